Context: an optimization exercise on an open-source flow, tuned for small area, a short achievable clock period and few clock cycles. The choices shown serve that exercise and are no tape-out recipe.
In this exercise RTL edits were held to simulation tests only and were not proved equivalent to the original.
Runs are listed by start time; runs that overlapped did not see each other's results, and the first one shown may already differ from the original design.
The series may have gaps, and a smaller design here may also do less where the tests do not look.
Power and IR drop assume default switching activity.

File: flow/run.sh
#!/bin/bash
# synth_recipe.tcl (not shown) runs the flow's synth.tcl, then flattens the netlist and writes it again
# the make line also repeats each setting of config.mk as NAME=value (left out here)
make -C /OpenROAD-flow-scripts/flow DESIGN_CONFIG=/design/flow/config.mk WORK_HOME=/design/flow/orfs CLKGATE_MAP_FILE= SYNTH_SCRIPT=/design/flow/synth_recipe.tcl finish
File: flow/config.mk
export PLATFORM = sky130hd
export DESIGN_NAME = rate_matcher_engine
export DESIGN_NICKNAME = rate_matcher_engine
export VERILOG_FILES = /design/flow/design.v
export SDC_FILE = /design/flow/constraint.sdc
export NUM_CORES = 4
export LEC_CHECK = 0
export CAP_MARGIN = 20
export CORE_MARGIN = 2
export CORE_UTILIZATION = 40
export SLEW_MARGIN = 20
File: flow/constraint.sdc
create_clock -name core_clock -period 20.0 [get_ports {clk}]
set_input_delay 4.0000 -clock core_clock [delete_from_list [all_inputs] [get_ports {clk}]]
set_output_delay 4.0000 -clock core_clock [all_outputs]
set_load 0.01 [all_outputs]
File: flow/design.v
module rate_matcher_engine (
    input  wire         clk,
    input  wire         rst,
    input  wire         cfg_valid,
    output wire         cfg_ready,
    input  wire [46:0]  cfg_data,
    input  wire         in_valid,
    output wire         in_ready,
    input  wire [127:0] in_data,
    input  wire         in_last,
    output wire         out_valid,
    input  wire         out_ready,
    output wire [127:0] out_data,
    output wire         out_last,
    output wire [2:0]   err_code
);
    localparam integer MAX_WORDS = 11;
    localparam integer QBITS     = 128 * MAX_WORDS;    
    localparam [2:0] S_AWAIT = 3'd1,
                     S_RECV  = 3'd2,
                     S_PROC  = 3'd3,
                     S_EMIT  = 3'd4;
    localparam [2:0] P_CHECK = 3'd0,
                     P_ZC    = 3'd1,
                     P_K0    = 3'd2,
                     P_E     = 3'd3,
                     P_K0M   = 3'd4,
                     P_STEP  = 3'd5;
    localparam [2:0] ERR_NONE         = 3'd0,
                     ERR_INVALID_PARAM = 3'd2,
                     ERR_INSUFF_DATA   = 3'd3;
    reg  [2:0]   state;
    reg  [3:0]   count;
    reg  [2:0]   err;
    reg  [15:0]  inlen;
    reg  [15:0]  outlen;
    reg  [1:0]   rv;
    reg  [2:0]   nlayers;
    reg  [3:0]   qm;
    reg  [5:0]   nref;
    reg  [QBITS-1:0] qbits;
    reg  [2:0]   pstep;
    reg          bg1;
    reg  [10:0]  ncb;
    reg  [4:0]   zc;
    reg  [10:0]  k0;
    reg  [15:0]  e_len;
    reg  [15:0]  rows;
    reg  [10:0]  k0m;      
    reg  [10:0]  rstep;    
    reg  [10:0]  base;     
    reg  [10:0]  addr;     
    reg  [3:0]   col;      
    reg  [15:0]  bits_left;
    reg  [6:0]   wpos;
    reg  [127:0] wbuf;
    reg          wfull;
    reg          wlast;
    assign cfg_ready = !rst && (state == S_AWAIT);
    assign in_ready  = !rst && (state == S_RECV) && (count < MAX_WORDS);
    assign out_valid = !rst && (state == S_EMIT) && wfull;
    assign out_last  = out_valid && wlast;
    assign out_data  = wbuf;
    assign err_code  = rst ? 3'd0 : err;
    wire cfg_xfer = cfg_valid && cfg_ready;
    wire in_xfer  = in_valid && in_ready;
    wire out_xfer = out_valid && out_ready;
    reg bg1_calc;
    always @(*) begin
        case (inlen)
            16'd132,  16'd198,  16'd264,  16'd330,  16'd396,  16'd462,
            16'd528,  16'd594,  16'd660,  16'd726,  16'd792,  16'd858,
            16'd924,  16'd990,  16'd1056, 16'd1188, 16'd1320, 16'd1452,
            16'd1584, 16'd1716, 16'd1848, 16'd1980, 16'd2112, 16'd2376,
            16'd2640, 16'd2904, 16'd3168, 16'd3432, 16'd3696, 16'd3960,
            16'd4224, 16'd4752, 16'd5280, 16'd5808, 16'd6336, 16'd6864,
            16'd7392, 16'd7920, 16'd8448, 16'd9504, 16'd10560, 16'd11616,
            16'd12672, 16'd13728, 16'd14784, 16'd15840, 16'd16896,
            16'd19008, 16'd21120, 16'd23232, 16'd25344:
                bg1_calc = 1'b1;
            default:
                bg1_calc = 1'b0;
        endcase
    end
    reg [5:0] kcoef;
    always @(*) begin
        case ({bg1, rv})
            3'b1_00: kcoef = 6'd0;
            3'b1_01: kcoef = 6'd17;
            3'b1_10: kcoef = 6'd33;
            3'b1_11: kcoef = 6'd56;
            3'b0_00: kcoef = 6'd0;
            3'b0_01: kcoef = 6'd13;
            3'b0_10: kcoef = 6'd25;
            default: kcoef = 6'd43;
        endcase
    end
    reg          div_busy;
    reg  [4:0]   div_cnt;
    reg  [16:0]  div_q;       
    reg  [11:0]  div_r;
    reg  [10:0]  div_d;
    reg          div_start;
    reg  [16:0]  div_start_n;
    reg  [10:0]  div_start_d;
    wire [11:0]  div_r_sh  = {div_r[10:0], div_q[16]};
    wire [12:0]  div_diff  = {1'b0, div_r_sh} - {2'b00, div_d};
    wire         div_ge    = !div_diff[12];
    wire         div_done  = div_busy && (div_cnt == 5'd0);
    always @(posedge clk) begin
        if (rst) begin
            div_busy <= 1'b0;
            div_cnt  <= 5'd0;
        end else if (div_start) begin
            div_busy <= 1'b1;
            div_cnt  <= 5'd17;
            div_q    <= div_start_n;
            div_r    <= 12'd0;
            div_d    <= div_start_d;
        end else if (div_busy && div_cnt != 5'd0) begin
            div_cnt  <= div_cnt - 5'd1;
            div_q    <= {div_q[15:0], div_ge};
            div_r    <= div_ge ? div_diff[11:0] : div_r_sh;
        end else begin
            div_busy <= 1'b0;
        end
    end
    wire [16:0] div_quot = div_q;
    wire [10:0] div_rem  = div_r[10:0];
    wire [6:0]  nq       = nlayers * qm;
    wire [10:0] ncb_calc = (nref == 6'd0)            ? inlen[10:0] :
                           ({10'd0, nref} < inlen)    ? {5'd0, nref} : inlen[10:0];
    wire        bad_inlen = (inlen == 16'd0);
    wire        short_in  = (inlen > QBITS);
    wire        bad_nq    = (nq == 7'd0);
    wire        last_col  = (col == qm - 4'd1);
    wire [10:0] base_inc  = (base + 11'd1 == ncb) ? 11'd0 : base + 11'd1;
    wire [11:0] addr_add  = {1'b0, addr} + {1'b0, rstep};
    wire [10:0] addr_step = (addr_add >= {1'b0, ncb}) ? addr_add[10:0] - ncb : addr_add[10:0];
    wire        cur_bit   = qbits[addr];
    always @(*) begin
        div_start   = 1'b0;
        div_start_n = 17'd0;
        div_start_d = 11'd1;
        if (!rst && state == S_PROC) begin
            case (pstep)
                P_CHECK: begin
                    div_start   = !(bad_inlen || short_in || bad_nq);
                    div_start_n = {1'b0, inlen};
                    div_start_d = bg1_calc ? 11'd66 : 11'd50;
                end
                P_ZC: begin
                    div_start   = div_done;
                    div_start_n = kcoef * ncb;
                    div_start_d = inlen[10:0];
                end
                P_K0: begin
                    div_start   = div_done;
                    div_start_n = {1'b0, outlen};
                    div_start_d = {4'd0, nq};
                end
                P_E: begin
                    div_start   = div_done && (div_quot[15:0] != 16'd0);
                    div_start_n = {6'd0, k0};
                    div_start_d = ncb;
                end
                P_K0M: begin
                    div_start   = div_done;
                    div_start_n = {1'b0, rows};
                    div_start_d = ncb;
                end
                default: ;
            endcase
        end
    end
    always @(posedge clk) begin
        if (rst || state > S_EMIT || state < S_AWAIT) begin
            state     <= S_AWAIT;
            count     <= 4'd0;
            err       <= ERR_NONE;
            pstep     <= P_CHECK;
            wfull     <= 1'b0;
            wlast     <= 1'b0;
        end else begin
            case (state)
                S_AWAIT: begin
                    if (cfg_xfer) begin
                        inlen   <= cfg_data[15:0];
                        outlen  <= cfg_data[31:16];
                        rv      <= cfg_data[33:32];
                        nlayers <= cfg_data[36:34];
                        qm      <= cfg_data[40:37];
                        nref    <= cfg_data[46:41];
                        err     <= ERR_NONE;
                        count   <= 4'd0;
                        state   <= S_RECV;
                    end
                end
                S_RECV: begin
                    if (in_xfer) begin
                        if (count == MAX_WORDS - 1) begin
                            count <= 4'd0;
                            pstep <= P_CHECK;
                            state <= S_PROC;
                        end else begin
                            count <= count + 4'd1;
                        end
                    end
                end
                S_PROC: begin
                    case (pstep)
                        P_CHECK: begin
                            ncb <= ncb_calc;
                            bg1 <= bg1_calc;
                            if (bad_inlen) begin
                                err   <= ERR_INVALID_PARAM;
                                state <= S_AWAIT;
                            end else if (short_in) begin
                                err   <= ERR_INSUFF_DATA;
                                state <= S_AWAIT;
                            end else if (bad_nq) begin
                                err   <= ERR_INVALID_PARAM;
                                state <= S_AWAIT;
                            end else begin
                                pstep <= P_ZC;
                            end
                        end
                        P_ZC: if (div_done) begin
                            zc    <= div_quot[4:0];
                            pstep <= P_K0;
                        end
                        P_K0: if (div_done) begin
                            k0    <= div_quot[5:0] * zc;
                            pstep <= P_E;
                        end
                        P_E: if (div_done) begin
                            e_len <= div_quot[15:0] * nq;
                            rows  <= div_quot[15:0] * nlayers;
                            if (div_quot[15:0] == 16'd0) begin
                                pstep <= P_CHECK;
                                state <= S_AWAIT;
                            end else begin
                                pstep <= P_K0M;
                            end
                        end
                        P_K0M: if (div_done) begin
                            k0m   <= div_rem;
                            pstep <= P_STEP;
                        end
                        default: if (div_done) begin    
                            rstep     <= div_rem;
                            base      <= k0m;
                            addr      <= k0m;
                            col       <= 4'd0;
                            bits_left <= e_len;
                            wpos      <= 7'd0;
                            wbuf      <= 128'd0;
                            wfull     <= 1'b0;
                            wlast     <= 1'b0;
                            pstep     <= P_CHECK;
                            state     <= S_EMIT;
                        end
                    endcase
                end
                S_EMIT: begin
                    if (wfull) begin
                        if (out_xfer) begin
                            wfull <= 1'b0;
                            wbuf  <= 128'd0;
                            wpos  <= 7'd0;
                            if (wlast) begin
                                wlast <= 1'b0;
                                state <= S_AWAIT;
                            end
                        end
                    end else begin
                        wbuf[7'd127 - wpos] <= cur_bit;
                        wpos      <= wpos + 7'd1;
                        bits_left <= bits_left - 16'd1;
                        if (wpos == 7'd127 || bits_left == 16'd1) begin
                            wfull <= 1'b1;
                            wlast <= (bits_left == 16'd1);
                        end
                        if (last_col) begin
                            col  <= 4'd0;
                            base <= base_inc;
                            addr <= base_inc;
                        end else begin
                            col  <= col + 4'd1;
                            addr <= addr_step;
                        end
                    end
                end
                default: state <= S_AWAIT;
            endcase
        end
    end
    genvar g;
    wire [127:0] in_rev;
    generate
        for (g = 0; g < 128; g = g + 1) begin : g_rev
            assign in_rev[g] = in_data[127 - g];
        end
    endgenerate
    always @(posedge clk) begin
        if (in_xfer)
            qbits <= {in_rev, qbits[QBITS-1:128]};
    end
endmodule
==> results of run 1 <==
-- layout make-up --
cell class / instances / share of cell area
Sequential cell: 1773 / 0.586
Multi-Input combinational cell: 2607 / 0.264
Clock buffer: 221 / 0.0510
Timing Repair Buffer: 389 / 0.0421
Tap cell: 2640 / 0.0365
Inverter: 258 / 0.0107
Clock inverter: 99 / 0.00954
Antenna cell: 20 / 0.000553
-- stage by stage --
stage	cells	setup WS, ns
floorplan	4897	3.42
global placement	7666	10.12
detailed placement	7666	10.06
CTS	7986	10.07
global route	8006	9.94
finish	8007	10.10
-- routing by layer --
layer,up-vias,GRT usage,part of all wire
li1,19600,-,-
met1,22200,0.241,0.39
met2,1327,0.341,0.53
met3,289,0.0282,0.049
met4,2,0.0619,0.029
met5,-,0,0.000067
-- worst paths after layout --
check	end	slack, ns	cells past startpoint
worst min-delay path	qbits[763]$_DFFE_PP_	0.43	0
worst min register to register	qbits[763]$_DFFE_PP_	0.43	0
worst max-delay path	out_last	10.10	5
worst max register to register	e_len[15]$_DFFE_PP_	12.78	21
-- kinds of logic (layout without fill, tap and decap cells) --
family                     count (synthesis)  in the layout  synth area share
and+or+nand+nor                         1018           1018            0.0602
adders and majority gates                253            253            0.0515
muxes                                    472            472             0.113
AOI/OAI and AO/OA                        728            728            0.0609
DFF                                     1773           1773             0.670
buffers and inverters                    517            967            0.0294
xor gates and xnor gates                 135            135            0.0149
other                                      1             21         0.0000474
-- worst max-delay path, delay by kind of cell --
kind / cells / cell delay [ns]
buffers and inverters: 3 / 1.47
and+or+nand+nor: 2 / 0.43
-- cell usage after synthesis, types with 45 or more instances --
| master | number | area [sq um] |
|---|---|---|
| nor2_1 | 288 | 1080 |
| o21ai_0 | 112 | 561 |
| and2_1 | 103 | 644 |
| a311oi_1 | 45 | 394 |
| buf_2 | 50 | 250 |
| a211oi_1 | 48 | 360 |
| inv_1 | 256 | 961 |
| nor3_1 | 87 | 435 |
| xor2_1 | 48 | 420 |
| ha_1 | 132 | 1650 |
| clkbuf_1 | 139 | 522 |
| fa_1 | 121 | 2420 |
| a22oi_1 | 75 | 563 |
| mux2i_1 | 118 | 1180 |
| nand2_1 | 297 | 1110 |
| edfxtp_1 | 1753 | 52600 |
| mux4_2 | 333 | 7500 |
| xnor2_1 | 87 | 762 |
| a21oi_1 | 206 | 1030 |
| nand3_1 | 64 | 320 |
-- power by group through the flow --
stage,clock [mW],sequential (mW),combinational [mW]
after global placement,0,4.31,0.975
after global routing,3.39,4.24,1.12
after detailed placement,0,4.31,0.994
final,3.18,4.23,0.982
after CTS,3.25,4.23,0.997
after floorplan,0,4.31,0.727
==> impl_metrics.py, run 1 <==
metrics = {
    "run_status": {
        "status": "complete, no violations",
    },
    "detailed_routing": {
        "wl_microns": 195000,
        "drc_errors": 0,
        "drtAntennaViolNets": 0,
        "vias": 43500,
        "wl_per_cell_microns": 24.4,
        "firstDrtPassIters": 6,
        "initialDrtViolationCount": 4181,
        "vias_per_cell": 5.43,
    },
    "power": {
        "p_int_mw": 6.38,
        "pwr-share-seq": 0.504,
        "p_clk_frac": 0.379,
        "combinationalPowerShare": 0.117,
        "power_density_mw_per_mm2": 92.7,
        "irDropWorstVdd_v": 0.0000739,
        "fin_total_pwr_mw": 8.40,
        "p_switching_mw": 2.02,
        "p_leak_nw": 30.2,
        "swShare": 0.241,
    },
    "cts": {
        "cts_tree": "built",
        "cts_buffers": 177,
        "clk_pin_slew_ns": 0.06,
        "cts_hold_buffers": 0,
        "post_cts_resized": 0,
        "cts_sinks": 1773,
        "cts_htree_levels": 4,
        "cts_setup_buffers": 0,
        "clk_latency_ns": 0.82,
        "root_buffer": "clkbuf_16",
        "clockBufferDepth": 3,
    },
    "grt": {
        "grt_pass1_vias": 44100,
        "grt_max_degree": 204,
        "overflow": 0,
        "antenna_found_initial": 27,
        "grt_pass1_wl_microns": 290000,
        "grt_usage": 0.192,
    },
    "layout": {
        "syn_to_final_growth_pct": 14.4,
        "layout_commonest_cell": "edfxtp_1",
        "layout-drive-gt1-share": 0.134,
        "final_cell_mix": "edfxtp_1 (1753), mux4_2 (333), clkdlybuf4s50_1 (313)",
        "ff_latch_area_sq_mm": 0.0530,
        "finalNetCount": 5640,
        "regMostFlops": "qbits",
        "postLayoutCellArea_sq_mm": 0.0905,
        "largest_reg_flops": 1408,
        "multiInputGateArea_sq_mm": 0.0239,
        "fillers": 17000,
        "postLayoutCoreUtil": 0.459,
    },
    "floorplanning": {
        "core-area_sq_mm": 0.197,
        "die-height_microns": 449,
        "start_util": 0.402,
        "io-pin-count": 316,
        "die_w_microns": 449,
        "die_area_sq_mm": 0.201,
        "rows": 163,
    },
    "sta": {
        "slew_headroom": 0.198,
        "fin_crit_sh": 0.495,
        "hold_viol_final": 0,
        "finalSetupViolations": 0,
        "tns_ns": 0,
        "worst_pin_slew_ns": 1.20,
        "finalClockSkew_ns": 0.0395,
        "max_freq_ghz": 0.101,
        "drv_slew": 0,
        "rsz0062_at_grt": "no",
        "period_needed_ns": 9.90,
        "holdWs_ns": 0.434,
    },
    "critical_path": {
        "start_kind": "input pin",
        "cpMostUsedCell": "clkdlybuf4s50_1",
        "slowest_stage": "clkdlybuf4s50_1",
        "arrival_ns": 5.90,
        "crit_start": "rst",
        "cp-end-kind": "output port",
        "crit_chain": "clkdlybuf4s50_1, inv_1, and3_1, and2_1, clkdlybuf4s50_1",
        "r2r-start": "nlayers[1]$_DFFE_PP_",
        "critPathMaxFanout": 10,
        "cpPeakStageDelay_ns": 0.62,
        "cp.required_ns": 16.00,
        "crit_type": "in2out",
    },
    "placement": {
        "gp_congestion": 0.866,
        "dp_hpwl_microns": 135000,
        "io_buffer_count": 313,
        "place_area_sq_mm": 0.0850,
    },
    "logic_synthesis": {
        "ys_warn_count": 1,
        "synthesis.area_sq_mm": 0.0791,
        "ys_seq_elements": 1773,
        "yosysUniqueCellTypes": 83,
        "synth_nets": 5331,
        "syn_area_per_cell_sq_um": 16.2,
        "ys_seq_area_frac": 0.670,
        "synthCells": 4897,
        "synth_edf_count": 1753,
        "synthArstFlopShare": 0,
        "synth_flop_cell": "edfxtp_1",
    },
    "job": {
        "maxCapViolations": 0,
    },
    "min_path": {
        "hold_start": "qbits[891]$_DFFE_PP_",
        "min-delay-path-class": "reg2reg",
    },
}
Testbench counts, summed over its fixed seeds: cycles 449,651.
==> inputs of run 2 (changes only) <==
==> flow/design.v (replaced) <==
module rate_matcher_engine (
    input  wire         clk,
    input  wire         rst,
    input  wire         cfg_valid,
    output wire         cfg_ready,
    input  wire [46:0]  cfg_data,
    input  wire         in_valid,
    output wire         in_ready,
    input  wire [127:0] in_data,
    input  wire         in_last,
    output wire         out_valid,
    input  wire         out_ready,
    output wire [127:0] out_data,
    output wire         out_last,
    output wire [2:0]   err_code
);
    localparam [1:0] S_AWAIT = 2'd0,
                     S_RECV  = 2'd1,
                     S_EMIT  = 2'd2;
    localparam [1:0] M_FETCH = 2'd0,
                     M_PB    = 2'd1,
                     M_DBL   = 2'd2;
    localparam integer NU = 142;    
    reg  [1:0]   state;
    reg  [3:0]   count;
    reg  [2:0]   err;
    reg  [3:0]   scnt;
    reg  [15:0]  inlen;
    reg  [15:0]  outlen;
    reg  [1:0]   rv;
    reg  [2:0]   nl;
    reg  [3:0]   qm;
    reg  [10:0]  ncb;
    reg          bg1;
    reg          out_full;
    reg  [127:0] out_reg;
    reg          out_last_r;
    assign cfg_ready = !rst && (state == S_AWAIT);
    assign in_ready  = !rst && (state == S_RECV);
    assign out_valid = !rst && (state == S_EMIT) && out_full;
    genvar go_i;
    generate
        for (go_i = 0; go_i < 128; go_i = go_i + 1) begin : g_orev
            assign out_data[127 - go_i] = out_reg[go_i];
        end
    endgenerate
    assign out_last  = out_last_r;
    assign err_code  = rst ? 3'd0 : err;
    wire cfg_xfer = cfg_valid && cfg_ready;
    wire in_xfer  = in_valid && in_ready;
    wire out_xfer = out_valid && out_ready;
    wire [15:0] c_inlen = cfg_data[15:0];
    wire [5:0]  c_nref  = cfg_data[46:41];
    wire [10:0] c_ncb   = (c_nref == 6'd0)          ? c_inlen[10:0] :
                          ({10'd0, c_nref} < c_inlen) ? {5'd0, c_nref} : c_inlen[10:0];
    reg c_bg1;
    always @(*) begin
        case (c_inlen)
            16'd132,  16'd198,  16'd264,  16'd330,  16'd396,  16'd462,
            16'd528,  16'd594,  16'd660,  16'd726,  16'd792,  16'd858,
            16'd924,  16'd990,  16'd1056, 16'd1188, 16'd1320, 16'd1452,
            16'd1584, 16'd1716, 16'd1848, 16'd1980, 16'd2112, 16'd2376,
            16'd2640, 16'd2904, 16'd3168, 16'd3432, 16'd3696, 16'd3960,
            16'd4224, 16'd4752, 16'd5280, 16'd5808, 16'd6336, 16'd6864,
            16'd7392, 16'd7920, 16'd8448, 16'd9504, 16'd10560, 16'd11616,
            16'd12672, 16'd13728, 16'd14784, 16'd15840, 16'd16896,
            16'd19008, 16'd21120, 16'd23232, 16'd25344:
                c_bg1 = 1'b1;
            default:
                c_bg1 = 1'b0;
        endcase
    end
    wire [6:0]  nq        = nl * qm;
    wire        bad_inlen = (inlen == 16'd0);
    wire        short_in  = (inlen > 16'd1408);
    wire        bad_nq    = (nq == 7'd0);
    wire        bad       = bad_inlen || short_in || bad_nq;
    wire [2:0]  bad_code  = bad_inlen ? 3'd2 : (short_in ? 3'd3 : 3'd2);
    wire [6:0]  ncw = bg1 ? 7'd66 : 7'd50;
    reg  [5:0]  kcoef;
    always @(*) begin
        case ({bg1, rv})
            3'b1_00: kcoef = 6'd0;
            3'b1_01: kcoef = 6'd17;
            3'b1_10: kcoef = 6'd33;
            3'b1_11: kcoef = 6'd56;
            3'b0_00: kcoef = 6'd0;
            3'b0_01: kcoef = 6'd13;
            3'b0_10: kcoef = 6'd25;
            default: kcoef = 6'd43;
        endcase
    end
    reg [7:0] dq;
    reg [3:0] dr;
    always @(*) begin
        case (qm)
            4'd1:  begin dq = 8'd128; dr = 4'd0;  end
            4'd2:  begin dq = 8'd64;  dr = 4'd0;  end
            4'd3:  begin dq = 8'd42;  dr = 4'd2;  end
            4'd4:  begin dq = 8'd32;  dr = 4'd0;  end
            4'd5:  begin dq = 8'd25;  dr = 4'd3;  end
            4'd6:  begin dq = 8'd21;  dr = 4'd2;  end
            4'd7:  begin dq = 8'd18;  dr = 4'd2;  end
            4'd8:  begin dq = 8'd16;  dr = 4'd0;  end
            4'd9:  begin dq = 8'd14;  dr = 4'd2;  end
            4'd10: begin dq = 8'd12;  dr = 4'd8;  end
            4'd11: begin dq = 8'd11;  dr = 4'd7;  end
            4'd12: begin dq = 8'd10;  dr = 4'd8;  end
            4'd13: begin dq = 8'd9;   dr = 4'd11; end
            4'd14: begin dq = 8'd9;   dr = 4'd2;  end
            4'd15: begin dq = 8'd8;   dr = 4'd8;  end
            default: begin dq = 8'd0; dr = 4'd0;  end
        endcase
    end
    reg [2:0] nlm;
    always @(*) begin
        nlm = nl;
        if ({8'd0, nlm} >= ncb) nlm = nlm - ncb[2:0];
        if ({8'd0, nlm} >= ncb) nlm = nlm - ncb[2:0];
        if ({8'd0, nlm} >= ncb) nlm = nlm - ncb[2:0];
        if ({8'd0, nlm} >= ncb) nlm = nlm - ncb[2:0];
        if ({8'd0, nlm} >= ncb) nlm = nlm - ncb[2:0];
        if ({8'd0, nlm} >= ncb) nlm = nlm - ncb[2:0];
        if ({8'd0, nlm} >= ncb) nlm = nlm - ncb[2:0];
    end
    function [10:0] madd;
        input [10:0] x;
        input [10:0] y;
        input [10:0] n;
        reg   [11:0] s;
        begin
            s = {1'b0, x} + {1'b0, y};
            madd = (s >= {1'b0, n}) ? (s - {1'b0, n}) : s[10:0];
        end
    endfunction
    reg  [6:0]   qrem;       
    reg  [15:0]  qsh;        
    reg  [10:0]  rr;         
    reg  [6:0]   zr;         
    reg  [4:0]   zc;
    reg  [16:0]  kx;         
    reg  [10:0]  kr;
    reg  [5:0]   kq;
    reg  [10:0]  k0;
    reg  [10:0]  d32r;       
    reg  [10:0]  dqr;        
    reg  [10:0]  r1, r2, r3, r4, r1d32, d64, d96, dq1m;
    reg  [15:0]  e_len;
    function [17:0] qstep;           
        input [6:0]  rem;
        input        nbit;
        input [6:0]  d;
        input [10:0] racc;
        input [2:0]  nlmod;
        input [10:0] n;
        reg   [7:0]  t;
        reg          qb;
        reg   [6:0]  nr;
        reg   [12:0] a;
        begin
            t  = {rem, nbit};
            qb = (t >= {1'b0, d});
            nr = qb ? (t - {1'b0, d}) : t[6:0];
            a  = {1'b0, racc, 1'b0} + (qb ? {10'd0, nlmod} : 13'd0);
            if (a >= {1'b0, n, 1'b0})      a = a - {1'b0, n, 1'b0};
            else if (a >= {2'b00, n})      a = a - {2'b00, n};
            qstep = {nr, a[10:0]};
        end
    endfunction
    wire [17:0] qs1 = qstep(qrem, qsh[15], nq, rr, nlm, ncb);
    wire [17:0] qs2 = qstep(qs1[17:11], qsh[14], nq, qs1[10:0], nlm, ncb);
    function [10:0] rstep1;
        input [10:0] r;
        input        b;
        input [10:0] n;
        reg   [11:0] t;
        begin
            t = {r, b};
            rstep1 = (t >= {1'b0, n}) ? (t - {1'b0, n}) : t[10:0];
        end
    endfunction
    wire [7:0]  zt  = {zr, inlen[4'd5 - scnt]};
    wire [11:0] kt  = {kr, kx[4'd7 - scnt]};
    wire [5:0]  c32 = 6'b100000;
    wire [10:0] r2c = madd(rr, rr, ncb);
    wire [10:0] d64c = madd(d32r, d32r, ncb);
    wire [15:0] e_c  = outlen - {9'd0, qrem};
    wire [16:0] kprod = kcoef * ncb;
    always @(posedge clk) begin
        if (cfg_xfer) begin
            scnt <= 4'd1;
            qrem <= 7'd0;
            qsh  <= cfg_data[31:16];
            rr   <= 11'd0;
            zr   <= {1'b0, cfg_data[10:5]};
            d32r <= 11'd0;
            dqr  <= 11'd0;
        end else if (scnt != 4'd15) begin
            scnt <= scnt + 4'd1;
            if (scnt >= 4'd1 && scnt <= 4'd8) begin
                qrem <= qs2[17:11];
                rr   <= qs2[10:0];
                qsh  <= {qsh[13:0], 2'b00};
                dqr  <= rstep1(dqr, dq[4'd8 - scnt], ncb);
            end
            if (scnt >= 4'd1 && scnt <= 4'd5) begin
                if (zt >= {1'b0, ncw}) begin
                    zr <= zt - {1'b0, ncw};
                    zc[4'd5 - scnt] <= 1'b1;
                end else begin
                    zr <= zt[6:0];
                    zc[4'd5 - scnt] <= 1'b0;
                end
            end
            if (scnt >= 4'd1 && scnt <= 4'd6)
                d32r <= rstep1(d32r, c32[4'd6 - scnt], ncb);
            if (scnt == 4'd1) begin
                kx <= kprod;
                kr <= kprod[16:6];
            end
            if (scnt >= 4'd2 && scnt <= 4'd7) begin
                if (kt >= {1'b0, inlen[10:0]}) begin
                    kr <= kt - {1'b0, inlen[10:0]};
                    kq[4'd7 - scnt] <= 1'b1;
                end else begin
                    kr <= kt[10:0];
                    kq[4'd7 - scnt] <= 1'b0;
                end
            end
            if (scnt == 4'd8)
                k0 <= kq * zc;
            if (scnt == 4'd9) begin
                r1    <= rr;
                r2    <= r2c;
                r3    <= madd(r2c, rr, ncb);
                r4    <= madd(r2c, r2c, ncb);
                r1d32 <= madd(rr, d32r, ncb);
                d64   <= d64c;
                d96   <= madd(d64c, d32r, ncb);
                dq1m  <= madd(dqr, 11'd1, ncb);
                e_len <= e_c;
            end
        end
    end
    wire setup_done = (scnt >= 4'd10);
    reg  [1407:0] mem;
    wire [127:0]  in_rev;
    genvar g;
    generate
        for (g = 0; g < 128; g = g + 1) begin : g_rev
            assign in_rev[g] = in_data[127 - g];
        end
        for (g = 0; g < 11; g = g + 1) begin : g_mem
            always @(posedge clk)
                if (in_xfer && count == g)
                    mem[128*g +: 128] <= in_rev;
        end
    endgenerate
    reg  [63:0]  p0;
    reg  [63:0]  p1;
    wire [4:0]   qx = ncb[10:6];
    wire [5:0]   zz = ncb[5:0];
    reg          d_v;
    reg  [1:0]   d_mode;
    reg  [11:0]  d_a0, d_a1, d_a2, d_a3;
    reg  [1:0]   d_cyc;
    reg          d_final;
    reg  [3:0]   d_c;
    reg          d_last;
    reg  [5:0]   d_thr;
    reg          d_pon;
    wire stall = out_full && !out_xfer;
    wire exec  = d_v && !stall;
    function [31:0] extract;
        input [11:0]   a;
        input          pon;
        input [1407:0] m;
        input [63:0]   pp0;
        input [63:0]   pp1;
        input [4:0]    px;
        reg   [5:0]    q;
        reg   [5:0]    q1;
        reg   [63:0]   u;
        reg   [30:0]   v;
        reg   [94:0]   uv;
        integer        k;
        begin
            q  = a[11:6];
            q1 = q + 6'd1;
            u  = 64'd0;
            v  = 31'd0;
            for (k = 0; k < 22; k = k + 1) begin
                if (q == k && !(pon && q == {1'b0, px}))
                    u = u | m[64*k +: 64];
                if (q1 == k && !(pon && (q1 == {1'b0, px} || q == {1'b0, px})))
                    v = v | m[64*k +: 31];
            end
            if (pon && q == {1'b0, px})
                u = u | pp0;
            if (pon && q1 == {1'b0, px})
                v = v | pp0[30:0];
            if (pon && q == {1'b0, px})
                v = v | pp1[30:0];
            uv = {v, u} >> a[5:0];
            extract = uv[31:0];
        end
    endfunction
    wire [31:0] ex0 = extract(d_a0, d_pon, mem, p0, p1, qx);
    wire [31:0] ex1 = extract(d_a1, d_pon, mem, p0, p1, qx);
    wire [31:0] ex2 = extract(d_a2, d_pon, mem, p0, p1, qx);
    wire [31:0] ex3 = extract(d_a3, d_pon, mem, p0, p1, qx);
    wire [127:0] exw = {ex3, ex2, ex1, ex0};
    reg  [NU-1:0] stg;        
    wire [NU-1:0] dsc;
    wire [NU-1:0] dhit;
    genvar gu, gq;
    generate
        for (gu = 0; gu < NU; gu = gu + 1) begin : g_sc
            wire [15:0] cand;
            wire [15:0] hit;
            assign cand[0] = 1'b0;
            assign hit[0]  = 1'b0;
            for (gq = 1; gq < 16; gq = gq + 1) begin : g_q
                localparam integer J  = gu % gq;
                localparam integer MM = gu / gq;
                localparam integer CH = (gq >= 4) ? J : ((gq == 1) ? (MM / 32) : (2 * J + MM / 32));
                localparam integer EE = CH % 4;
                localparam integer CY = (gq >= 4) ? (J / 4) : (CH / 4);
                localparam integer IX = (gq >= 4) ? MM : (MM % 32);
                localparam integer OK = (IX < 32) && (CY < 4);
                if (OK) begin : g_ok
                    assign cand[gq] = exw[EE * 32 + IX];
                    assign hit[gq]  = (d_cyc == CY);
                end else begin : g_no
                    assign cand[gq] = 1'b0;
                    assign hit[gq]  = 1'b0;
                end
            end
            assign dsc[gu]  = cand[qm];
            assign dhit[gu] = hit[qm];
        end
    endgenerate
    wire [NU-1:0] merged = (dhit & dsc) | (~dhit & stg);
    wire [NU-1:0] shifted = merged >> d_c;
    wire [6:0]   erem = e_len[6:0];
    wire [127:0] tail;
    generate
        for (g = 0; g < 128; g = g + 1) begin : g_tail
            assign tail[g] = !d_last || (erem == 7'd0) || (g < erem);
        end
    endgenerate
    wire [63:0] thr_mask;
    wire [63:0] real_mask;
    generate
        for (g = 0; g < 64; g = g + 1) begin : g_pm
            assign thr_mask[g]  = (g >= d_thr);
            assign real_mask[g] = (g < zz);
        end
    endgenerate
    wire real_load = in_xfer && (count == {1'b0, ncb[10:7]});
    wire [63:0] pw_mask = (exec && (d_mode == M_PB || d_mode == M_DBL)) ? thr_mask : 64'd0;
    wire [63:0] rl_mask = real_load ? (real_mask & ~pw_mask) : 64'd0;
    always @(posedge clk) begin
        p0 <= (pw_mask & exw[63:0]) |
              (rl_mask & (qx[0] ? in_rev[127:64] : in_rev[63:0])) |
              (~pw_mask & ~rl_mask & p0);
        if (exec && d_mode == M_PB)
            p1 <= exw[127:64];
    end
    always @(posedge clk) begin
        if (exec && d_mode == M_FETCH) begin
            if (d_final) begin
                out_reg    <= shifted[127:0] & tail;
                out_last_r <= d_last;
            end else begin
                stg <= merged;
            end
        end
    end
    reg  [10:0]  wa;         
    reg  [10:0]  a0;         
    reg  [3:0]   wc;         
    reg  [1:0]   wcyc;
    reg  [9:0]   wleft;
    reg          active;
    reg          started;
    reg  [1:0]   pstate;
    reg  [6:0]   px2;        
    wire [1:0]  ncyc1 = (qm <= 4'd2) ? 2'd0 : (qm == 4'd3) ? 2'd1 : ((qm - 4'd1) >> 2);
    wire [10:0] off1  = (qm >= 4'd4) ? r1 : d32r;
    wire [10:0] off2  = (qm >= 4'd4) ? r2 : ((qm == 4'd1) ? d64 : r1);
    wire [10:0] off3  = (qm >= 4'd4) ? r3 : ((qm == 4'd1) ? d96 : r1d32);
    wire [10:0] wstp  = (qm >= 4'd4) ? r4 : r2;
    wire [4:0]  cn    = {1'b0, wc} + {1'b0, dr};
    wire        carry = (cn >= {1'b0, qm});
    wire [3:0]  cnext = carry ? (cn[3:0] - qm) : cn[3:0];
    wire [10:0] a0n   = madd(a0, carry ? dq1m : dqr, ncb);
    wire        wfinal = (wcyc == ncyc1);
    wire [3:0]  wq    = (ncb - 11'd1) >> 7;
    wire        go    = setup_done && (pstate == 2'd2) && (count > wq) &&
                        !bad && (e_len != 16'd0) && !started && (state != S_AWAIT);
    wire issue_pb  = (state == S_RECV) && (pstate == 2'd0) && (count >= 4'd2);
    wire issue_dbl = (state != S_AWAIT) && (pstate == 2'd1);
    wire issue_f   = active;
    always @(posedge clk) begin
        if (rst || cfg_xfer) begin
            d_v     <= 1'b0;
            active  <= 1'b0;
            started <= 1'b0;
            pstate  <= 2'd0;
        end else if (!stall) begin
            d_v <= 1'b0;
            if (issue_pb) begin
                d_v    <= 1'b1;
                d_mode <= M_PB;
                d_pon  <= 1'b0;
                d_thr  <= zz;
                d_a0   <= 12'd0  - {6'd0, zz};
                d_a1   <= 12'd32 - {6'd0, zz};
                d_a2   <= 12'd64 - {6'd0, zz};
                d_a3   <= 12'd96 - {6'd0, zz};
                px2    <= {ncb[5:0], 1'b0};
                pstate <= ({ncb, 1'b0} < ncb + 11'd31) && (ncb != 11'd0) ? 2'd1 : 2'd2;
            end else if (issue_dbl) begin
                d_v    <= 1'b1;
                d_mode <= M_DBL;
                d_pon  <= 1'b1;
                d_thr  <= px2[5:0];
                d_a0   <= 12'd0  - {5'd0, px2};
                d_a1   <= 12'd32 - {5'd0, px2};
                d_a2   <= 12'd0;
                d_a3   <= 12'd0;
                px2    <= {px2[5:0], 1'b0};
                if ({4'd0, px2, 1'b0} >= ncb + 11'd31)
                    pstate <= 2'd2;
            end else if (issue_f) begin
                d_v     <= 1'b1;
                d_mode  <= M_FETCH;
                d_pon   <= 1'b1;
                d_a0    <= {1'b0, wa};
                d_a1    <= {1'b0, madd(wa, off1, ncb)};
                d_a2    <= {1'b0, madd(wa, off2, ncb)};
                d_a3    <= {1'b0, madd(wa, off3, ncb)};
                d_cyc   <= wcyc;
                d_final <= wfinal;
                d_c     <= wc;
                d_last  <= (wleft == 10'd1);
                if (wfinal) begin
                    wcyc  <= 2'd0;
                    wc    <= cnext;
                    a0    <= a0n;
                    wa    <= a0n;
                    wleft <= wleft - 10'd1;
                    if (wleft == 10'd1)
                        active <= 1'b0;
                end else begin
                    wcyc <= wcyc + 2'd1;
                    wa   <= madd(wa, wstp, ncb);
                end
            end
            if (go) begin
                active  <= 1'b1;
                started <= 1'b1;
            end
            if (scnt == 4'd9) begin
                wa    <= k0;
                a0    <= k0;
                wc    <= 4'd0;
                wcyc  <= 2'd0;
                wleft <= e_c[15:7] + {9'd0, (e_c[6:0] != 7'd0)};
            end
        end
    end
    always @(posedge clk) begin
        if (rst) begin
            state    <= S_AWAIT;
            count    <= 4'd0;
            err      <= 3'd0;
            out_full <= 1'b0;
        end else begin
            if (exec && d_mode == M_FETCH && d_final)
                out_full <= 1'b1;
            else if (out_xfer)
                out_full <= 1'b0;
            case (state)
                S_AWAIT: begin
                    if (cfg_xfer) begin
                        inlen  <= cfg_data[15:0];
                        outlen <= cfg_data[31:16];
                        rv     <= cfg_data[33:32];
                        nl     <= cfg_data[36:34];
                        qm     <= cfg_data[40:37];
                        ncb    <= c_ncb;
                        bg1    <= c_bg1;
                        err    <= 3'd0;
                        count  <= 4'd0;
                        out_full <= 1'b0;
                        state  <= S_RECV;
                    end
                end
                S_RECV: begin
                    if (in_xfer) begin
                        count <= count + 4'd1;
                        if (count == 4'd10) begin
                            if (bad) begin
                                err   <= bad_code;
                                state <= S_AWAIT;
                            end else if (e_len == 16'd0) begin
                                state <= S_AWAIT;
                            end else begin
                                state <= S_EMIT;
                            end
                        end
                    end
                end
                S_EMIT: begin
                    if (out_xfer && out_last_r)
                        state <= S_AWAIT;
                end
                default: state <= S_AWAIT;
            endcase
        end
    end
endmodule
==> run 2 against run 1 <==
The run now fails in 5_1_grt. Synthesized area rose to 3.0 times the previous value. Synthesized cell count grew to 6.0 times the previous value.
==> impl_metrics.py, run 2 <==
metrics = {
    "run_status": {
        "status": "did not finish",
        "stop_stage": "5_1_grt",
        "error_line": "[ERROR GRT-0116] Global routing finished with congestion. Check the congestion regions in the DRC Viewer.",
    },
    "logic_synthesis": {
        "synth_comb_area_leader": "compound AO/OA/AOI/OAI gates",
        "syn_area_per_cell_sq_um": 8.24,
        "synth-simple-area-share": 0.187,
        "synth_nets": 29900,
        "synthArstFlopShare": 0,
        "synth_top_area_cell": "edfxtp_1",
        "ys_seq_elements": 2174,
        "synth_edf_count": 2040,
        "synthTopCellsByCount": "nand2_1 (2507), nor2_1 (2142), edfxtp_1 (2040)",
        "synth_adder_area_share": 0.0320,
        "synthMuxAreaShare": 0.0678,
        "ys_seq_area_frac": 0.266,
        "yosysUniqueCellTypes": 164,
        "synth_compound_area_frac": 0.358,
        "synthesis.area_sq_mm": 0.240,
        "synth_xor_area_frac": 0.0149,
        "synthCells": 29200,
        "post-synth-top-count-cell": "nand2_1",
        "yosys-top-cells-area": "edfxtp_1 (25%), a22oi_1 (5.6%), mux2i_1 (4.4%), nand2_1 (3.9%), a21oi_1 (3.5%)",
        "synth_flop_cell": "edfxtp_1",
        "ys_warn_count": 1,
        "yosys.area.top_type_share": 0.255,
    },
    "floorplanning": {
        "die_w_microns": 779,
        "io-pin-count": 316,
        "rows": 284,
        "die-height_microns": 779,
        "start_util": 0.402,
    },
    "cts": {
        "cts_htree_levels": 5,
        "cts_hold_buffers": 0,
        "post_cts_resized": 0,
        "cts_buffers": 274,
        "clockBufferDepth": 4,
        "cts_sinks": 2174,
        "root_buffer": "clkbuf_16",
        "cts_setup_buffers": 0,
    },
    "grt": {
        "grt_pass1_vias": 379000,
        "grt_usage": 1.01,
        "overflow": 35600,
        "grt_pass1_wl_microns": 4180000,
        "grt_max_degree": 141,
    },
    "placement": {
        "dp_hpwl_microns": 2210000,
        "pre_cts_slack_ns": 2.95,
        "io_buffer_count": 313,
        "gp_congestion": 1.59,
    },
}
-- run 2: cells by family after synthesis --
group | Yosys count
XOR/XNOR | 401
adder cells (fa/ha/maj) | 560
other | 1
AND/OR/NAND/NOR | 8950
AO/OA/AOI/OAI | 11800
multiplexers | 1442
buffers and inverters | 3908
flip-flops | 2174
-- run 2: worst max-delay path by stage --
| stage | to | slack [ns] | depth (start not counted) |
|---|---|---|---|
| 4_1_cts | rr[6]$_SDFFE_PP0P_ | 2.76 | 83 |
| 3_5_place_dp | rr[5]$_SDFFE_PP0P_ | 2.95 | 82 |
| 3_3_place_gp | rr[0]$_SDFFE_PP0P_ | 2.05 | 80 |
| 2_1_floorplan | rr[10]$_SDFFE_PP0P_ | 3.26 | 82 |
-- run 2: routing by layer --
layer  GRT usage  GRT overflow
met1       0.984          6680
met2        1.09         16700
met3       0.959          5389
met4       0.989          6288
met5       0.868           529
-- run 2: power groups by stage --
stage	registers [mW]	logic [mW]	clock network, mW
detailed placement	5.78	8.77	0
CTS	5.69	8.93	5.39
floorplan	5.69	5.53	0
global placement	5.77	8.49	0
-- run 2: per-stage QoR --
stage,instance area [sq um],util,hold slack (ns),power [mW],instances
after floorplan,240000,-,0.416,11.2,29200
after global placement,265000,0.444,0.428,14.3,37100
after detailed placement,266000,0.444,0.447,14.6,37100
after CTS,275000,0.460,0.455,20.0,37600
Testbench counts for the RTL of run 2, summed over its fixed seeds: cycles 8,145.
==> inputs of run 3 (changes only) <==
--- a/flow/design.v
+++ b/flow/design.v
@@ -116,10 +116,16 @@
     always @(*) begin
-        nlm = nl;
-        if ({8'd0, nlm} >= ncb) nlm = nlm - ncb[2:0];
-        if ({8'd0, nlm} >= ncb) nlm = nlm - ncb[2:0];
-        if ({8'd0, nlm} >= ncb) nlm = nlm - ncb[2:0];
-        if ({8'd0, nlm} >= ncb) nlm = nlm - ncb[2:0];
-        if ({8'd0, nlm} >= ncb) nlm = nlm - ncb[2:0];
-        if ({8'd0, nlm} >= ncb) nlm = nlm - ncb[2:0];
-        if ({8'd0, nlm} >= ncb) nlm = nlm - ncb[2:0];
+        if (ncb[10:3] != 8'd0)
+            nlm = nl;
+        else begin
+            case (ncb[2:0])
+                3'd1: nlm = 3'd0;
+                3'd2: nlm = {2'b00, nl[0]};
+                3'd3: nlm = (nl >= 3'd6) ? nl - 3'd6 : ((nl >= 3'd3) ? nl - 3'd3 : nl);
+                3'd4: nlm = {1'b0, nl[1:0]};
+                3'd5: nlm = (nl >= 3'd5) ? nl - 3'd5 : nl;
+                3'd6: nlm = (nl >= 3'd6) ? nl - 3'd6 : nl;
+                3'd7: nlm = (nl == 3'd7) ? 3'd0 : nl;
+                default: nlm = 3'd0;
+            endcase
+        end
     end
@@ -137,3 +143,8 @@
     reg  [15:0]  qsh;        
+    reg  [15:0]  qf;         
     reg  [10:0]  rr;         
+    reg  [2:0]   rp;         
+    reg          rr_run;
+    reg          cst;        
+    reg          setup_done;
     reg  [6:0]   zr;         
@@ -146,5 +157,5 @@
     reg  [10:0]  dqr;        
-    reg  [10:0]  r1, r2, r3, r4, r1d32, d64, d96, dq1m;
+    reg  [10:0]  r1, r2, d64, dq1m;
     reg  [15:0]  e_len;
-    function [17:0] qstep;           
+    function [7:0] qstep;            
         input [6:0]  rem;
@@ -152,21 +163,31 @@
         input [6:0]  d;
+        reg   [7:0]  t;
+        begin
+            t = {rem, nbit};
+            if (t >= {1'b0, d})
+                qstep = {1'b1, t[6:0] - d};
+            else
+                qstep = {1'b0, t[6:0]};
+        end
+    endfunction
+    function [10:0] rstepq;
         input [10:0] racc;
+        input        qb;
         input [2:0]  nlmod;
         input [10:0] n;
-        reg   [7:0]  t;
-        reg          qb;
-        reg   [6:0]  nr;
         reg   [12:0] a;
         begin
-            t  = {rem, nbit};
-            qb = (t >= {1'b0, d});
-            nr = qb ? (t - {1'b0, d}) : t[6:0];
-            a  = {1'b0, racc, 1'b0} + (qb ? {10'd0, nlmod} : 13'd0);
+            a = {1'b0, racc, 1'b0} + (qb ? {10'd0, nlmod} : 13'd0);
             if (a >= {1'b0, n, 1'b0})      a = a - {1'b0, n, 1'b0};
             else if (a >= {2'b00, n})      a = a - {2'b00, n};
-            qstep = {nr, a[10:0]};
+            rstepq = a[10:0];
         end
     endfunction
-    wire [17:0] qs1 = qstep(qrem, qsh[15], nq, rr, nlm, ncb);
-    wire [17:0] qs2 = qstep(qs1[17:11], qsh[14], nq, qs1[10:0], nlm, ncb);
+    wire [7:0] qs1 = qstep(qrem,      qsh[15], nq);
+    wire [7:0] qs2 = qstep(qs1[6:0],  qsh[14], nq);
+    wire [7:0] qs3 = qstep(qs2[6:0],  qsh[13], nq);
+    wire [7:0] qs4 = qstep(qs3[6:0],  qsh[12], nq);
+    wire [3:0] qnib = {qs1[7], qs2[7], qs3[7], qs4[7]};
+    wire [10:0] rrh = rstepq(rr,  qf[{rp, 1'b1}], nlm, ncb);
+    wire [10:0] rrn = rstepq(rrh, qf[{rp, 1'b0}], nlm, ncb);
     function [10:0] rstep1;
@@ -186,3 +207,2 @@
     wire [10:0] d64c = madd(d32r, d32r, ncb);
-    wire [15:0] e_c  = outlen - {9'd0, qrem};
     wire [16:0] kprod = kcoef * ncb;
@@ -194,2 +214,5 @@
             rr   <= 11'd0;
+            rr_run <= 1'b0;
+            cst  <= 1'b0;
+            setup_done <= 1'b0;
             zr   <= {1'b0, cfg_data[10:5]};
@@ -197,10 +220,32 @@
             dqr  <= 11'd0;
-        end else if (scnt != 4'd15) begin
-            scnt <= scnt + 4'd1;
-            if (scnt >= 4'd1 && scnt <= 4'd8) begin
-                qrem <= qs2[17:11];
-                rr   <= qs2[10:0];
-                qsh  <= {qsh[13:0], 2'b00};
-                dqr  <= rstep1(dqr, dq[4'd8 - scnt], ncb);
+        end else begin
+            if (scnt != 4'd15)
+                scnt <= scnt + 4'd1;
+            if (scnt >= 4'd1 && scnt <= 4'd4) begin
+                qrem <= qs4[6:0];
+                qsh  <= {qsh[11:0], 4'b0000};
+                case (scnt[2:0])
+                    3'd1:    qf[15:12] <= qnib;
+                    3'd2:    qf[11:8]  <= qnib;
+                    3'd3:    qf[7:4]   <= qnib;
+                    default: qf[3:0]   <= qnib;
+                endcase
+            end
+            if (scnt == 4'd1) begin
+                rp     <= (qnib[3:2] != 2'b00) ? 3'd7 : 3'd6;
+                rr_run <= 1'b1;
             end
+            cst <= 1'b0;
+            if (rr_run) begin
+                rr <= rrn;
+                rp <= rp - 3'd1;
+                if (rp == 3'd0) begin
+                    rr_run <= 1'b0;
+                    cst    <= 1'b1;
+                end
+            end
+            if (scnt == 4'd5)
+                e_len <= outlen - {9'd0, qrem};
+            if (scnt >= 4'd1 && scnt <= 4'd8)
+                dqr  <= rstep1(dqr, dq[4'd8 - scnt], ncb);
             if (scnt >= 4'd1 && scnt <= 4'd5) begin
@@ -231,12 +276,8 @@
                 k0 <= kq * zc;
-            if (scnt == 4'd9) begin
+            if (cst) begin
                 r1    <= rr;
                 r2    <= r2c;
-                r3    <= madd(r2c, rr, ncb);
-                r4    <= madd(r2c, r2c, ncb);
-                r1d32 <= madd(rr, d32r, ncb);
                 d64   <= d64c;
-                d96   <= madd(d64c, d32r, ncb);
                 dq1m  <= madd(dqr, 11'd1, ncb);
-                e_len <= e_c;
+                setup_done <= 1'b1;
             end
@@ -244,3 +285,2 @@
     end
-    wire setup_done = (scnt >= 4'd10);
     reg  [1407:0] mem;
@@ -264,4 +304,4 @@
     reg  [1:0]   d_mode;
-    reg  [11:0]  d_a0, d_a1, d_a2, d_a3;
-    reg  [1:0]   d_cyc;
+    reg  [11:0]  d_a0, d_a1;
+    reg  [2:0]   d_cyc;
     reg          d_final;
@@ -269,3 +309,3 @@
     reg          d_last;
-    reg  [5:0]   d_thr;
+    reg  [6:0]   d_thr;
     reg          d_pon;
@@ -273,3 +313,3 @@
     wire exec  = d_v && !stall;
-    function [31:0] extract;
+    function [63:0] extract;
         input [11:0]   a;
@@ -283,4 +323,9 @@
         reg   [63:0]   u;
-        reg   [30:0]   v;
-        reg   [94:0]   uv;
+        reg   [62:0]   v;
+        reg   [126:0]  uv;
+        reg   [94:0]   s5;
+        reg   [78:0]   s4;
+        reg   [70:0]   s3;
+        reg   [66:0]   s2;
+        reg   [64:0]   s1;
         integer        k;
@@ -290,3 +335,3 @@
             u  = 64'd0;
-            v  = 31'd0;
+            v  = 63'd0;
             for (k = 0; k < 22; k = k + 1) begin
@@ -295,3 +340,3 @@
                 if (q1 == k && !(pon && (q1 == {1'b0, px} || q == {1'b0, px})))
-                    v = v | m[64*k +: 31];
+                    v = v | m[64*k +: 63];
             end
@@ -300,14 +345,17 @@
             if (pon && q1 == {1'b0, px})
-                v = v | pp0[30:0];
+                v = v | pp0[62:0];
             if (pon && q == {1'b0, px})
-                v = v | pp1[30:0];
-            uv = {v, u} >> a[5:0];
-            extract = uv[31:0];
+                v = v | pp1[62:0];
+            uv = {v, u};
+            s5 = a[5] ? uv[126:32] : uv[94:0];
+            s4 = a[4] ? s5[94:16] : s5[78:0];
+            s3 = a[3] ? s4[78:8]  : s4[70:0];
+            s2 = a[2] ? s3[70:4]  : s3[66:0];
+            s1 = a[1] ? s2[66:2]  : s2[64:0];
+            extract = a[0] ? s1[64:1] : s1[63:0];
         end
     endfunction
-    wire [31:0] ex0 = extract(d_a0, d_pon, mem, p0, p1, qx);
-    wire [31:0] ex1 = extract(d_a1, d_pon, mem, p0, p1, qx);
-    wire [31:0] ex2 = extract(d_a2, d_pon, mem, p0, p1, qx);
-    wire [31:0] ex3 = extract(d_a3, d_pon, mem, p0, p1, qx);
-    wire [127:0] exw = {ex3, ex2, ex1, ex0};
+    wire [63:0] ex0 = extract(d_a0, d_pon, mem, p0, p1, qx);
+    wire [63:0] ex1 = extract(d_a1, d_pon, mem, p0, p1, qx);
+    wire [127:0] exw = {ex1, ex0};
     reg  [NU-1:0] stg;        
@@ -325,9 +373,8 @@
                 localparam integer MM = gu / gq;
-                localparam integer CH = (gq >= 4) ? J : ((gq == 1) ? (MM / 32) : (2 * J + MM / 32));
-                localparam integer EE = CH % 4;
-                localparam integer CY = (gq >= 4) ? (J / 4) : (CH / 4);
-                localparam integer IX = (gq >= 4) ? MM : (MM % 32);
-                localparam integer OK = (IX < 32) && (CY < 4);
+                localparam integer EE = (gq == 1) ? (MM / 64) : (J % 2);
+                localparam integer CY = (gq == 1) ? 0 : (J / 2);
+                localparam integer IX = (gq == 1) ? (MM % 64) : MM;
+                localparam integer OK = (IX < 64) && (EE < 2) && (CY < 8);
                 if (OK) begin : g_ok
-                    assign cand[gq] = exw[EE * 32 + IX];
+                    assign cand[gq] = exw[EE * 64 + IX];
                     assign hit[gq]  = (d_cyc == CY);
@@ -343,3 +390,6 @@
     wire [NU-1:0] merged = (dhit & dsc) | (~dhit & stg);
-    wire [NU-1:0] shifted = merged >> d_c;
+    wire [134:0]  sh3 = d_c[3] ? {1'b0, merged[141:8]} : merged[134:0];
+    wire [130:0]  sh2 = d_c[2] ? sh3[134:4] : sh3[130:0];
+    wire [128:0]  sh1 = d_c[1] ? sh2[130:2] : sh2[128:0];
+    wire [127:0]  shifted = d_c[0] ? sh1[128:1] : sh1[127:0];
     wire [6:0]   erem = e_len[6:0];
@@ -352,2 +402,3 @@
     wire [63:0] thr_mask;
+    wire [63:0] thr_mask1;
     wire [63:0] real_mask;
@@ -356,2 +407,3 @@
             assign thr_mask[g]  = (g >= d_thr);
+            assign thr_mask1[g] = (g + 64 >= d_thr);
             assign real_mask[g] = (g < zz);
@@ -366,4 +418,4 @@
               (~pw_mask & ~rl_mask & p0);
-        if (exec && d_mode == M_PB)
-            p1 <= exw[127:64];
+        if (exec && (d_mode == M_PB || d_mode == M_DBL))
+            p1 <= (thr_mask1 & exw[127:64]) | (~thr_mask1 & p1);
     end
@@ -382,3 +434,3 @@
     reg  [3:0]   wc;         
-    reg  [1:0]   wcyc;
+    reg  [2:0]   wcyc;
     reg  [9:0]   wleft;
@@ -388,7 +440,5 @@
     reg  [6:0]   px2;        
-    wire [1:0]  ncyc1 = (qm <= 4'd2) ? 2'd0 : (qm == 4'd3) ? 2'd1 : ((qm - 4'd1) >> 2);
-    wire [10:0] off1  = (qm >= 4'd4) ? r1 : d32r;
-    wire [10:0] off2  = (qm >= 4'd4) ? r2 : ((qm == 4'd1) ? d64 : r1);
-    wire [10:0] off3  = (qm >= 4'd4) ? r3 : ((qm == 4'd1) ? d96 : r1d32);
-    wire [10:0] wstp  = (qm >= 4'd4) ? r4 : r2;
+    wire [2:0]  ncyc1 = (qm == 4'd1) ? 3'd0 : ((qm - 4'd1) >> 1);
+    wire [10:0] off1  = (qm == 4'd1) ? d64 : r1;
+    wire [10:0] wstp  = r2;
     wire [4:0]  cn    = {1'b0, wc} + {1'b0, dr};
@@ -416,9 +466,7 @@
                 d_pon  <= 1'b0;
-                d_thr  <= zz;
+                d_thr  <= {1'b0, zz};
                 d_a0   <= 12'd0  - {6'd0, zz};
-                d_a1   <= 12'd32 - {6'd0, zz};
-                d_a2   <= 12'd64 - {6'd0, zz};
-                d_a3   <= 12'd96 - {6'd0, zz};
+                d_a1   <= 12'd64 - {6'd0, zz};
                 px2    <= {ncb[5:0], 1'b0};
-                pstate <= ({ncb, 1'b0} < ncb + 11'd31) && (ncb != 11'd0) ? 2'd1 : 2'd2;
+                pstate <= ({ncb, 1'b0} < ncb + 11'd63) && (ncb != 11'd0) ? 2'd1 : 2'd2;
             end else if (issue_dbl) begin
@@ -427,9 +475,7 @@
                 d_pon  <= 1'b1;
-                d_thr  <= px2[5:0];
+                d_thr  <= px2;
                 d_a0   <= 12'd0  - {5'd0, px2};
-                d_a1   <= 12'd32 - {5'd0, px2};
-                d_a2   <= 12'd0;
-                d_a3   <= 12'd0;
+                d_a1   <= 12'd64 - {5'd0, px2};
                 px2    <= {px2[5:0], 1'b0};
-                if ({4'd0, px2, 1'b0} >= ncb + 11'd31)
+                if ({4'd0, px2, 1'b0} >= ncb + 11'd63)
                     pstate <= 2'd2;
@@ -441,4 +487,2 @@
                 d_a1    <= {1'b0, madd(wa, off1, ncb)};
-                d_a2    <= {1'b0, madd(wa, off2, ncb)};
-                d_a3    <= {1'b0, madd(wa, off3, ncb)};
                 d_cyc   <= wcyc;
@@ -448,3 +492,3 @@
                 if (wfinal) begin
-                    wcyc  <= 2'd0;
+                    wcyc  <= 3'd0;
                     wc    <= cnext;
@@ -456,3 +500,3 @@
                 end else begin
-                    wcyc <= wcyc + 2'd1;
+                    wcyc <= wcyc + 3'd1;
                     wa   <= madd(wa, wstp, ncb);
@@ -464,3 +508,3 @@
             end
-            if (scnt == 4'd9) begin
+            if (cst) begin
                 wa    <= k0;
@@ -468,4 +512,4 @@
                 wc    <= 4'd0;
-                wcyc  <= 2'd0;
-                wleft <= e_c[15:7] + {9'd0, (e_c[6:0] != 7'd0)};
+                wcyc  <= 3'd0;
+                wleft <= e_len[15:7] + {9'd0, (e_len[6:0] != 7'd0)};
             end
==> flow/flow/run.sh (new file) <==
#!/bin/bash
# Standard layout, with two changes to how it is made:
#  - global routing uses flow/fastroute.tcl (layer capacities, see there);
#  - the port buffers are sky130_fd_sc_hd__buf_2 cells.
# make's full output goes to flow_make.log in the work folder; each ORFS
# step keeps its own log under orfs/logs.
set -euo pipefail
bash standard.sh \
  "FASTROUTE_TCL=$PWD/flow/fastroute.tcl" \
  "BUFFER_PORTS_ARGS=-buffer_cell sky130_fd_sc_hd__buf_2" \
  finish > flow_make.log 2>&1
==> flow/flow/fastroute.tcl (new file) <==
# Global-routing layer capacities: keep most signal wiring off met1/met2,
# which the cell pins and power rails crowd, and use the upper layers.
set_global_routing_layer_adjustment met1 0.55
set_global_routing_layer_adjustment met2 0.35
set_global_routing_layer_adjustment met3 0.2
set_global_routing_layer_adjustment met4 0.2
set_global_routing_layer_adjustment met5 0.2

set_routing_layers -clock met3-met5
set_routing_layers -signal met1-met5
==> flow/standard.sh (new file) <==
#!/bin/bash
# synth_recipe.tcl (not shown) runs the flow's synth.tcl, then flattens the netlist and writes it again
# the make line also repeats each setting of config.mk as NAME=value (left out here)
make -C /OpenROAD-flow-scripts/flow DESIGN_CONFIG=/design/flow/config.mk WORK_HOME=/design/flow/orfs CLKGATE_MAP_FILE= SYNTH_SCRIPT=/design/flow/synth_recipe.tcl "${@:-finish}"
--- a/flow/config.mk
+++ b/flow/config.mk
@@ -7,5 +7,7 @@
 export LEC_CHECK = 0
+export ABC_AREA = 1
 export CAP_MARGIN = 20
 export CORE_MARGIN = 2
-export CORE_UTILIZATION = 40
+export CORE_UTILIZATION = 22
+export PLACE_DENSITY = 0.3
 export SLEW_MARGIN = 20
removed: flow/run.sh
==> run 3 against run 2 <==
Now clean on timing, DRC and antenna. Synthesized area decreased by 30%. Synthesized cell count decreased by 17%.
==> impl_metrics.py, run 3 <==
metrics = {
    "sta": {
        "slew_headroom": 0.0778,
        "rsz0062_at_grt": "no",
        "drv_slew": 0,
        "finalClockSkew_ns": 0.153,
        "tns_ns": 0,
        "hold_viol_final": 0,
        "max_freq_ghz": 0.0823,
        "finalSetupViolations": 0,
        "fin_crit_sh": 0.607,
        "worst_pin_slew_ns": 1.38,
        "worst_slack_ns": 7.86,
        "holdWs_ns": 0.476,
        "period_needed_ns": 12.14,
    },
    "power": {
        "p_leak_nw": 82.3,
        "power_density_mw_per_mm2": 82.9,
        "irDropWorstVdd_v": 0.000242,
    },
    "layout": {
        "syn_to_final_growth_pct": 16.9,
        "postLayoutCellArea_sq_mm": 0.198,
        "finalNetCount": 24900,
        "layout-drive-gt1-share": 0.0868,
        "multiInputGateArea_sq_mm": 0.0911,
        "largest_reg_flops": 1408,
        "ff_latch_area_sq_mm": 0.0636,
        "final_cell_mix": "nand2_1 (5910), nand3_1 (3372), nor2_1 (2946)",
        "fillers": 86000,
        "layout_commonest_cell": "nand2_1",
    },
    "critical_path": {
        "critPathMaxFanout": 54,
        "crit_type": "reg2reg",
        "cp.required_ns": 20.90,
        "arrival_ns": 13.04,
        "start_kind": "flip-flop",
        "rrSetupSlack_ns": 7.86,
        "slowest_stage": "nand3_2",
        "cpPeakStageDelay_ns": 0.98,
        "cp-end-kind": "flip-flop",
    },
    "cts": {
        "cts_tree": "built",
        "clockBufferDepth": 4,
        "cts_sinks": 2165,
        "cts_hold_buffers": 0,
        "cts_setup_buffers": 0,
        "root_buffer": "clkbuf_16",
        "post_cts_resized": 0,
        "clk_pin_slew_ns": 0.06,
        "cts_buffers": 317,
        "clk_latency_ns": 1.20,
        "cts_htree_levels": 5,
    },
    "detailed_routing": {
        "initialDrtViolationCount": 15900,
        "wl_per_cell_microns": 49.2,
        "drc_errors": 0,
        "vias_per_cell": 5.67,
        "drtAntennaViolNets": 0,
        "wl_microns": 1750000,
        "firstDrtPassIters": 7,
        "vias": 201000,
    },
    "floorplanning": {
        "rows": 322,
        "die-height_microns": 881,
        "die_area_sq_mm": 0.775,
        "io-pin-count": 316,
        "start_util": 0.220,
        "die_w_microns": 881,
        "core-area_sq_mm": 0.767,
    },
    "placement": {
        "pre_cts_slack_ns": 8.28,
        "gp_congestion": 1.11,
        "dp_hpwl_microns": 1310000,
        "io_buffer_count": 313,
        "place_area_sq_mm": 0.185,
    },
    "logic_synthesis": {
        "yosysUniqueCellTypes": 81,
        "yosys-top-cells-area": "edfxtp_1 (36%), nand2_1 (13%), nand3_1 (10%), nor2_1 (6.7%), inv_1 (5.2%)",
        "yosys.area.top_type_share": 0.360,
        "ys_seq_area_frac": 0.376,
        "synth_nets": 24800,
        "ys_warn_count": 1,
        "synthesis.area_sq_mm": 0.169,
        "synthArstFlopShare": 0,
        "synthTopCellsByCount": "nand2_1 (5948), nand3_1 (3388), nor2_1 (3006)",
        "ys_seq_elements": 2165,
        "synth_top_area_cell": "edfxtp_1",
        "synthCells": 24200,
        "syn_area_per_cell_sq_um": 6.98,
        "post-synth-top-count-cell": "nand2_1",
        "synth_flop_cell": "edfxtp_1",
        "synth_edf_count": 2028,
    },
    "grt": {
        "overflow": 0,
        "grt_pass1_wl_microns": 2200000,
        "grt_pass1_vias": 202000,
        "grt_usage": 0.554,
        "grt_max_degree": 130,
        "antenna_found_initial": 404,
    },
    "run_status": {
        "status": "complete, no violations",
    },
    "job": {
        "maxCapViolations": 0,
    },
    "min_path": {
        "min-delay-path-class": "reg2reg",
    },
}
## run 3: cell count changes after synthesis, sizes merged, moves of 524 or more
cell    change
nor3      -599
a21oi    -1035
nand2    +3474
nand3    +2586
mux2i    -1049
nor2      +858
clkbuf   -1312
a211oi    -524
buf       -602
a22oi    -1778
inv      +1803
## run 3: layout make-up
class | instances | share of cell area
multi-input cells | 18200 | 0.461
flip-flops and latches | 2165 | 0.322
well taps | 10200 | 0.0646
inverters | 2423 | 0.0465
repair buffers | 1173 | 0.0434
clock buffers | 399 | 0.0432
clock inverters | 173 | 0.0102
diodes | 704 | 0.00892
## run 3: kinds of logic after synthesis
group	after synthesis	synth area share
compound gates	3796	0.131
xor+xnor	221	0.0115
fa+ha+maj	428	0.0351
buf+inv	3819	0.0924
flops	2165	0.376
mux	36	0.00226
other cells	1	0.0000222
simple gates	13800	0.351
## run 3: critical path: cells and delay by family, from the launching register on
family                 cells  cell delay, ns
AO/OA/AOI/OAI              2            0.21
buffers and inverters      7            3.42
flip-flops                 1            0.40
AND/OR/NAND/NOR           27            7.51
## run 3: routing by layer
metal / up-vias / global-route usage / wire length, microns / part of all wire
met4: 236 / 0.507 / 213000 / 0.12
li1: 84100 / - / - / -
met5: - / 0.101 / 8120 / 0.0047
met2: 14900 / 0.677 / 664000 / 0.38
met3: 5346 / 0.405 / 286000 / 0.16
met1: 96600 / 0.677 / 575000 / 0.33
## run 3: metrics by stage
| step | util | total power [mW] | std cells |
|---|---|---|---|
| 3_5_place_dp | 0.241 | 10.4 | 34200 |
| 3_3_place_gp | 0.241 | 10.4 | 34200 |
| 5_1_grt | 0.257 | 17.2 | 35200 |
| 2_1_floorplan | - | 8.63 | 24200 |
| 4_1_cts | 0.255 | 16.5 | 34800 |
| 6_report | 0.258 | 16.4 | 35500 |
## run 3: worst paths after layout
| kind | cells after the start | start | to |
|---|---|---|---|
| worst max register to register | 36 | d_a1[10]$_SDFFCE_PP0P_ | out_reg[121]$_DFFE_PP_ |
| worst max-delay path | 36 | d_a1[10]$_SDFFCE_PP0P_ | out_reg[121]$_DFFE_PP_ |
| worst min-delay path | 2 | err[1]$_SDFFE_PP0P_ | err[1]$_SDFFE_PP0P_ |
| worst min register to register | 2 | err[1]$_SDFFE_PP0P_ | err[1]$_SDFFE_PP0P_ |
## run 3: where the power goes
part           internal [mW]  leakage (nW)  switching (mW)  total (mW)
Clock                   3.49          5.12            2.62        6.11
Sequential              5.23          19.4           0.157        5.39
Combinational           1.54          57.7            3.35        4.88
Total                   10.3          82.3            6.12        16.4
Testbench counts for the RTL of run 3, summed over its fixed seeds: cycles 11,972.
==> inputs of run 4 (changes only) <==
--- a/flow/design.v
+++ b/flow/design.v
@@ -311,7 +311,43 @@
     reg          d_pon;
+    reg  [22:0]  su0, su1;    
+    reg  [23:0]  sv0, sv1;    
+    reg          x_v;
+    reg  [127:0] ex_r;
+    reg  [2:0]   x_cyc;
+    reg          x_final;
+    reg  [3:0]   x_c;
+    reg          x_last;
     wire stall = out_full && !out_xfer;
     wire exec  = d_v && !stall;
+    wire exec3 = x_v && !stall;
+    function [46:0] dsel;             
+        input [11:0] a;
+        input        pon;
+        input [4:0]  px;
+        reg   [5:0]  q;
+        reg   [5:0]  q1;
+        reg          hu;
+        reg          hv;
+        reg   [22:0] su;
+        reg   [23:0] sv;
+        integer      k;
+        begin
+            q  = a[11:6];
+            q1 = q + 6'd1;
+            hu = pon && (q == {1'b0, px});
+            hv = pon && (q1 == {1'b0, px});
+            for (k = 0; k < 22; k = k + 1) begin
+                su[k] = (q == k) && !hu;
+                sv[k] = (q1 == k) && !hu && !hv;
+            end
+            su[22] = hu;
+            sv[22] = hv;
+            sv[23] = hu;
+            dsel = {sv, su};
+        end
+    endfunction
     function [63:0] extract;
-        input [11:0]   a;
-        input          pon;
+        input [22:0]   su;
+        input [23:0]   sv;
+        input [5:0]    sh;
         input [1407:0] m;
@@ -319,5 +355,2 @@
         input [63:0]   pp1;
-        input [4:0]    px;
-        reg   [5:0]    q;
-        reg   [5:0]    q1;
         reg   [63:0]   u;
@@ -332,29 +365,19 @@
         begin
-            q  = a[11:6];
-            q1 = q + 6'd1;
-            u  = 64'd0;
-            v  = 63'd0;
+            u = {64{su[22]}} & pp0;
+            v = ({63{sv[22]}} & pp0[62:0]) | ({63{sv[23]}} & pp1[62:0]);
             for (k = 0; k < 22; k = k + 1) begin
-                if (q == k && !(pon && q == {1'b0, px}))
-                    u = u | m[64*k +: 64];
-                if (q1 == k && !(pon && (q1 == {1'b0, px} || q == {1'b0, px})))
-                    v = v | m[64*k +: 63];
-            end
-            if (pon && q == {1'b0, px})
-                u = u | pp0;
-            if (pon && q1 == {1'b0, px})
-                v = v | pp0[62:0];
-            if (pon && q == {1'b0, px})
-                v = v | pp1[62:0];
+                u = u | ({64{su[k]}} & m[64*k +: 64]);
+                v = v | ({63{sv[k]}} & m[64*k +: 63]);
+            end
             uv = {v, u};
-            s5 = a[5] ? uv[126:32] : uv[94:0];
-            s4 = a[4] ? s5[94:16] : s5[78:0];
-            s3 = a[3] ? s4[78:8]  : s4[70:0];
-            s2 = a[2] ? s3[70:4]  : s3[66:0];
-            s1 = a[1] ? s2[66:2]  : s2[64:0];
-            extract = a[0] ? s1[64:1] : s1[63:0];
+            s5 = sh[5] ? uv[126:32] : uv[94:0];
+            s4 = sh[4] ? s5[94:16] : s5[78:0];
+            s3 = sh[3] ? s4[78:8]  : s4[70:0];
+            s2 = sh[2] ? s3[70:4]  : s3[66:0];
+            s1 = sh[1] ? s2[66:2]  : s2[64:0];
+            extract = sh[0] ? s1[64:1] : s1[63:0];
         end
     endfunction
-    wire [63:0] ex0 = extract(d_a0, d_pon, mem, p0, p1, qx);
-    wire [63:0] ex1 = extract(d_a1, d_pon, mem, p0, p1, qx);
+    wire [63:0] ex0 = extract(su0, sv0, d_a0[5:0], mem, p0, p1);
+    wire [63:0] ex1 = extract(su1, sv1, d_a1[5:0], mem, p0, p1);
     wire [127:0] exw = {ex1, ex0};
@@ -378,4 +401,4 @@
                 if (OK) begin : g_ok
-                    assign cand[gq] = exw[EE * 64 + IX];
-                    assign hit[gq]  = (d_cyc == CY);
+                    assign cand[gq] = ex_r[EE * 64 + IX];
+                    assign hit[gq]  = (x_cyc == CY);
                 end else begin : g_no
@@ -390,6 +413,6 @@
     wire [NU-1:0] merged = (dhit & dsc) | (~dhit & stg);
-    wire [134:0]  sh3 = d_c[3] ? {1'b0, merged[141:8]} : merged[134:0];
-    wire [130:0]  sh2 = d_c[2] ? sh3[134:4] : sh3[130:0];
-    wire [128:0]  sh1 = d_c[1] ? sh2[130:2] : sh2[128:0];
-    wire [127:0]  shifted = d_c[0] ? sh1[128:1] : sh1[127:0];
+    wire [134:0]  sh3 = x_c[3] ? {1'b0, merged[141:8]} : merged[134:0];
+    wire [130:0]  sh2 = x_c[2] ? sh3[134:4] : sh3[130:0];
+    wire [128:0]  sh1 = x_c[1] ? sh2[130:2] : sh2[128:0];
+    wire [127:0]  shifted = x_c[0] ? sh1[128:1] : sh1[127:0];
     wire [6:0]   erem = e_len[6:0];
@@ -398,3 +421,3 @@
         for (g = 0; g < 128; g = g + 1) begin : g_tail
-            assign tail[g] = !d_last || (erem == 7'd0) || (g < erem);
+            assign tail[g] = !x_last || (erem == 7'd0) || (g < erem);
         end
@@ -422,6 +445,13 @@
     always @(posedge clk) begin
-        if (exec && d_mode == M_FETCH) begin
-            if (d_final) begin
+        if (!stall) begin
+            ex_r    <= exw;
+            x_cyc   <= d_cyc;
+            x_final <= d_final;
+            x_c     <= d_c;
+            x_last  <= d_last;
+        end
+        if (exec3) begin
+            if (x_final) begin
                 out_reg    <= shifted[127:0] & tail;
-                out_last_r <= d_last;
+                out_last_r <= x_last;
             end else begin
@@ -454,2 +484,21 @@
     wire issue_f   = active;
+    reg  [11:0] n_a0, n_a1;
+    reg         n_pon;
+    always @(*) begin
+        if (issue_pb) begin
+            n_pon = 1'b0;
+            n_a0  = 12'd0  - {6'd0, zz};
+            n_a1  = 12'd64 - {6'd0, zz};
+        end else if (issue_dbl) begin
+            n_pon = 1'b1;
+            n_a0  = 12'd0  - {5'd0, px2};
+            n_a1  = 12'd64 - {5'd0, px2};
+        end else begin
+            n_pon = 1'b1;
+            n_a0  = {1'b0, wa};
+            n_a1  = {1'b0, madd(wa, off1, ncb)};
+        end
+    end
+    wire [46:0] nsel0 = dsel(n_a0, n_pon, qx);
+    wire [46:0] nsel1 = dsel(n_a1, n_pon, qx);
     always @(posedge clk) begin
@@ -457,2 +506,3 @@
             d_v     <= 1'b0;
+            x_v     <= 1'b0;
             active  <= 1'b0;
@@ -461,3 +511,11 @@
         end else if (!stall) begin
-            d_v <= 1'b0;
+            d_v  <= 1'b0;
+            x_v  <= d_v && (d_mode == M_FETCH);
+            d_a0 <= n_a0;
+            d_a1 <= n_a1;
+            d_pon <= n_pon;
+            su0  <= nsel0[22:0];
+            sv0  <= nsel0[46:23];
+            su1  <= nsel1[22:0];
+            sv1  <= nsel1[46:23];
             if (issue_pb) begin
@@ -465,6 +523,3 @@
                 d_mode <= M_PB;
-                d_pon  <= 1'b0;
                 d_thr  <= {1'b0, zz};
-                d_a0   <= 12'd0  - {6'd0, zz};
-                d_a1   <= 12'd64 - {6'd0, zz};
                 px2    <= {ncb[5:0], 1'b0};
@@ -474,6 +529,3 @@
                 d_mode <= M_DBL;
-                d_pon  <= 1'b1;
                 d_thr  <= px2;
-                d_a0   <= 12'd0  - {5'd0, px2};
-                d_a1   <= 12'd64 - {5'd0, px2};
                 px2    <= {px2[5:0], 1'b0};
@@ -484,5 +536,2 @@
                 d_mode  <= M_FETCH;
-                d_pon   <= 1'b1;
-                d_a0    <= {1'b0, wa};
-                d_a1    <= {1'b0, madd(wa, off1, ncb)};
                 d_cyc   <= wcyc;
@@ -524,3 +573,3 @@
         end else begin
-            if (exec && d_mode == M_FETCH && d_final)
+            if (exec3 && x_final)
                 out_full <= 1'b1;
--- a/flow/config.mk
+++ b/flow/config.mk
@@ -8,6 +8,6 @@
 export ABC_AREA = 1
-export CAP_MARGIN = 20
+export CAP_MARGIN = 30
 export CORE_MARGIN = 2
-export CORE_UTILIZATION = 22
-export PLACE_DENSITY = 0.3
-export SLEW_MARGIN = 20
+export CORE_UTILIZATION = 30
+export PLACE_DENSITY = 0.38
+export SLEW_MARGIN = 35
==> run 4 against run 3 <==
Synthesized area decreased by 2.8%. Sequential share of layout area is 4.8 points higher. Critical path depth increased by 12. Setup slack improved by 1.0 ns. Non-clock buffer count fell by 98. First-iteration DRC count down 1.1%. Count of clock-buffer cells in the layout is 5 lower. Combinational power is about 60% higher. Clock power fell by 2%. Routed wire length is 25% lower. Core utilization is 9.0 points higher. Maximum frequency up 9.1%.
==> impl_metrics.py, run 4 <==
metrics = {
    "sta": {
        "holdWs_ns": 0.417,
        "hold_viol_final": 0,
        "rsz0062_at_grt": "no",
        "finalClockSkew_ns": 0.161,
        "period_needed_ns": 11.13,
        "max_freq_ghz": 0.0899,
        "tns_ns": 0,
        "slew_headroom": 0.0688,
        "worst_pin_slew_ns": 1.39,
        "fin_crit_sh": 0.556,
        "finalSetupViolations": 0,
        "drv_slew": 0,
        "worst_slack_ns": 8.87,
    },
    "floorplanning": {
        "core-area_sq_mm": 0.545,
        "io-pin-count": 316,
        "die_w_microns": 744,
        "die_area_sq_mm": 0.554,
        "start_util": 0.301,
        "die-height_microns": 744,
        "rows": 271,
    },
    "detailed_routing": {
        "drtAntennaViolNets": 0,
        "vias_per_cell": 6.25,
        "drc_errors": 0,
        "vias": 185000,
        "wl_per_cell_microns": 44.3,
        "wl_microns": 1310000,
        "initialDrtViolationCount": 15800,
        "firstDrtPassIters": 8,
    },
    "layout": {
        "layout_commonest_cell": "nand2_1",
        "layout-drive-gt1-share": 0.0915,
        "syn_to_final_growth_pct": 15.4,
        "finalNetCount": 22300,
        "largest_reg_flops": 1408,
        "final_cell_mix": "nand2_1 (7194), edfxtp_1 (2244), nand3_1 (2073)",
        "fillers": 58500,
        "regMostFlops": "mem",
        "postLayoutCoreUtil": 0.348,
    },
    "grt": {
        "grt_usage": 0.585,
        "grt_max_degree": 140,
        "antenna_found_initial": 310,
        "grt_pass1_vias": 184000,
        "overflow": 0,
        "grt_pass1_wl_microns": 1710000,
    },
    "placement": {
        "dp_hpwl_microns": 950000,
        "gp_congestion": 1.10,
        "pre_cts_slack_ns": 8.76,
        "io_buffer_count": 313,
    },
    "logic_synthesis": {
        "yosysUniqueCellTypes": 88,
        "synth_edf_count": 2244,
        "syn_area_per_cell_sq_um": 7.63,
        "yosys-top-cells-area": "edfxtp_1 (41%), nand2_1 (16%), nand3_1 (6.3%), o21ai_0 (3.4%), inv_1 (3.3%)",
        "post-synth-top-count-cell": "nand2_1",
        "synth_nets": 22100,
        "ys_seq_elements": 2382,
        "synth_flop_cell": "edfxtp_1",
        "synthesis.area_sq_mm": 0.164,
        "ys_warn_count": 1,
        "yosys.area.top_type_share": 0.410,
        "synthTopCellsByCount": "nand2_1 (7204), edfxtp_1 (2244), nand3_1 (2075)",
        "ys_seq_area_frac": 0.427,
        "synthArstFlopShare": 0,
        "synth_top_area_cell": "edfxtp_1",
        "synthCells": 21500,
    },
    "critical_path": {
        "cp.required_ns": 20.91,
        "start_kind": "flip-flop",
        "cp-end-kind": "flip-flop",
        "crit_type": "reg2reg",
        "cpMostUsedCell": "nand2_1",
        "arrival_ns": 12.04,
        "slowest_stage": "xor2_1",
        "critPathMaxFanout": 17,
        "cpPeakStageDelay_ns": 0.70,
    },
    "power": {
        "irDropWorstVdd_v": 0.000211,
        "fin_total_pwr_mw": 19.9,
        "p_leak_nw": 75.5,
        "power_density_mw_per_mm2": 105,
    },
    "cts": {
        "cts_tree": "built",
        "post_cts_resized": 0,
        "cts_buffers": 313,
        "cts_htree_levels": 5,
        "cts_hold_buffers": 0,
        "root_buffer": "clkbuf_16",
        "clk_latency_ns": 1.13,
        "clockBufferDepth": 4,
        "cts_setup_buffers": 0,
        "clk_pin_slew_ns": 0.06,
        "cts_sinks": 2382,
    },
    "run_status": {
        "status": "complete, no violations",
    },
    "job": {
        "maxCapViolations": 0,
    },
    "min_path": {
        "min-delay-path-class": "reg2reg",
    },
}
## run 4: cell count changes after synthesis, sizes merged, moves of 427 or more
cell,previous run,this run
buf,888,461
inv,2385,1469
nand2,5988,7242
nand3,3417,2087
nor2,3037,1154
o22ai,754,197
## run 4: final cells by class
class	count	area (sq um)	area share
timing repair buffer	1075	8160	0.0430
clock buffer	394	8390	0.0443
tap	7234	9050	0.0477
antenna	480	1200	0.00633
inverter	1490	5660	0.0299
clock inverter	182	2060	0.0109
sequential	2382	70100	0.370
multi-input combinational	16400	85000	0.448
## run 4: layer usage
layer | up-vias | global-route usage | wire length (microns)
met2 | 16000 | 0.676 | 470000
met1 | 87000 | 0.719 | 429000
met3 | 5380 | 0.507 | 265000
li1 | 76500 | - | -
met4 | 317 | 0.448 | 135000
met5 | - | 0.235 | 12700
## run 4: per-stage QoR
stage | area (sq um) | std cells
after floorplan | 164000 | 21500
after global placement | 177000 | 28600
after detailed placement | 178000 | 28600
after CTS | 188000 | 29100
after global routing | 189000 | 29400
final | 190000 | 29600
## run 4: path summary, 6_finish.rpt
check / start / slack [ns] / to / cells past startpoint
max: nl[2]$_DFFE_PP_ / 8.87 / qrem[5]$_SDFFE_PP0P_ / 48
min: d_final$_DFFE_PP_ / 0.42 / x_final$_DFFE_PN_ / 0
max reg2reg: nl[2]$_DFFE_PP_ / 8.87 / qrem[5]$_SDFFE_PP0P_ / 48
min reg2reg: d_final$_DFFE_PP_ / 0.42 / x_final$_DFFE_PN_ / 0
## run 4: cells by family after synthesis
group | after synthesis | share of synthesized area
flip-flops | 2382 | 0.427
XOR/XNOR | 239 | 0.0127
other | 1 | 0.0000228
buffers and inverters | 2749 | 0.0646
AND/OR/NAND/NOR | 11700 | 0.301
AO/OA/AOI/OAI | 3969 | 0.153
multiplexers | 96 | 0.00594
adder cells (fa/ha/maj) | 427 | 0.0360
## run 4: report_power, final
| part | internal (mW) | switching (mW) |
|---|---|---|
| Clock | 3.41 | 2.58 |
| Combinational | 2.25 | 5.55 |
| Sequential | 5.85 | 0.306 |
## run 4: worst max-delay path: cells and delay by family (launching register included)
kind                       cells  cell delay [ns]
and+or+nand+nor               15             2.06
AOI/OAI and AO/OA             19             4.19
buffers and inverters          6             0.66
xor gates and xnor gates       1             0.70
adders and majority gates      7             2.81
DFF                            1             0.63
Testbench counts for the RTL of run 4, summed over its fixed seeds: cycles 12,132.
==> inputs of run 5 (changes only) <==
--- a/flow/design.v
+++ b/flow/design.v
@@ -157,3 +157,3 @@
     reg  [10:0]  dqr;        
-    reg  [10:0]  r1, r2, d64, dq1m;
+    reg  [10:0]  r1, r2, r3, r4, r1d32, d64, d96, dq1m;
     reg  [15:0]  e_len;
@@ -279,3 +279,7 @@
                 r2    <= r2c;
+                r3    <= madd(r2c, rr, ncb);
+                r4    <= madd(r2c, r2c, ncb);
+                r1d32 <= madd(rr, d32r, ncb);
                 d64   <= d64c;
+                d96   <= madd(d64c, d32r, ncb);
                 dq1m  <= madd(dqr, 11'd1, ncb);
@@ -304,4 +308,4 @@
     reg  [1:0]   d_mode;
-    reg  [11:0]  d_a0, d_a1;
-    reg  [2:0]   d_cyc;
+    reg  [11:0]  d_a0, d_a1, d_a2, d_a3;
+    reg  [1:0]   d_cyc;
     reg          d_final;
@@ -309,9 +313,9 @@
     reg          d_last;
-    reg  [6:0]   d_thr;
+    reg  [5:0]   d_thr;
     reg          d_pon;
-    reg  [22:0]  su0, su1;    
-    reg  [23:0]  sv0, sv1;    
+    reg  [22:0]  su0, su1, su2, su3;    
+    reg  [23:0]  sv0, sv1, sv2, sv3;    
     reg          x_v;
     reg  [127:0] ex_r;
-    reg  [2:0]   x_cyc;
+    reg  [1:0]   x_cyc;
     reg          x_final;
@@ -348,3 +352,3 @@
     endfunction
-    function [63:0] extract;
+    function [31:0] extract;
         input [22:0]   su;
@@ -356,9 +360,9 @@
         reg   [63:0]   u;
-        reg   [62:0]   v;
-        reg   [126:0]  uv;
-        reg   [94:0]   s5;
-        reg   [78:0]   s4;
-        reg   [70:0]   s3;
-        reg   [66:0]   s2;
-        reg   [64:0]   s1;
+        reg   [30:0]   v;
+        reg   [94:0]   uv;
+        reg   [62:0]   s5;
+        reg   [46:0]   s4;
+        reg   [38:0]   s3;
+        reg   [34:0]   s2;
+        reg   [32:0]   s1;
         integer        k;
@@ -366,19 +370,21 @@
             u = {64{su[22]}} & pp0;
-            v = ({63{sv[22]}} & pp0[62:0]) | ({63{sv[23]}} & pp1[62:0]);
+            v = ({31{sv[22]}} & pp0[30:0]) | ({31{sv[23]}} & pp1[30:0]);
             for (k = 0; k < 22; k = k + 1) begin
                 u = u | ({64{su[k]}} & m[64*k +: 64]);
-                v = v | ({63{sv[k]}} & m[64*k +: 63]);
+                v = v | ({31{sv[k]}} & m[64*k +: 31]);
             end
             uv = {v, u};
-            s5 = sh[5] ? uv[126:32] : uv[94:0];
-            s4 = sh[4] ? s5[94:16] : s5[78:0];
-            s3 = sh[3] ? s4[78:8]  : s4[70:0];
-            s2 = sh[2] ? s3[70:4]  : s3[66:0];
-            s1 = sh[1] ? s2[66:2]  : s2[64:0];
-            extract = sh[0] ? s1[64:1] : s1[63:0];
+            s5 = sh[5] ? uv[94:32] : uv[62:0];
+            s4 = sh[4] ? s5[62:16] : s5[46:0];
+            s3 = sh[3] ? s4[46:8]  : s4[38:0];
+            s2 = sh[2] ? s3[38:4]  : s3[34:0];
+            s1 = sh[1] ? s2[34:2]  : s2[32:0];
+            extract = sh[0] ? s1[32:1] : s1[31:0];
         end
     endfunction
-    wire [63:0] ex0 = extract(su0, sv0, d_a0[5:0], mem, p0, p1);
-    wire [63:0] ex1 = extract(su1, sv1, d_a1[5:0], mem, p0, p1);
-    wire [127:0] exw = {ex1, ex0};
+    wire [31:0] ex0 = extract(su0, sv0, d_a0[5:0], mem, p0, p1);
+    wire [31:0] ex1 = extract(su1, sv1, d_a1[5:0], mem, p0, p1);
+    wire [31:0] ex2 = extract(su2, sv2, d_a2[5:0], mem, p0, p1);
+    wire [31:0] ex3 = extract(su3, sv3, d_a3[5:0], mem, p0, p1);
+    wire [127:0] exw = {ex3, ex2, ex1, ex0};
     reg  [NU-1:0] stg;        
@@ -396,8 +402,9 @@
                 localparam integer MM = gu / gq;
-                localparam integer EE = (gq == 1) ? (MM / 64) : (J % 2);
-                localparam integer CY = (gq == 1) ? 0 : (J / 2);
-                localparam integer IX = (gq == 1) ? (MM % 64) : MM;
-                localparam integer OK = (IX < 64) && (EE < 2) && (CY < 8);
+                localparam integer CH = (gq >= 4) ? J : ((gq == 1) ? (MM / 32) : (2 * J + MM / 32));
+                localparam integer EE = CH % 4;
+                localparam integer CY = (gq >= 4) ? (J / 4) : (CH / 4);
+                localparam integer IX = (gq >= 4) ? MM : (MM % 32);
+                localparam integer OK = (IX < 32) && (CY < 4);
                 if (OK) begin : g_ok
-                    assign cand[gq] = ex_r[EE * 64 + IX];
+                    assign cand[gq] = ex_r[EE * 32 + IX];
                     assign hit[gq]  = (x_cyc == CY);
@@ -425,3 +432,2 @@
     wire [63:0] thr_mask;
-    wire [63:0] thr_mask1;
     wire [63:0] real_mask;
@@ -430,3 +436,2 @@
             assign thr_mask[g]  = (g >= d_thr);
-            assign thr_mask1[g] = (g + 64 >= d_thr);
             assign real_mask[g] = (g < zz);
@@ -441,4 +446,4 @@
               (~pw_mask & ~rl_mask & p0);
-        if (exec && (d_mode == M_PB || d_mode == M_DBL))
-            p1 <= (thr_mask1 & exw[127:64]) | (~thr_mask1 & p1);
+        if (exec && d_mode == M_PB)
+            p1 <= exw[127:64];
     end
@@ -464,3 +469,3 @@
     reg  [3:0]   wc;         
-    reg  [2:0]   wcyc;
+    reg  [1:0]   wcyc;
     reg  [9:0]   wleft;
@@ -470,5 +475,7 @@
     reg  [6:0]   px2;        
-    wire [2:0]  ncyc1 = (qm == 4'd1) ? 3'd0 : ((qm - 4'd1) >> 1);
-    wire [10:0] off1  = (qm == 4'd1) ? d64 : r1;
-    wire [10:0] wstp  = r2;
+    wire [1:0]  ncyc1 = (qm <= 4'd2) ? 2'd0 : (qm == 4'd3) ? 2'd1 : ((qm - 4'd1) >> 2);
+    wire [10:0] off1  = (qm >= 4'd4) ? r1 : d32r;
+    wire [10:0] off2  = (qm >= 4'd4) ? r2 : ((qm == 4'd1) ? d64 : r1);
+    wire [10:0] off3  = (qm >= 4'd4) ? r3 : ((qm == 4'd1) ? d96 : r1d32);
+    wire [10:0] wstp  = (qm >= 4'd4) ? r4 : r2;
     wire [4:0]  cn    = {1'b0, wc} + {1'b0, dr};
@@ -484,3 +491,3 @@
     wire issue_f   = active;
-    reg  [11:0] n_a0, n_a1;
+    reg  [11:0] n_a0, n_a1, n_a2, n_a3;
     reg         n_pon;
@@ -490,3 +497,5 @@
             n_a0  = 12'd0  - {6'd0, zz};
-            n_a1  = 12'd64 - {6'd0, zz};
+            n_a1  = 12'd32 - {6'd0, zz};
+            n_a2  = 12'd64 - {6'd0, zz};
+            n_a3  = 12'd96 - {6'd0, zz};
         end else if (issue_dbl) begin
@@ -494,3 +503,5 @@
             n_a0  = 12'd0  - {5'd0, px2};
-            n_a1  = 12'd64 - {5'd0, px2};
+            n_a1  = 12'd32 - {5'd0, px2};
+            n_a2  = 12'd0;
+            n_a3  = 12'd0;
         end else begin
@@ -499,2 +510,4 @@
             n_a1  = {1'b0, madd(wa, off1, ncb)};
+            n_a2  = {1'b0, madd(wa, off2, ncb)};
+            n_a3  = {1'b0, madd(wa, off3, ncb)};
         end
@@ -503,2 +516,4 @@
     wire [46:0] nsel1 = dsel(n_a1, n_pon, qx);
+    wire [46:0] nsel2 = dsel(n_a2, n_pon, qx);
+    wire [46:0] nsel3 = dsel(n_a3, n_pon, qx);
     always @(posedge clk) begin
@@ -515,2 +530,4 @@
             d_a1 <= n_a1;
+            d_a2 <= n_a2;
+            d_a3 <= n_a3;
             d_pon <= n_pon;
@@ -520,2 +537,6 @@
             sv1  <= nsel1[46:23];
+            su2  <= nsel2[22:0];
+            sv2  <= nsel2[46:23];
+            su3  <= nsel3[22:0];
+            sv3  <= nsel3[46:23];
             if (issue_pb) begin
@@ -523,5 +544,5 @@
                 d_mode <= M_PB;
-                d_thr  <= {1'b0, zz};
+                d_thr  <= zz;
                 px2    <= {ncb[5:0], 1'b0};
-                pstate <= ({ncb, 1'b0} < ncb + 11'd63) && (ncb != 11'd0) ? 2'd1 : 2'd2;
+                pstate <= ({ncb, 1'b0} < ncb + 11'd31) && (ncb != 11'd0) ? 2'd1 : 2'd2;
             end else if (issue_dbl) begin
@@ -529,5 +550,5 @@
                 d_mode <= M_DBL;
-                d_thr  <= px2;
+                d_thr  <= px2[5:0];
                 px2    <= {px2[5:0], 1'b0};
-                if ({4'd0, px2, 1'b0} >= ncb + 11'd63)
+                if ({4'd0, px2, 1'b0} >= ncb + 11'd31)
                     pstate <= 2'd2;
@@ -541,3 +562,3 @@
                 if (wfinal) begin
-                    wcyc  <= 3'd0;
+                    wcyc  <= 2'd0;
                     wc    <= cnext;
@@ -549,3 +570,3 @@
                 end else begin
-                    wcyc <= wcyc + 3'd1;
+                    wcyc <= wcyc + 2'd1;
                     wa   <= madd(wa, wstp, ncb);
@@ -561,3 +582,3 @@
                 wc    <= 4'd0;
-                wcyc  <= 3'd0;
+                wcyc  <= 2'd0;
                 wleft <= e_len[15:7] + {9'd0, (e_len[6:0] != 7'd0)};
--- a/flow/config.mk
+++ b/flow/config.mk
@@ -10,4 +10,4 @@
 export CORE_MARGIN = 2
-export CORE_UTILIZATION = 30
-export PLACE_DENSITY = 0.38
+export CORE_UTILIZATION = 24
+export PLACE_DENSITY = 0.32
 export SLEW_MARGIN = 35
==> run 5 against run 4 <==
Hold slack hardly changed. Clock power is 9.5% higher. Sequential share of layout area decreased by 4.7 points. Setup slack gained 0.095 ns. Non-clock buffer count grew 548. Global-route usage grew 1.5 points. Critical path depth down 5. Maximum frequency grew 0.86%. Sequential cell count up 112. Synthesized area increased by 18%. First-iteration DRC count grew 37%. Highest routed layer unchanged.
==> impl_metrics.py, run 5 <==
metrics = {
    "cts": {
        "cts_setup_buffers": 0,
        "cts_buffers": 348,
        "clk_latency_ns": 1.21,
        "cts_htree_levels": 5,
        "cts_sinks": 2494,
        "root_buffer": "clkbuf_16",
        "clockBufferDepth": 4,
        "cts_tree": "built",
        "cts_hold_buffers": 0,
        "post_cts_resized": 0,
        "clk_pin_slew_ns": 0.06,
    },
    "critical_path": {
        "cp.required_ns": 20.97,
        "cp-end-kind": "flip-flop",
        "cpPeakStageDelay_ns": 0.78,
        "slowest_stage": "fa_1",
        "crit_type": "reg2reg",
        "arrival_ns": 12.00,
        "critPathMaxFanout": 18,
        "start_kind": "flip-flop",
    },
    "sta": {
        "drv_slew": 0,
        "worst_slack_ns": 8.97,
        "rsz0062_at_grt": "no",
        "fin_crit_sh": 0.552,
        "tns_ns": 0,
        "slew_headroom": 0.172,
        "worst_pin_slew_ns": 1.24,
        "finalClockSkew_ns": 0.145,
        "finalSetupViolations": 0,
        "max_freq_ghz": 0.0906,
        "period_needed_ns": 11.03,
        "hold_viol_final": 0,
    },
    "floorplanning": {
        "start_util": 0.241,
        "core-area_sq_mm": 0.808,
        "die_area_sq_mm": 0.819,
        "io-pin-count": 316,
        "rows": 330,
        "die_w_microns": 905,
        "die-height_microns": 905,
    },
    "logic_synthesis": {
        "ys_seq_elements": 2494,
        "yosys.area.top_type_share": 0.363,
        "synth_flop_cell": "edfxtp_1",
        "ys_warn_count": 1,
        "syn_area_per_cell_sq_um": 7.21,
        "yosysUniqueCellTypes": 93,
        "synth_nets": 27800,
        "yosys-top-cells-area": "edfxtp_1 (36%), nand2_1 (19%), nand3_1 (4.7%), o21ai_0 (3.6%), inv_1 (3.3%)",
        "post-synth-top-count-cell": "nand2_1",
        "ys_seq_area_frac": 0.378,
        "synth_top_area_cell": "edfxtp_1",
        "synthArstFlopShare": 0,
        "synthTopCellsByCount": "nand2_1 (9707), edfxtp_1 (2356), nand3_1 (1826)",
        "synth_edf_count": 2356,
        "synthCells": 27000,
        "synthesis.area_sq_mm": 0.195,
    },
    "grt": {
        "grt_max_degree": 123,
        "antenna_found_initial": 527,
        "grt_pass1_vias": 234000,
        "overflow": 0,
        "grt_usage": 0.601,
        "grt_pass1_wl_microns": 2540000,
    },
    "detailed_routing": {
        "drtAntennaViolNets": 0,
        "wl_per_cell_microns": 51.5,
        "initialDrtViolationCount": 21600,
        "drc_errors": 0,
        "firstDrtPassIters": 7,
        "vias": 239000,
        "vias_per_cell": 6.12,
        "wl_microns": 2010000,
    },
    "job": {
        "maxCapViolations": 0,
    },
    "layout": {
        "largest_reg_flops": 1408,
        "postLayoutCoreUtil": 0.282,
        "syn_to_final_growth_pct": 17.0,
        "layout-drive-gt1-share": 0.0990,
        "finalNetCount": 27600,
        "regMostFlops": "mem",
        "final_cell_mix": "nand2_1 (9699), edfxtp_1 (2356), nand3_1 (1824)",
        "layout_commonest_cell": "nand2_1",
    },
    "power": {
        "power_density_mw_per_mm2": 149,
        "p_leak_nw": 89.8,
        "irDropWorstVdd_v": 0.000250,
    },
    "placement": {
        "pre_cts_slack_ns": 8.65,
        "io_buffer_count": 313,
        "gp_congestion": 1.18,
        "dp_hpwl_microns": 1460000,
    },
    "min_path": {
        "min-delay-path-class": "reg2reg",
    },
    "run_status": {
        "status": "complete, no violations",
    },
}
[run 5: stage by stage]
stage	power (mW)	hold WS [ns]	cells	instance area (sq um)
floorplan	16.9	0.400	27000	195000
global placement	26.5	0.402	37200	212000
detailed placement	26.3	0.405	37300	213000
CTS	32.9	0.416	37900	225000
global route	35.1	0.426	38700	227000
finish	33.9	0.418	39000	228000
[run 5: layer usage]
| layer | part of all wire | global-route usage | wire (microns) |
|---|---|---|---|
| met1 | 0.32 | 0.708 | 651000 |
| met2 | 0.35 | 0.686 | 712000 |
| met3 | 0.20 | 0.529 | 397000 |
| met4 | 0.11 | 0.481 | 222000 |
| met5 | 0.013 | 0.321 | 26900 |
[run 5: logic make-up (layout without fill, tap and decap cells)]
logic type	count (synthesis)	after routing	share of synthesized area
buffers and inverters	3919	4046	0.0814
DFF	2494	2494	0.378
AOI/OAI and AO/OA	5283	5283	0.174
muxes	79	79	0.00407
other	1	1038	0.0000193
adders and majority gates	565	565	0.0397
and+or+nand+nor	14400	14400	0.309
xor gates and xnor gates	318	318	0.0143
[run 5: power by group]
part           total, mW  internal (mW)  leakage, nW  switching [mW]
sequential          7.18           6.55         22.7           0.629
clock               6.56           3.64         5.47            2.92
combinational       20.1           4.93         61.6            15.2
[run 5: final timing paths]
kind                                              to  cells past startpoint  slack (ns)             start
worst max-delay path            qrem[3]$_SDFFE_PP0P_                     43        8.97   nl[0]$_DFFE_PP_
worst min register to register      x_c[2]$_DFFE_PN_                      0        0.42  d_c[2]$_DFFE_PP_
worst min-delay path                x_c[2]$_DFFE_PN_                      0        0.42  d_c[2]$_DFFE_PP_
worst max register to register  qrem[3]$_SDFFE_PP0P_                     43        8.97   nl[0]$_DFFE_PP_
[run 5: critical path: cells and delay by family, from the launching register on]
kind            cells  cell delay [ns]
compound gates     21             4.62
fa+ha+maj           7             2.99
simple gates       10             1.92
buf+inv             5             0.72
flops               1             0.62
[run 5: layout make-up]
cell class / count / area [sq um]
repair buffers: 1623 / 13300
well taps: 10800 / 13500
multi-input cells: 20600 / 107000
inverters: 1791 / 6800
diodes: 1037 / 2590
clock buffers: 427 / 9240
flip-flops and latches: 2494 / 73500
fillers: 88800 / 580000
clock inverters: 205 / 2010
Testbench counts for the RTL of run 5, summed over its fixed seeds: cycles 8,305.
==> inputs of run 6 (changes only) <==
--- a/flow/design.v
+++ b/flow/design.v
@@ -72,3 +72,3 @@
     end
-    wire [6:0]  nq        = nl * qm;
+    reg  [6:0]  nq;          
     wire        bad_inlen = (inlen == 16'd0);
@@ -157,3 +157,3 @@
     reg  [10:0]  dqr;        
-    reg  [10:0]  r1, r2, r3, r4, r1d32, d64, d96, dq1m;
+    reg  [10:0]  r1, r2, d64, dq1m;
     reg  [15:0]  e_len;
@@ -187,5 +187,3 @@
     wire [7:0] qs2 = qstep(qs1[6:0],  qsh[14], nq);
-    wire [7:0] qs3 = qstep(qs2[6:0],  qsh[13], nq);
-    wire [7:0] qs4 = qstep(qs3[6:0],  qsh[12], nq);
-    wire [3:0] qnib = {qs1[7], qs2[7], qs3[7], qs4[7]};
+    wire [1:0] qnib = {qs1[7], qs2[7]};
     wire [10:0] rrh = rstepq(rr,  qf[{rp, 1'b1}], nlm, ncb);
@@ -223,10 +221,14 @@
                 scnt <= scnt + 4'd1;
-            if (scnt >= 4'd1 && scnt <= 4'd4) begin
-                qrem <= qs4[6:0];
-                qsh  <= {qsh[11:0], 4'b0000};
+            if (scnt >= 4'd1 && scnt <= 4'd8) begin
+                qrem <= qs2[6:0];
+                qsh  <= {qsh[13:0], 2'b00};
                 case (scnt[2:0])
-                    3'd1:    qf[15:12] <= qnib;
-                    3'd2:    qf[11:8]  <= qnib;
-                    3'd3:    qf[7:4]   <= qnib;
-                    default: qf[3:0]   <= qnib;
+                    3'd1:    qf[15:14] <= qnib;
+                    3'd2:    qf[13:12] <= qnib;
+                    3'd3:    qf[11:10] <= qnib;
+                    3'd4:    qf[9:8]   <= qnib;
+                    3'd5:    qf[7:6]   <= qnib;
+                    3'd6:    qf[5:4]   <= qnib;
+                    3'd7:    qf[3:2]   <= qnib;
+                    default: qf[1:0]   <= qnib;
                 endcase
@@ -234,3 +236,3 @@
             if (scnt == 4'd1) begin
-                rp     <= (qnib[3:2] != 2'b00) ? 3'd7 : 3'd6;
+                rp     <= 3'd7;
                 rr_run <= 1'b1;
@@ -246,3 +248,3 @@
             end
-            if (scnt == 4'd5)
+            if (scnt == 4'd9)
                 e_len <= outlen - {9'd0, qrem};
@@ -279,7 +281,3 @@
                 r2    <= r2c;
-                r3    <= madd(r2c, rr, ncb);
-                r4    <= madd(r2c, r2c, ncb);
-                r1d32 <= madd(rr, d32r, ncb);
                 d64   <= d64c;
-                d96   <= madd(d64c, d32r, ncb);
                 dq1m  <= madd(dqr, 11'd1, ncb);
@@ -308,4 +306,4 @@
     reg  [1:0]   d_mode;
-    reg  [11:0]  d_a0, d_a1, d_a2, d_a3;
-    reg  [1:0]   d_cyc;
+    reg  [11:0]  d_a0, d_a1;
+    reg  [2:0]   d_cyc;
     reg          d_final;
@@ -313,9 +311,9 @@
     reg          d_last;
-    reg  [5:0]   d_thr;
+    reg  [6:0]   d_thr;
     reg          d_pon;
-    reg  [22:0]  su0, su1, su2, su3;    
-    reg  [23:0]  sv0, sv1, sv2, sv3;    
+    reg  [22:0]  su0, su1;    
+    reg  [23:0]  sv0, sv1;    
     reg          x_v;
     reg  [127:0] ex_r;
-    reg  [1:0]   x_cyc;
+    reg  [2:0]   x_cyc;
     reg          x_final;
@@ -352,3 +350,3 @@
     endfunction
-    function [31:0] extract;
+    function [63:0] extract;
         input [22:0]   su;
@@ -360,9 +358,9 @@
         reg   [63:0]   u;
-        reg   [30:0]   v;
-        reg   [94:0]   uv;
-        reg   [62:0]   s5;
-        reg   [46:0]   s4;
-        reg   [38:0]   s3;
-        reg   [34:0]   s2;
-        reg   [32:0]   s1;
+        reg   [62:0]   v;
+        reg   [126:0]  uv;
+        reg   [94:0]   s5;
+        reg   [78:0]   s4;
+        reg   [70:0]   s3;
+        reg   [66:0]   s2;
+        reg   [64:0]   s1;
         integer        k;
@@ -370,21 +368,19 @@
             u = {64{su[22]}} & pp0;
-            v = ({31{sv[22]}} & pp0[30:0]) | ({31{sv[23]}} & pp1[30:0]);
+            v = ({63{sv[22]}} & pp0[62:0]) | ({63{sv[23]}} & pp1[62:0]);
             for (k = 0; k < 22; k = k + 1) begin
                 u = u | ({64{su[k]}} & m[64*k +: 64]);
-                v = v | ({31{sv[k]}} & m[64*k +: 31]);
+                v = v | ({63{sv[k]}} & m[64*k +: 63]);
             end
             uv = {v, u};
-            s5 = sh[5] ? uv[94:32] : uv[62:0];
-            s4 = sh[4] ? s5[62:16] : s5[46:0];
-            s3 = sh[3] ? s4[46:8]  : s4[38:0];
-            s2 = sh[2] ? s3[38:4]  : s3[34:0];
-            s1 = sh[1] ? s2[34:2]  : s2[32:0];
-            extract = sh[0] ? s1[32:1] : s1[31:0];
+            s5 = sh[5] ? uv[126:32] : uv[94:0];
+            s4 = sh[4] ? s5[94:16] : s5[78:0];
+            s3 = sh[3] ? s4[78:8]  : s4[70:0];
+            s2 = sh[2] ? s3[70:4]  : s3[66:0];
+            s1 = sh[1] ? s2[66:2]  : s2[64:0];
+            extract = sh[0] ? s1[64:1] : s1[63:0];
         end
     endfunction
-    wire [31:0] ex0 = extract(su0, sv0, d_a0[5:0], mem, p0, p1);
-    wire [31:0] ex1 = extract(su1, sv1, d_a1[5:0], mem, p0, p1);
-    wire [31:0] ex2 = extract(su2, sv2, d_a2[5:0], mem, p0, p1);
-    wire [31:0] ex3 = extract(su3, sv3, d_a3[5:0], mem, p0, p1);
-    wire [127:0] exw = {ex3, ex2, ex1, ex0};
+    wire [63:0] ex0 = extract(su0, sv0, d_a0[5:0], mem, p0, p1);
+    wire [63:0] ex1 = extract(su1, sv1, d_a1[5:0], mem, p0, p1);
+    wire [127:0] exw = {ex1, ex0};
     reg  [NU-1:0] stg;        
@@ -402,9 +398,8 @@
                 localparam integer MM = gu / gq;
-                localparam integer CH = (gq >= 4) ? J : ((gq == 1) ? (MM / 32) : (2 * J + MM / 32));
-                localparam integer EE = CH % 4;
-                localparam integer CY = (gq >= 4) ? (J / 4) : (CH / 4);
-                localparam integer IX = (gq >= 4) ? MM : (MM % 32);
-                localparam integer OK = (IX < 32) && (CY < 4);
+                localparam integer EE = (gq == 1) ? (MM / 64) : (J % 2);
+                localparam integer CY = (gq == 1) ? 0 : (J / 2);
+                localparam integer IX = (gq == 1) ? (MM % 64) : MM;
+                localparam integer OK = (IX < 64) && (EE < 2) && (CY < 8);
                 if (OK) begin : g_ok
-                    assign cand[gq] = ex_r[EE * 32 + IX];
+                    assign cand[gq] = ex_r[EE * 64 + IX];
                     assign hit[gq]  = (x_cyc == CY);
@@ -432,2 +427,3 @@
     wire [63:0] thr_mask;
+    wire [63:0] thr_mask1;
     wire [63:0] real_mask;
@@ -436,2 +432,3 @@
             assign thr_mask[g]  = (g >= d_thr);
+            assign thr_mask1[g] = (g + 64 >= d_thr);
             assign real_mask[g] = (g < zz);
@@ -446,4 +443,4 @@
               (~pw_mask & ~rl_mask & p0);
-        if (exec && d_mode == M_PB)
-            p1 <= exw[127:64];
+        if (exec && (d_mode == M_PB || d_mode == M_DBL))
+            p1 <= (thr_mask1 & exw[127:64]) | (~thr_mask1 & p1);
     end
@@ -469,3 +466,3 @@
     reg  [3:0]   wc;         
-    reg  [1:0]   wcyc;
+    reg  [2:0]   wcyc;
     reg  [9:0]   wleft;
@@ -475,7 +472,5 @@
     reg  [6:0]   px2;        
-    wire [1:0]  ncyc1 = (qm <= 4'd2) ? 2'd0 : (qm == 4'd3) ? 2'd1 : ((qm - 4'd1) >> 2);
-    wire [10:0] off1  = (qm >= 4'd4) ? r1 : d32r;
-    wire [10:0] off2  = (qm >= 4'd4) ? r2 : ((qm == 4'd1) ? d64 : r1);
-    wire [10:0] off3  = (qm >= 4'd4) ? r3 : ((qm == 4'd1) ? d96 : r1d32);
-    wire [10:0] wstp  = (qm >= 4'd4) ? r4 : r2;
+    wire [2:0]  ncyc1 = (qm == 4'd1) ? 3'd0 : ((qm - 4'd1) >> 1);
+    wire [10:0] off1  = (qm == 4'd1) ? d64 : r1;
+    wire [10:0] wstp  = r2;
     wire [4:0]  cn    = {1'b0, wc} + {1'b0, dr};
@@ -491,3 +486,3 @@
     wire issue_f   = active;
-    reg  [11:0] n_a0, n_a1, n_a2, n_a3;
+    reg  [11:0] n_a0, n_a1;
     reg         n_pon;
@@ -497,5 +492,3 @@
             n_a0  = 12'd0  - {6'd0, zz};
-            n_a1  = 12'd32 - {6'd0, zz};
-            n_a2  = 12'd64 - {6'd0, zz};
-            n_a3  = 12'd96 - {6'd0, zz};
+            n_a1  = 12'd64 - {6'd0, zz};
         end else if (issue_dbl) begin
@@ -503,5 +496,3 @@
             n_a0  = 12'd0  - {5'd0, px2};
-            n_a1  = 12'd32 - {5'd0, px2};
-            n_a2  = 12'd0;
-            n_a3  = 12'd0;
+            n_a1  = 12'd64 - {5'd0, px2};
         end else begin
@@ -510,4 +501,2 @@
             n_a1  = {1'b0, madd(wa, off1, ncb)};
-            n_a2  = {1'b0, madd(wa, off2, ncb)};
-            n_a3  = {1'b0, madd(wa, off3, ncb)};
         end
@@ -516,4 +505,2 @@
     wire [46:0] nsel1 = dsel(n_a1, n_pon, qx);
-    wire [46:0] nsel2 = dsel(n_a2, n_pon, qx);
-    wire [46:0] nsel3 = dsel(n_a3, n_pon, qx);
     always @(posedge clk) begin
@@ -530,4 +517,2 @@
             d_a1 <= n_a1;
-            d_a2 <= n_a2;
-            d_a3 <= n_a3;
             d_pon <= n_pon;
@@ -537,6 +522,2 @@
             sv1  <= nsel1[46:23];
-            su2  <= nsel2[22:0];
-            sv2  <= nsel2[46:23];
-            su3  <= nsel3[22:0];
-            sv3  <= nsel3[46:23];
             if (issue_pb) begin
@@ -544,5 +525,5 @@
                 d_mode <= M_PB;
-                d_thr  <= zz;
+                d_thr  <= {1'b0, zz};
                 px2    <= {ncb[5:0], 1'b0};
-                pstate <= ({ncb, 1'b0} < ncb + 11'd31) && (ncb != 11'd0) ? 2'd1 : 2'd2;
+                pstate <= ({ncb, 1'b0} < ncb + 11'd63) && (ncb != 11'd0) ? 2'd1 : 2'd2;
             end else if (issue_dbl) begin
@@ -550,5 +531,5 @@
                 d_mode <= M_DBL;
-                d_thr  <= px2[5:0];
+                d_thr  <= px2;
                 px2    <= {px2[5:0], 1'b0};
-                if ({4'd0, px2, 1'b0} >= ncb + 11'd31)
+                if ({4'd0, px2, 1'b0} >= ncb + 11'd63)
                     pstate <= 2'd2;
@@ -562,3 +543,3 @@
                 if (wfinal) begin
-                    wcyc  <= 2'd0;
+                    wcyc  <= 3'd0;
                     wc    <= cnext;
@@ -570,3 +551,3 @@
                 end else begin
-                    wcyc <= wcyc + 2'd1;
+                    wcyc <= wcyc + 3'd1;
                     wa   <= madd(wa, wstp, ncb);
@@ -582,3 +563,3 @@
                 wc    <= 4'd0;
-                wcyc  <= 2'd0;
+                wcyc  <= 3'd0;
                 wleft <= e_len[15:7] + {9'd0, (e_len[6:0] != 7'd0)};
@@ -605,2 +586,3 @@
                         nl     <= cfg_data[36:34];
+                        nq     <= cfg_data[36:34] * cfg_data[40:37];
                         qm     <= cfg_data[40:37];
--- a/flow/config.mk
+++ b/flow/config.mk
@@ -10,4 +10,4 @@
 export CORE_MARGIN = 2
-export CORE_UTILIZATION = 24
-export PLACE_DENSITY = 0.32
+export CORE_UTILIZATION = 30
+export PLACE_DENSITY = 0.38
 export SLEW_MARGIN = 35
==> run 6 against run 5 <==
Count of clock-buffer cells in the layout fell by 36. Global-route usage fell by 1.0 points. Setup slack improved by 1.3 ns. Critical endpoint is now rr[10]$_SDFFE_PP0P_. Routed wire length fell by 34%. Sequential power fell by 8.6%. Highest routed layer unchanged. Largest cell class unchanged. Die area fell by 33%. Final cell count fell by 25%. Total power fell by 34%.
==> impl_metrics.py, run 6 <==
metrics = {
    "run_status": {
        "status": "complete, no violations",
    },
    "logic_synthesis": {
        "synth_top_area_cell": "edfxtp_1",
        "ys_warn_count": 1,
        "yosys.area.top_type_share": 0.413,
        "post-synth-top-count-cell": "nand2_1",
        "syn_area_per_cell_sq_um": 7.68,
        "ys_seq_elements": 2389,
        "synthTopCellsByCount": "nand2_1 (7239), edfxtp_1 (2251), nand3_1 (1872)",
        "synth_flop_cell": "edfxtp_1",
        "yosysUniqueCellTypes": 95,
        "synthesis.area_sq_mm": 0.164,
        "yosys-top-cells-area": "edfxtp_1 (41%), nand2_1 (17%), nand3_1 (5.7%), o21ai_0 (3.7%), inv_1 (3.1%)",
        "synth_edf_count": 2251,
        "synthCells": 21300,
        "synthArstFlopShare": 0,
        "synth_nets": 21900,
        "ys_seq_area_frac": 0.430,
    },
    "sta": {
        "fin_crit_sh": 0.486,
        "finalSetupViolations": 0,
        "finalClockSkew_ns": 0.120,
        "rsz0062_at_grt": "no",
        "hold_viol_final": 0,
        "slew_headroom": 0.203,
        "worst_pin_slew_ns": 1.19,
        "period_needed_ns": 9.72,
        "max_freq_ghz": 0.103,
        "drv_slew": 0,
        "tns_ns": 0,
    },
    "layout": {
        "regMostFlops": "mem",
        "layout_commonest_cell": "nand2_1",
        "final_cell_mix": "nand2_1 (7234), edfxtp_1 (2251), nand3_1 (1870)",
        "finalNetCount": 22000,
        "layout-drive-gt1-share": 0.0903,
        "largest_reg_flops": 1408,
        "syn_to_final_growth_pct": 15.3,
        "postLayoutCoreUtil": 0.347,
    },
    "detailed_routing": {
        "vias": 183000,
        "initialDrtViolationCount": 15500,
        "wl_microns": 1320000,
        "wl_per_cell_microns": 45.0,
        "drc_errors": 0,
        "vias_per_cell": 6.22,
        "firstDrtPassIters": 8,
        "drtAntennaViolNets": 0,
    },
    "cts": {
        "clk_latency_ns": 1.11,
        "root_buffer": "clkbuf_16",
        "cts_htree_levels": 5,
        "cts_hold_buffers": 0,
        "cts_sinks": 2389,
        "cts_setup_buffers": 0,
        "cts_buffers": 317,
        "clk_pin_slew_ns": 0.06,
        "post_cts_resized": 0,
        "cts_tree": "built",
        "clockBufferDepth": 4,
    },
    "critical_path": {
        "critPathMaxFanout": 14,
        "arrival_ns": 10.62,
        "path_delay_family": "simple AND/OR/NAND/NOR gates",
        "cp-end-kind": "flip-flop",
        "rr_endpoint": "rr[10]$_SDFFE_PP0P_",
        "cpMostUsedCell": "nand2_1",
        "crit_type": "reg2reg",
        "r2r-start": "ncb[5]$_DFFE_PP_",
        "cp.required_ns": 20.90,
        "r2r_cells": 43,
        "start_kind": "flip-flop",
        "cpPeakStageDelay_ns": 0.61,
        "slowest_stage": "nor2_2",
        "path_buf_inv": 7,
        "rrSetupSlack_ns": 10.28,
    },
    "power": {
        "pwr-share-seq": 0.292,
        "p_leak_nw": 74.5,
        "p_switching_mw": 10.6,
        "power_density_mw_per_mm2": 119,
        "p_int_mw": 11.9,
        "irDropWorstVdd_v": 0.000158,
        "swShare": 0.470,
        "fin_total_pwr_mw": 22.5,
        "p_clk_frac": 0.266,
        "combinationalPowerShare": 0.442,
    },
    "floorplanning": {
        "io-pin-count": 316,
        "die_w_microns": 742,
        "core-area_sq_mm": 0.544,
        "die-height_microns": 742,
        "die_area_sq_mm": 0.551,
        "start_util": 0.301,
        "rows": 271,
    },
    "min_path": {
        "min_to": "x_c[3]$_DFFE_PN_",
        "min-delay-path-class": "reg2reg",
        "holdPathStages": 0,
        "hold_start": "d_c[3]$_DFFE_PP_",
    },
    "grt": {
        "overflow": 0,
        "grt_pass1_vias": 182000,
        "antenna_found_initial": 302,
        "grt_pass1_wl_microns": 1710000,
        "grt_max_degree": 142,
        "grt_usage": 0.590,
    },
    "job": {
        "maxCapViolations": 0,
    },
    "placement": {
        "dp_hpwl_microns": 957000,
        "gp_congestion": 1.14,
        "io_buffer_count": 313,
    },
}
## run 6: cell types whose count changed after synthesis, moves of 127 or more
cell       before   now
ha_1          478   337
nand4_1       828   629
o2111ai_1     295   151
o21ai_1       408   109
clkbuf_1     1233   776
clkbuf_2      148     0
o22ai_1       308   181
o21ai_0      1405  1210
nand2_1      9707  7239
inv_1        1706  1341
buf_4         157    22
## run 6: power groups by stage
stage          logic, mW  registers, mW  clock network [mW]
2_1_floorplan       5.31           6.32                   0
3_3_place_gp        9.50           6.63                   0
3_5_place_dp        9.44           6.62                   0
4_1_cts             9.49           6.52                6.03
5_1_grt             10.6           6.57                6.20
6_report            9.94           6.56                5.99
## run 6: per-stage QoR
| step | worst slack [ns] | hold slack (ns) | instance area (sq um) | cells |
|---|---|---|---|---|
| 6_report | 10.28 | 0.402 | 189000 | 29400 |
| 5_1_grt | 9.42 | 0.429 | 188000 | 29200 |
| 3_3_place_gp | 10.02 | 0.404 | 176000 | 28300 |
| 4_1_cts | 10.15 | 0.422 | 187000 | 28900 |
| 3_5_place_dp | 10.18 | 0.408 | 176000 | 28300 |
| 2_1_floorplan | 1.34 | 0.400 | 164000 | 21300 |
## run 6: worst max-delay path by stage
stage,startpoint,depth (start not counted),to,slack [ns]
final,ncb[5]$_DFFE_PP_,43,rr[10]$_SDFFE_PP0P_,10.28
after global routing,ncb[5]$_DFFE_PP_,47,rr[10]$_SDFFE_PP0P_,9.42
after CTS,ncb[5]$_DFFE_PP_,44,rr[7]$_SDFFE_PP0P_,10.15
after detailed placement,ncb[5]$_DFFE_PP_,48,rr[7]$_SDFFE_PP0P_,10.18
after global placement,ncb[5]$_DFFE_PP_,47,rr[8]$_SDFFE_PP0P_,10.02
after floorplan,rst,8,stg[0]$_DFFE_PP_,1.34
## run 6: cells by family (layout without fill, tap and decap cells)
kind of cell,after synthesis,after routing,share of synthesized area
compound gates,4018,4018,0.155
xor+xnor,212,212,0.0114
fa+ha+maj,412,412,0.0350
buf+inv,2642,3039,0.0625
flops,2389,2389,0.430
mux,123,123,0.00763
other cells,1,437,0.0000229
simple gates,11500,11500,0.298
## run 6: layer usage
metal / vias up / routed length [microns] / GRT usage
met5: - / 13700 / 0.238
met4: 330 / 137000 / 0.446
met3: 5334 / 280000 / 0.527
met2: 15800 / 463000 / 0.672
met1: 85600 / 427000 / 0.721
li1: 75700 / - / -
## run 6: final cells by class
type,instances,area [sq um]
well taps,7234,9050
clock buffers,391,8310
repair buffers,1046,8150
diodes,436,1090
multi-input cells,16300,84100
flip-flops and latches,2389,70400
fillers,58200,355000
clock inverters,179,2060
inverters,1423,5410
Testbench counts for the RTL of run 6, summed over its fixed seeds: cycles 12,269.

[port drivers added, routing unchanged]
How much do the figures lean on ideal ports? The routed layouts below were timed once more, with nothing changed but the port constraints. Step 1: set_driving_cell puts a clkbuf_16 on clk and a buf_2 on each other input, an assumption about the parent block. Step 2, shift: input delay + t, output delay - t, t = (earliest + latest rising clock arrival at the registers) / 2. This alone moves slack from input paths to output paths. Three values: no drivers, after step 1, after step 2; two values: the first two.
run | shift t [ns] | slack for setup (ns) | clock arrival spread, ns
run 1 | 0.879 | 10.100 / 10.077 / 10.077 | 0.048 / 0.047
run 3 | 1.290 | 7.856 / 7.856 / 7.856 | 0.157 / 0.157
run 4 | 1.198 | 8.872 / 8.872 / 8.872 | 0.161 / 0.161
run 5 | 1.304 | 8.967 / 8.967 / 8.967 | 0.152 / 0.153
run 6 | 1.178 | 10.281 / 10.281 / 10.281 | 0.132 / 0.132
After both steps setup and hold are still met in every run listed. For run 1, which loses most, drivers alone change the setup slack by -0.023 ns; drivers and shift together by -0.023 ns.
